Context: an optimization exercise on an open-source flow, tuned for a short achievable clock period and few clock cycles per item. The choices shown serve that exercise and are no tape-out recipe. Only simulation tests tie the RTL to the original design; equivalence was not proved. Runs are listed by start time; runs that overlapped did not see each other's results, and the first one shown may already differ from the original design. Not every run is shown, and edits may drop behaviour that the tests do not exercise.

--- flow/design.v ---
module bbj_engine (
    input  wire        clk,
    input  wire        rst,
    input  wire        frame_start,
    input  wire [1:0]  msg_kind,      
    input  wire [15:0] msg_mask,
    input  wire [15:0] step_budget,   
    output reg  [2:0]  run_state,     
    output reg         frame_done,
    output reg         mem_req,
    output reg         mem_we,
    output reg  [23:0] mem_addr,
    output reg  [7:0]  mem_wdata,
    input  wire        mem_ready,
    input  wire        mem_rvalid,
    input  wire [7:0]  mem_rdata,
    output reg         pix_valid,
    input  wire        pix_ready,
    output reg  [23:0] pix_rgb
);
    localparam RS_IDLE    = 3'd1;
    localparam RS_RUNNING = 3'd2;
    localparam RS_HALTED  = 3'd4;
    localparam S_IDLE  = 4'd0;
    localparam S_HALT  = 4'd1;
    localparam S_INJ0  = 4'd2;    
    localparam S_INJ1  = 4'd3;    
    localparam S_SEED  = 4'd4;    
    localparam S_FETCH = 4'd5;    
    localparam S_SRC   = 4'd6;    
    localparam S_WRITE = 4'd7;    
    localparam S_VIDEO = 4'd8;    
    localparam S_PIXRD = 4'd9;    
    localparam S_PIXO  = 4'd10;   
    reg [3:0]  state;
    reg        busy;          
    reg        waiting;       
    reg [3:0]  k;             
    reg [15:0] mask;
    reg [23:0] pc;
    reg [71:0] ibuf;          
    reg [7:0]  t;             
    reg [15:0] steps;         
    reg [7:0]  bank;
    reg [15:0] pix_idx;
    wire [23:0] f_src  = ibuf[71:48];
    wire [23:0] f_dst  = ibuf[47:24];
    wire [23:0] f_next = ibuf[23:0];
    wire [24:0] fetch_addr = {1'b0, pc} + {21'd0, k};
    wire        accepted = mem_req && mem_ready;
    wire        rdone    = waiting && mem_rvalid;
    function [23:0] palette;
        input [7:0] v;
        reg [7:0] r, g, b;
        begin
            if (v < 8'd216) begin
                r = (v / 8'd36) * 8'd51;
                g = ((v / 8'd6) % 8'd6) * 8'd51;
                b = (v % 8'd6) * 8'd51;
            end else begin
                r = 8'd0;
                g = 8'd0;
                b = 8'd0;
            end
            palette = {r, g, b};
        end
    endfunction
    always @(posedge clk) begin
        if (rst) begin
            state      <= S_IDLE;
            run_state  <= RS_IDLE;
            frame_done <= 1'b0;
            mem_req    <= 1'b0;
            mem_we     <= 1'b0;
            mem_addr   <= 24'd0;
            mem_wdata  <= 8'd0;
            pix_valid  <= 1'b0;
            pix_rgb    <= 24'd0;
            busy       <= 1'b0;
            waiting    <= 1'b0;
            k          <= 4'd0;
            mask       <= 16'd0;
            pc         <= 24'd0;
            ibuf       <= 72'd0;
            t          <= 8'd0;
            steps      <= 16'd0;
            bank       <= 8'd0;
            pix_idx    <= 16'd0;
        end else begin
            frame_done <= 1'b0;
            if (accepted) begin
                mem_req <= 1'b0;
                if (!mem_we)
                    waiting <= 1'b1;
            end
            if (rdone)
                waiting <= 1'b0;
            case (state)
            S_IDLE: begin
                if (frame_start) begin
                    if (msg_kind == 2'd2) begin
                        state     <= S_HALT;
                        run_state <= RS_HALTED;
                    end else begin
                        run_state <= RS_RUNNING;
                        mask      <= msg_mask;
                        steps     <= step_budget - 16'd1;
                        busy      <= 1'b0;
                        k         <= 4'd0;
                        state     <= (msg_kind == 2'd1) ? S_INJ0 : S_SEED;
                    end
                end
            end
            S_HALT: ;
            S_INJ0, S_INJ1: begin
                if (!busy) begin
                    busy      <= 1'b1;
                    mem_req   <= 1'b1;
                    mem_we    <= 1'b1;
                    mem_addr  <= (state == S_INJ0) ? 24'd0 : 24'd1;
                    mem_wdata <= (state == S_INJ0) ? mask[15:8] : mask[7:0];
                end else if (accepted) begin
                    busy  <= 1'b0;
                    state <= (state == S_INJ0) ? S_INJ1 : S_SEED;
                end
            end
            S_SEED: begin
                if (!busy) begin
                    busy     <= 1'b1;
                    mem_req  <= 1'b1;
                    mem_we   <= 1'b0;
                    mem_addr <= 24'd2 + {20'd0, k};
                end else if (rdone) begin
                    busy <= 1'b0;
                    pc   <= {pc[15:0], mem_rdata};
                    if (k == 4'd2) begin
                        k     <= 4'd0;
                        state <= S_FETCH;
                    end else begin
                        k <= k + 4'd1;
                    end
                end
            end
            S_FETCH: begin
                if (!busy) begin
                    if (fetch_addr[24]) begin
                        ibuf <= {ibuf[63:0], 8'd0};
                        if (k == 4'd8) begin
                            k     <= 4'd0;
                            state <= S_SRC;
                        end else begin
                            k <= k + 4'd1;
                        end
                    end else begin
                        busy     <= 1'b1;
                        mem_req  <= 1'b1;
                        mem_we   <= 1'b0;
                        mem_addr <= fetch_addr[23:0];
                    end
                end else if (rdone) begin
                    busy <= 1'b0;
                    ibuf <= {ibuf[63:0], mem_rdata};
                    if (k == 4'd8) begin
                        k     <= 4'd0;
                        state <= S_SRC;
                    end else begin
                        k <= k + 4'd1;
                    end
                end
            end
            S_SRC: begin
                if (!busy) begin
                    busy     <= 1'b1;
                    mem_req  <= 1'b1;
                    mem_we   <= 1'b0;
                    mem_addr <= f_src;
                end else if (rdone) begin
                    busy  <= 1'b0;
                    t     <= mem_rdata;
                    state <= S_WRITE;
                end
            end
            S_WRITE: begin
                if (!busy) begin
                    busy      <= 1'b1;
                    mem_req   <= 1'b1;
                    mem_we    <= 1'b1;
                    mem_addr  <= f_dst;
                    mem_wdata <= t;
                end else if (accepted) begin
                    busy  <= 1'b0;
                    pc    <= f_next;
                    steps <= steps - 16'd1;
                    if (steps == 16'd0)
                        state <= S_VIDEO;
                    else
                        state <= S_FETCH;
                end
            end
            S_VIDEO: begin
                if (!busy) begin
                    busy     <= 1'b1;
                    mem_req  <= 1'b1;
                    mem_we   <= 1'b0;
                    mem_addr <= 24'd5;
                end else if (rdone) begin
                    busy    <= 1'b0;
                    bank    <= mem_rdata;
                    pix_idx <= 16'd0;
                    state   <= S_PIXRD;
                end
            end
            S_PIXRD: begin
                if (!busy) begin
                    busy     <= 1'b1;
                    mem_req  <= 1'b1;
                    mem_we   <= 1'b0;
                    mem_addr <= {bank, pix_idx};
                end else if (rdone) begin
                    busy      <= 1'b0;
                    pix_valid <= 1'b1;
                    pix_rgb   <= palette(mem_rdata);
                    state     <= S_PIXO;
                end
            end
            S_PIXO: begin
                if (pix_ready) begin
                    pix_valid <= 1'b0;
                    pix_idx   <= pix_idx + 16'd1;
                    if (pix_idx == 16'hffff) begin
                        state      <= S_IDLE;
                        run_state  <= RS_IDLE;
                        frame_done <= 1'b1;
                    end else begin
                        state <= S_PIXRD;
                    end
                end
            end
            default: state <= S_IDLE;
            endcase
        end
    end
endmodule
--- flow/run.sh ---
#!/bin/bash
# synth_recipe.tcl (not shown) runs the flow's synth.tcl, then flattens the netlist and writes it again
# the make line also repeats each setting of config.mk as NAME=value (left out here)
make -C /OpenROAD-flow-scripts/flow DESIGN_CONFIG=/design/flow/config.mk WORK_HOME=/design/flow/orfs CLKGATE_MAP_FILE= SYNTH_SCRIPT=/design/flow/synth_recipe.tcl finish
--- flow/config.mk ---
export PLATFORM = sky130hd
export DESIGN_NAME = bbj_engine
export DESIGN_NICKNAME = bbj_engine
export VERILOG_FILES = /design/flow/design.v
export SDC_FILE = /design/flow/constraint.sdc
export NUM_CORES = 4
export LEC_CHECK = 0
export CAP_MARGIN = 20
export CORE_MARGIN = 2
export CORE_UTILIZATION = 40
export SLEW_MARGIN = 20
--- flow/constraint.sdc ---
create_clock -name core_clock -period 8.0 [get_ports {clk}]
set_input_delay 1.6000 -clock core_clock [delete_from_list [all_inputs] [get_ports {clk}]]
set_output_delay 1.6000 -clock core_clock [all_outputs]
set_load 0.01 [all_outputs]
==> metrics.md, run 1 <==
| Metric | Value |
|---|---|
| Num CTS Buffers | 26 |
| Crit path to | pix_rgb[15] |
| Htree depth | 1 |
| Most common cell on crit path | inv_1 |
| Largest net degree at the start of global routing | 126 |
| Most numerous cell in the Yosys netlist | nand2_1 |
| Height of the die | 183 um |
| CP Launch Type | primary input |
| I/O pin total | 111 |
| Final Routed Wirelength | 36,400 um |
| Post-synth top area cell | dfxtp_1 |
| Synthesis-to-layout area growth | 20.8% |
| Worst hold path class | reg2reg |
| Fin. Hold Viols | 0 |
| Syn Inst Count | 1,666 |
| Wirelength per Cell | 16.7 um |
| DR vias/cell | 5.54 |
| Synth cell count leaders | nand2_1, dfxtp_1, nor2_1, a21oi_1, clkbuf_1 |
| Worst Tran Pin Value | 1.02 ns |
| Overflow after GRT | 0 |
| N_diodes | 0 |
| Largest fanout on the critical path | 7 |
| Setup violators final | 0 |
| Tcrit/Tclk final | 0.948 |
| Post-synth EDFFs | 0 |
| WP data arrival | 8.02 ns |
| Final worst path period need | 7.58 ns |
| ANT nets after route | 0 |
| Worst Clk Skew | 0.0273 ns |
| Reg2reg start | state[3] |
| Port buffer count | 110 |
| # Post-CTS Setup Buffers | 0 |
| Pre-antenna DRT Iters | 8 |
| Initial antenna violation count | 0 |
| Critical Setup Path Class | in2reg |
| Nets@finish | 1,875 |
| Max-cap violations | 0 |
| # rows | 65 |
| #FFs+latches synth | 233 |
| Synthesized area | 0.0128 mm^2 |
| DPL Wire Length | 24,900 um |
| Residual DRC | 0 |
| Status | finished clean |
| R2R Setup Slk | 4.01 ns |
| Sequential share of the synthesized area | 0.363 |
| Critical path required time | 8.44 ns |
| Synth top area cells | dfxtp_1, nand2_1, a21oi_1, nor2_1, ha_1 |
| Max-slew headroom | 0.321 |
| Critical Path Slowest Stage Cell | fa_1 |
| CTS tree | done |
| Critical path origin | mem_rdata[7] |
| First-pass GRT wire length | 59,900 um |
| Proportion of layout cells with a drive suffix above 1 | 0.0813 |
| Worst r2r path cells | 10 |
| Final-layout fill cell count | 3,131 |
| Top-area cell type share of the netlist area | 0.363 |
| DIE WIDTH | 183 um |
| CTS clk-pin slew, worst paths | 0.06 ns |
| First DRT Iteration DRCs | 896 |
| Clock Path Buffers | 3 |
| Post-synth ARST share | 0 |
| Initial Util | 0.407 |
| Clock latency on the worst-skew pair | 0.55 ns |
| Clk root buf | clkbuf_16 |
| Final core occ | 0.492 |
| FMAX | 132 MHz |
| Ys Warns | 1 |
| GPL Wtd Cong | 0.845 |
| Reg2Reg Capture Point | steps[15] |
| Core area | 0.0316 mm^2 |
| CTS Sinks | 233 |
| Largest stage delay on the critical path | 0.54 ns |
| # hold bufs at CTS | 0 |
| Vias in the first global route | 11,600 |
| Vias | 12,100 |
| Crit. End Element | register |
| Avg Synthesized Cell Area | 7.71 um^2 |
| RSZ-0062 raised after global routing | no |
| Cell variety after synth | 86 |
| GRT Overall Usage | 0.216 |
| Main synth FF type | dfxtp_1 |
| Die outline area | 0.0336 mm^2 |
| Final Max Tran Viols | 0 |
## layer usage
metal,part of all wire,wire length (um),global-route usage
met5,0,0,0
met4,0.015,541,0.0426
met3,0.045,1650,0.0218
met2,0.47,17300,0.369
met1,0.47,16900,0.298
## cell type report
cell class | instances | area (um^2) | area share
clock inverter | 13 | 200 | 0.0129
inverter | 45 | 170 | 0.0110
timing repair buffer | 176 | 1600 | 0.103
tap | 402 | 503 | 0.0324
clock buffer | 35 | 766 | 0.0494
multi-input combinational | 1281 | 7610 | 0.491
sequential | 233 | 4660 | 0.301
## per-stage QoR
stage | area [um^2] | setup WS, ns | hold WS, ns | setup TNS (ns) | std cells
2_1_floorplan | 12800 | 0.00552 | 0.436 | 0 | 1668
3_3_place_gp | 14500 | 0.0181 | 0.441 | 0 | 2137
6_report | 15500 | 0.416 | 0.445 | 0 | 2185
5_1_grt | 15500 | 0.0554 | 0.465 | 0 | 2185
3_5_place_dp | 14500 | -0.148 | 0.446 | -0.148 | 2137
4_1_cts | 15500 | 0.353 | 0.448 | 0 | 2185
## what timing repair did
| item | CTS | global route |
|---|---|---|
| endpoints found under the hold margin | 0 | 0 |
| gates resized for setup | 0 | 4 |
| endpoints found under the setup margin | 0 | 1 |
## worst min path at each step
stage                         from  endpoint  slack [ns]  depth (start not counted)
after global routing      mask[12]  mask[12]        0.47                          2
after detailed placement  ibuf[65]  ibuf[65]        0.45                          2
after floorplan            mask[0]   mask[0]        0.44                          2
after global placement    mask[14]  mask[14]        0.44                          2
final                     ibuf[15]  ibuf[23]        0.44                          2
after CTS                 ibuf[15]  ibuf[23]        0.45                          2
## worst max-delay path: cells and delay by family
family                   cells  cell delay (ns)
adder cells (fa/ha/maj)      6             2.13
AO/OA/AOI/OAI                9             1.81
AND/OR/NAND/NOR              4             0.94
buffers and inverters        5             0.77
XOR/XNOR                     2             0.38
multiplexers                 1             0.37
## placed cells by master, fill, tap and decap left out, drive strengths merged, types with 11 or more instances in the layout
| cell type | n |
|---|---|
| o21ai | 76 |
| a311oi | 27 |
| or3 | 11 |
| nand2 | 338 |
| inv | 44 |
| dfxtp | 233 |
| a21oi | 172 |
| nand3 | 22 |
| a222oi | 19 |
| nor2 | 187 |
| and3 | 11 |
| clkbuf | 35 |
| a211oi | 14 |
| buf | 67 |
| xor2 | 33 |
| o211ai | 14 |
| a22oi | 57 |
| nand2b | 21 |
| ha | 54 |
| nor3 | 26 |
| clkdlybuf4s50 | 109 |
| mux2i | 18 |
| nor2b | 12 |
| xnor2 | 33 |
## kinds of logic after synthesis
family,synth area share
adder cells (fa/ha/maj),0.0682
AO/OA/AOI/OAI,0.231
flip-flops,0.363
other,0.000292
buffers and inverters,0.0486
XOR/XNOR,0.0450
AND/OR/NAND/NOR,0.227
multiplexers,0.0167
## registers in the layout (all words and copies together), names as in the netlist, 3 cells and up
signal     flops
ibuf          72
run_state      3
pc            24
pix_idx       16
mem_wdata      8
t              8
state          4
steps         16
pix_rgb       24
bank           8
mem_addr      24
k              4
mask          16
Testbench counts, summed over its fixed seeds: cycles 18,874,496, frames 8.
Power of run 1 is not shown: the default activity estimate is doubtful for this run.
==> run 2, diff against run 1 <==
==> flow/design.v (replaced) <==
module bbj_engine (
    input  wire        clk,
    input  wire        rst,
    input  wire        frame_start,
    input  wire [1:0]  msg_kind,      
    input  wire [15:0] msg_mask,
    input  wire [15:0] step_budget,   
    output reg  [2:0]  run_state,     
    output reg         frame_done,
    output reg         mem_req,
    output reg         mem_we,
    output reg  [23:0] mem_addr,
    output reg  [7:0]  mem_wdata,
    input  wire        mem_ready,
    input  wire        mem_rvalid,
    input  wire [7:0]  mem_rdata,
    output wire        pix_valid,
    input  wire        pix_ready,
    output wire [23:0] pix_rgb
);
    localparam NI  = 128;             
    localparam NIB = 7;
    localparam ND  = 128;             
    localparam NDB = 7;
    localparam RS_IDLE    = 3'd1;
    localparam RS_RUNNING = 3'd2;
    localparam RS_HALTED  = 3'd4;
    localparam P_IDLE = 3'd0;
    localparam P_HALT = 3'd1;
    localparam P_INJ  = 3'd2;    
    localparam P_SEED = 3'd3;    
    localparam P_STEP = 3'd4;    
    localparam P_VID  = 3'd5;    
    localparam P_PIX  = 3'd6;    
    reg [2:0]  phase;
    reg [15:0] mask;
    reg        inj;               
    reg [1:0]  sq_iss, sq_rcv;    
    reg        vid_iss;           
    reg        rv_q;
    reg [7:0]  rd_q;
    reg        s_v;
    reg        s_we;
    reg [23:0] s_addr;
    reg [7:0]  s_wdata;
    wire       can_put = !s_v;
    reg        va;                
    reg [23:0] pca;
    reg [16:0] steps_a;           
    reg        vb;                
    reg [23:0] srcb, dstb;
    reg        wv;
    reg [23:0] wa;
    reg [7:0]  wd;
    reg [19:0] wa_hm1;            
    reg        wa_hm1_ok;         
    reg [NI-1:0]   iv;
    reg [NIB-1:0]  irr;
    reg [ND-1:0]   dv;
    reg [NDB-1:0]  drr;
    reg        ifill;             
    reg [3:0]  fi_n;              
    reg [3:0]  fi_iss, fi_rcv;
    reg [71:0] fbuf;
    reg        dfill;             
    reg        df_iss;
    wire ifill_commit = ifill && (fi_rcv == fi_n);
    wire dfill_commit = dfill && df_iss && rv_q;
    wire [NI-1:0]    imatch;
    wire [ND-1:0]    dmatch;
    reg  [NI*72-1:0] idat;        
    reg  [ND*8-1:0]  ddat;        
    wire [71:0]      instr;
    wire [7:0]       draw;
    genvar gi, gb;
    generate
        for (gi = 0; gi < NI; gi = gi + 1) begin : g_ic
            reg  [23:0] tag;
            assign imatch[gi] = iv[gi] && (tag == pca);
            wire        eq0  = (tag[23:4] == wa[23:4]);
            wire        eq1  = wa_hm1_ok && (tag[23:4] == wa_hm1);
            wire [5:0]  off  = {1'b0, eq1, wa[3:0]} - {2'b0, tag[3:0]};
            wire        hitw = wv && iv[gi] && (eq0 || eq1) && (off <= 6'd8);
            integer j;
            always @(posedge clk) begin
                if (ifill_commit && irr == gi) begin
                    tag <= pca;
                    idat[gi*72 +: 72] <= fbuf;
                end else if (hitw) begin
                    for (j = 0; j < 9; j = j + 1)
                        if (off[3:0] == j)
                            idat[gi*72 + 71 - 8*j -: 8] <= wd;
                end
            end
        end
        for (gi = 0; gi < ND; gi = gi + 1) begin : g_dc
            reg  [23:0] tag;
            assign dmatch[gi] = dv[gi] && (tag == srcb);
            wire hitw = wv && dv[gi] && (tag == wa);
            always @(posedge clk) begin
                if (dfill_commit && drr == gi) begin
                    tag <= srcb;
                    ddat[gi*8 +: 8] <= rd_q;
                end else if (hitw) begin
                    ddat[gi*8 +: 8] <= wd;
                end
            end
        end
        for (gb = 0; gb < 72; gb = gb + 1) begin : g_ior
            wire [NI-1:0] col;
            for (gi = 0; gi < NI; gi = gi + 1) begin : g_c
                assign col[gi] = idat[gi*72 + gb] & imatch[gi];
            end
            assign instr[gb] = |col;
        end
        for (gb = 0; gb < 8; gb = gb + 1) begin : g_dor
            wire [ND-1:0] col;
            for (gi = 0; gi < ND; gi = gi + 1) begin : g_c
                assign col[gi] = ddat[gi*8 + gb] & dmatch[gi];
            end
            assign draw[gb] = |col;
        end
    endgenerate
    wire       dbyp = wv && (wa == srcb);
    wire       ihit = |imatch;
    wire       dhit = (|dmatch) || dbyp;
    wire [7:0] tb   = dbyp ? wd : draw;
    wire fire = (phase == P_STEP) && vb && dhit && !dfill && can_put;
    wire [24:0] woff = {1'b0, wa} - {1'b0, pca};
    wire        win  = wv && (woff[24:4] == 21'd0) && (woff[3:0] <= 4'd8);
    wire [24:0] poff = {1'b0, dstb} - {1'b0, pca};
    wire        pin  = vb && (poff[24:4] == 21'd0) && (poff[3:0] <= 4'd8);
    reg  [71:0] instr_p;
    integer pj;
    always @(*) begin
        instr_p = instr;
        for (pj = 0; pj < 9; pj = pj + 1) begin
            if (win && woff[3:0] == pj)
                instr_p[71 - 8*pj -: 8] = wd;
            if (pin && poff[3:0] == pj)
                instr_p[71 - 8*pj -: 8] = tb;
        end
    end
    wire amove = (phase == P_STEP) && va && ihit && !ifill && (steps_a != 17'd0)
                 && (!vb || fire);
    wire imiss = (phase == P_STEP) && va && !ihit && !ifill && !vb && (steps_a != 17'd0);
    wire dmiss = (phase == P_STEP) && vb && !dhit && !dfill;
    reg  imiss_q, dmiss_q;
    wire ifill_start = imiss_q && !ifill;
    wire dfill_start = dmiss_q && !dfill;
    reg [15:0] pix_iss;           
    reg        pix_iss_done;
    reg [15:0] pix_taken;
    reg [3:0]  pix_res;           
    reg [7:0]  bank;
    reg [191:0] pf;               
    reg [2:0]  pf_wp, pf_rp;
    reg [3:0]  pf_cnt;
    assign pix_valid = (pf_cnt != 4'd0);
    assign pix_rgb   = pf[pf_rp*24 +: 24];
    wire   pix_take  = pix_valid && pix_ready;
    function [23:0] palette;
        input [7:0] v;
        begin
            case (v)
                8'd0: palette = 24'h000000;
                8'd1: palette = 24'h000033;
                8'd2: palette = 24'h000066;
                8'd3: palette = 24'h000099;
                8'd4: palette = 24'h0000cc;
                8'd5: palette = 24'h0000ff;
                8'd6: palette = 24'h003300;
                8'd7: palette = 24'h003333;
                8'd8: palette = 24'h003366;
                8'd9: palette = 24'h003399;
                8'd10: palette = 24'h0033cc;
                8'd11: palette = 24'h0033ff;
                8'd12: palette = 24'h006600;
                8'd13: palette = 24'h006633;
                8'd14: palette = 24'h006666;
                8'd15: palette = 24'h006699;
                8'd16: palette = 24'h0066cc;
                8'd17: palette = 24'h0066ff;
                8'd18: palette = 24'h009900;
                8'd19: palette = 24'h009933;
                8'd20: palette = 24'h009966;
                8'd21: palette = 24'h009999;
                8'd22: palette = 24'h0099cc;
                8'd23: palette = 24'h0099ff;
                8'd24: palette = 24'h00cc00;
                8'd25: palette = 24'h00cc33;
                8'd26: palette = 24'h00cc66;
                8'd27: palette = 24'h00cc99;
                8'd28: palette = 24'h00cccc;
                8'd29: palette = 24'h00ccff;
                8'd30: palette = 24'h00ff00;
                8'd31: palette = 24'h00ff33;
                8'd32: palette = 24'h00ff66;
                8'd33: palette = 24'h00ff99;
                8'd34: palette = 24'h00ffcc;
                8'd35: palette = 24'h00ffff;
                8'd36: palette = 24'h330000;
                8'd37: palette = 24'h330033;
                8'd38: palette = 24'h330066;
                8'd39: palette = 24'h330099;
                8'd40: palette = 24'h3300cc;
                8'd41: palette = 24'h3300ff;
                8'd42: palette = 24'h333300;
                8'd43: palette = 24'h333333;
                8'd44: palette = 24'h333366;
                8'd45: palette = 24'h333399;
                8'd46: palette = 24'h3333cc;
                8'd47: palette = 24'h3333ff;
                8'd48: palette = 24'h336600;
                8'd49: palette = 24'h336633;
                8'd50: palette = 24'h336666;
                8'd51: palette = 24'h336699;
                8'd52: palette = 24'h3366cc;
                8'd53: palette = 24'h3366ff;
                8'd54: palette = 24'h339900;
                8'd55: palette = 24'h339933;
                8'd56: palette = 24'h339966;
                8'd57: palette = 24'h339999;
                8'd58: palette = 24'h3399cc;
                8'd59: palette = 24'h3399ff;
                8'd60: palette = 24'h33cc00;
                8'd61: palette = 24'h33cc33;
                8'd62: palette = 24'h33cc66;
                8'd63: palette = 24'h33cc99;
                8'd64: palette = 24'h33cccc;
                8'd65: palette = 24'h33ccff;
                8'd66: palette = 24'h33ff00;
                8'd67: palette = 24'h33ff33;
                8'd68: palette = 24'h33ff66;
                8'd69: palette = 24'h33ff99;
                8'd70: palette = 24'h33ffcc;
                8'd71: palette = 24'h33ffff;
                8'd72: palette = 24'h660000;
                8'd73: palette = 24'h660033;
                8'd74: palette = 24'h660066;
                8'd75: palette = 24'h660099;
                8'd76: palette = 24'h6600cc;
                8'd77: palette = 24'h6600ff;
                8'd78: palette = 24'h663300;
                8'd79: palette = 24'h663333;
                8'd80: palette = 24'h663366;
                8'd81: palette = 24'h663399;
                8'd82: palette = 24'h6633cc;
                8'd83: palette = 24'h6633ff;
                8'd84: palette = 24'h666600;
                8'd85: palette = 24'h666633;
                8'd86: palette = 24'h666666;
                8'd87: palette = 24'h666699;
                8'd88: palette = 24'h6666cc;
                8'd89: palette = 24'h6666ff;
                8'd90: palette = 24'h669900;
                8'd91: palette = 24'h669933;
                8'd92: palette = 24'h669966;
                8'd93: palette = 24'h669999;
                8'd94: palette = 24'h6699cc;
                8'd95: palette = 24'h6699ff;
                8'd96: palette = 24'h66cc00;
                8'd97: palette = 24'h66cc33;
                8'd98: palette = 24'h66cc66;
                8'd99: palette = 24'h66cc99;
                8'd100: palette = 24'h66cccc;
                8'd101: palette = 24'h66ccff;
                8'd102: palette = 24'h66ff00;
                8'd103: palette = 24'h66ff33;
                8'd104: palette = 24'h66ff66;
                8'd105: palette = 24'h66ff99;
                8'd106: palette = 24'h66ffcc;
                8'd107: palette = 24'h66ffff;
                8'd108: palette = 24'h990000;
                8'd109: palette = 24'h990033;
                8'd110: palette = 24'h990066;
                8'd111: palette = 24'h990099;
                8'd112: palette = 24'h9900cc;
                8'd113: palette = 24'h9900ff;
                8'd114: palette = 24'h993300;
                8'd115: palette = 24'h993333;
                8'd116: palette = 24'h993366;
                8'd117: palette = 24'h993399;
                8'd118: palette = 24'h9933cc;
                8'd119: palette = 24'h9933ff;
                8'd120: palette = 24'h996600;
                8'd121: palette = 24'h996633;
                8'd122: palette = 24'h996666;
                8'd123: palette = 24'h996699;
                8'd124: palette = 24'h9966cc;
                8'd125: palette = 24'h9966ff;
                8'd126: palette = 24'h999900;
                8'd127: palette = 24'h999933;
                8'd128: palette = 24'h999966;
                8'd129: palette = 24'h999999;
                8'd130: palette = 24'h9999cc;
                8'd131: palette = 24'h9999ff;
                8'd132: palette = 24'h99cc00;
                8'd133: palette = 24'h99cc33;
                8'd134: palette = 24'h99cc66;
                8'd135: palette = 24'h99cc99;
                8'd136: palette = 24'h99cccc;
                8'd137: palette = 24'h99ccff;
                8'd138: palette = 24'h99ff00;
                8'd139: palette = 24'h99ff33;
                8'd140: palette = 24'h99ff66;
                8'd141: palette = 24'h99ff99;
                8'd142: palette = 24'h99ffcc;
                8'd143: palette = 24'h99ffff;
                8'd144: palette = 24'hcc0000;
                8'd145: palette = 24'hcc0033;
                8'd146: palette = 24'hcc0066;
                8'd147: palette = 24'hcc0099;
                8'd148: palette = 24'hcc00cc;
                8'd149: palette = 24'hcc00ff;
                8'd150: palette = 24'hcc3300;
                8'd151: palette = 24'hcc3333;
                8'd152: palette = 24'hcc3366;
                8'd153: palette = 24'hcc3399;
                8'd154: palette = 24'hcc33cc;
                8'd155: palette = 24'hcc33ff;
                8'd156: palette = 24'hcc6600;
                8'd157: palette = 24'hcc6633;
                8'd158: palette = 24'hcc6666;
                8'd159: palette = 24'hcc6699;
                8'd160: palette = 24'hcc66cc;
                8'd161: palette = 24'hcc66ff;
                8'd162: palette = 24'hcc9900;
                8'd163: palette = 24'hcc9933;
                8'd164: palette = 24'hcc9966;
                8'd165: palette = 24'hcc9999;
                8'd166: palette = 24'hcc99cc;
                8'd167: palette = 24'hcc99ff;
                8'd168: palette = 24'hcccc00;
                8'd169: palette = 24'hcccc33;
                8'd170: palette = 24'hcccc66;
                8'd171: palette = 24'hcccc99;
                8'd172: palette = 24'hcccccc;
                8'd173: palette = 24'hccccff;
                8'd174: palette = 24'hccff00;
                8'd175: palette = 24'hccff33;
                8'd176: palette = 24'hccff66;
                8'd177: palette = 24'hccff99;
                8'd178: palette = 24'hccffcc;
                8'd179: palette = 24'hccffff;
                8'd180: palette = 24'hff0000;
                8'd181: palette = 24'hff0033;
                8'd182: palette = 24'hff0066;
                8'd183: palette = 24'hff0099;
                8'd184: palette = 24'hff00cc;
                8'd185: palette = 24'hff00ff;
                8'd186: palette = 24'hff3300;
                8'd187: palette = 24'hff3333;
                8'd188: palette = 24'hff3366;
                8'd189: palette = 24'hff3399;
                8'd190: palette = 24'hff33cc;
                8'd191: palette = 24'hff33ff;
                8'd192: palette = 24'hff6600;
                8'd193: palette = 24'hff6633;
                8'd194: palette = 24'hff6666;
                8'd195: palette = 24'hff6699;
                8'd196: palette = 24'hff66cc;
                8'd197: palette = 24'hff66ff;
                8'd198: palette = 24'hff9900;
                8'd199: palette = 24'hff9933;
                8'd200: palette = 24'hff9966;
                8'd201: palette = 24'hff9999;
                8'd202: palette = 24'hff99cc;
                8'd203: palette = 24'hff99ff;
                8'd204: palette = 24'hffcc00;
                8'd205: palette = 24'hffcc33;
                8'd206: palette = 24'hffcc66;
                8'd207: palette = 24'hffcc99;
                8'd208: palette = 24'hffcccc;
                8'd209: palette = 24'hffccff;
                8'd210: palette = 24'hffff00;
                8'd211: palette = 24'hffff33;
                8'd212: palette = 24'hffff66;
                8'd213: palette = 24'hffff99;
                8'd214: palette = 24'hffffcc;
                8'd215: palette = 24'hffffff;
                8'd216: palette = 24'h000000;
                8'd217: palette = 24'h000000;
                8'd218: palette = 24'h000000;
                8'd219: palette = 24'h000000;
                8'd220: palette = 24'h000000;
                8'd221: palette = 24'h000000;
                8'd222: palette = 24'h000000;
                8'd223: palette = 24'h000000;
                8'd224: palette = 24'h000000;
                8'd225: palette = 24'h000000;
                8'd226: palette = 24'h000000;
                8'd227: palette = 24'h000000;
                8'd228: palette = 24'h000000;
                8'd229: palette = 24'h000000;
                8'd230: palette = 24'h000000;
                8'd231: palette = 24'h000000;
                8'd232: palette = 24'h000000;
                8'd233: palette = 24'h000000;
                8'd234: palette = 24'h000000;
                8'd235: palette = 24'h000000;
                8'd236: palette = 24'h000000;
                8'd237: palette = 24'h000000;
                8'd238: palette = 24'h000000;
                8'd239: palette = 24'h000000;
                8'd240: palette = 24'h000000;
                8'd241: palette = 24'h000000;
                8'd242: palette = 24'h000000;
                8'd243: palette = 24'h000000;
                8'd244: palette = 24'h000000;
                8'd245: palette = 24'h000000;
                8'd246: palette = 24'h000000;
                8'd247: palette = 24'h000000;
                8'd248: palette = 24'h000000;
                8'd249: palette = 24'h000000;
                8'd250: palette = 24'h000000;
                8'd251: palette = 24'h000000;
                8'd252: palette = 24'h000000;
                8'd253: palette = 24'h000000;
                8'd254: palette = 24'h000000;
                8'd255: palette = 24'h000000;
                default: palette = 24'h000000;
            endcase
        end
    endfunction
    wire pix_issue = (phase == P_PIX) && !pix_iss_done && !pix_res[3] && can_put;
    always @(posedge clk) begin
        if (rv_q && phase == P_PIX)
            pf[pf_wp*24 +: 24] <= palette(rd_q);
    end
    wire inj_put  = (phase == P_INJ) && can_put;
    wire seed_put = (phase == P_SEED) && (sq_iss != 2'd3) && can_put;
    wire df_put   = (phase == P_STEP) && dfill && !df_iss && can_put;
    wire if_put   = (phase == P_STEP) && ifill && (fi_iss != fi_n) && can_put;
    wire vid_put  = (phase == P_VID) && !vid_iss && can_put;
    reg        put, put_we;
    reg [23:0] put_addr;
    reg [7:0]  put_wdata;
    always @(*) begin
        put       = 1'b1;
        put_we    = 1'b0;
        put_addr  = {bank, pix_iss};
        put_wdata = tb;
        if (fire) begin
            put_we   = 1'b1;
            put_addr = dstb;
        end else if (inj_put) begin
            put_we    = 1'b1;
            put_addr  = {23'd0, inj};
            put_wdata = inj ? mask[7:0] : mask[15:8];
        end else if (seed_put)
            put_addr = 24'd2 + {22'd0, sq_iss};
        else if (df_put)
            put_addr = srcb;
        else if (if_put)
            put_addr = pca + {20'd0, fi_iss};
        else if (vid_put)
            put_addr = 24'd5;
        else if (!pix_issue)
            put = 1'b0;
    end
    always @(posedge clk) begin
        if (rst) begin
            phase      <= P_IDLE;
            run_state  <= RS_IDLE;
            frame_done <= 1'b0;
            mem_req    <= 1'b0;
            mem_we     <= 1'b0;
            mem_addr   <= 24'd0;
            mem_wdata  <= 8'd0;
            s_v        <= 1'b0;
            s_we       <= 1'b0;
            s_addr     <= 24'd0;
            s_wdata    <= 8'd0;
            mask       <= 16'd0;
            inj        <= 1'b0;
            sq_iss     <= 2'd0;
            sq_rcv     <= 2'd0;
            vid_iss    <= 1'b0;
            va         <= 1'b0;
            pca        <= 24'd0;
            steps_a    <= 17'd0;
            vb         <= 1'b0;
            srcb       <= 24'd0;
            dstb       <= 24'd0;
            wv         <= 1'b0;
            wa         <= 24'd0;
            wd         <= 8'd0;
            wa_hm1     <= 20'd0;
            wa_hm1_ok  <= 1'b0;
            iv         <= {NI{1'b0}};
            dv         <= {ND{1'b0}};
            irr        <= {NIB{1'b0}};
            drr        <= {NDB{1'b0}};
            ifill      <= 1'b0;
            fi_n       <= 4'd0;
            fi_iss     <= 4'd0;
            fi_rcv     <= 4'd0;
            fbuf       <= 72'd0;
            dfill      <= 1'b0;
            df_iss     <= 1'b0;
            pix_iss    <= 16'd0;
            pix_iss_done <= 1'b0;
            pix_taken  <= 16'd0;
            pix_res    <= 4'd0;
            bank       <= 8'd0;
            pf_wp      <= 3'd0;
            pf_rp      <= 3'd0;
            pf_cnt     <= 4'd0;
            rv_q       <= 1'b0;
            rd_q       <= 8'd0;
            imiss_q    <= 1'b0;
            dmiss_q    <= 1'b0;
        end else begin
            frame_done <= 1'b0;
            rv_q       <= mem_rvalid;
            rd_q       <= mem_rdata;
            imiss_q    <= imiss && !ifill_start;
            dmiss_q    <= dmiss && !dfill_start;
            if (!mem_req || mem_ready) begin
                if (s_v) begin
                    mem_req   <= 1'b1;
                    mem_we    <= s_we;
                    mem_addr  <= s_addr;
                    mem_wdata <= s_wdata;
                    s_v       <= 1'b0;
                end else begin
                    mem_req   <= put;
                    mem_we    <= put_we;
                    mem_addr  <= put_addr;
                    mem_wdata <= put_wdata;
                end
            end else if (put) begin
                s_v     <= 1'b1;
                s_we    <= put_we;
                s_addr  <= put_addr;
                s_wdata <= put_wdata;
            end
            wv <= fire;
            wa <= dstb;
            wd <= tb;
            wa_hm1    <= dstb[23:4] - 20'd1;
            wa_hm1_ok <= (dstb[23:4] != 20'd0);
            case (phase)
            P_IDLE: begin
                if (frame_start) begin
                    if (msg_kind == 2'd2) begin
                        phase     <= P_HALT;
                        run_state <= RS_HALTED;
                    end else begin
                        run_state <= RS_RUNNING;
                        mask      <= msg_mask;
                        steps_a   <= (step_budget == 16'd0) ? 17'h10000 : {1'b0, step_budget};
                        inj       <= 1'b0;
                        sq_iss    <= 2'd0;
                        sq_rcv    <= 2'd0;
                        iv        <= {NI{1'b0}};
                        dv        <= {ND{1'b0}};
                        irr       <= {NIB{1'b0}};
                        drr       <= {NDB{1'b0}};
                        va        <= 1'b0;
                        vb        <= 1'b0;
                        ifill     <= 1'b0;
                        dfill     <= 1'b0;
                        phase     <= (msg_kind == 2'd1) ? P_INJ : P_SEED;
                    end
                end
            end
            P_HALT: ;
            P_INJ: begin
                if (inj_put) begin
                    inj <= 1'b1;
                    if (inj)
                        phase <= P_SEED;
                end
            end
            P_SEED: begin
                if (seed_put)
                    sq_iss <= sq_iss + 2'd1;
                if (rv_q) begin
                    pca    <= {pca[15:0], rd_q};
                    sq_rcv <= sq_rcv + 2'd1;
                    if (sq_rcv == 2'd2) begin
                        va    <= 1'b1;
                        phase <= P_STEP;
                    end
                end
            end
            P_STEP: begin
                if (fire) begin
                    vb <= 1'b0;
                    if (steps_a == 17'd0) begin
                        phase   <= P_VID;
                        vid_iss <= 1'b0;
                    end
                end
                if (amove) begin
                    vb      <= 1'b1;
                    srcb    <= instr_p[71:48];
                    dstb    <= instr_p[47:24];
                    pca     <= instr_p[23:0];
                    steps_a <= steps_a - 17'd1;
                end
                if (dfill_start) begin
                    dfill  <= 1'b1;
                    df_iss <= 1'b0;
                end
                if (df_put)
                    df_iss <= 1'b1;
                if (dfill_commit) begin
                    dfill   <= 1'b0;
                    dv[drr] <= 1'b1;
                    drr     <= drr + 1'b1;
                end
                if (ifill_start) begin
                    ifill  <= 1'b1;
                    fi_iss <= 4'd0;
                    fi_rcv <= 4'd0;
                    fbuf   <= 72'd0;
                    fi_n   <= (pca[23:4] == 20'hfffff && pca[3]) ? (4'd0 - pca[3:0]) : 4'd9;
                end
                if (if_put)
                    fi_iss <= fi_iss + 4'd1;
                if (ifill && rv_q) begin
                    fbuf   <= fbuf | ({64'd0, rd_q} << (8 * (4'd8 - fi_rcv)));
                    fi_rcv <= fi_rcv + 4'd1;
                end
                if (ifill_commit) begin
                    ifill   <= 1'b0;
                    iv[irr] <= 1'b1;
                    irr     <= irr + 1'b1;
                end
            end
            P_VID: begin
                if (vid_put)
                    vid_iss <= 1'b1;
                if (rv_q) begin
                    bank         <= rd_q;
                    pix_iss      <= 16'd0;
                    pix_iss_done <= 1'b0;
                    pix_taken    <= 16'd0;
                    pix_res      <= 4'd0;
                    pf_wp        <= 3'd0;
                    pf_rp        <= 3'd0;
                    pf_cnt       <= 4'd0;
                    phase        <= P_PIX;
                end
            end
            P_PIX: begin
                if (pix_issue) begin
                    pix_iss <= pix_iss + 16'd1;
                    if (pix_iss == 16'hffff)
                        pix_iss_done <= 1'b1;
                end
                if (rv_q)
                    pf_wp <= pf_wp + 3'd1;
                if (pix_take) begin
                    pf_rp     <= pf_rp + 3'd1;
                    pix_taken <= pix_taken + 16'd1;
                    if (pix_taken == 16'hffff) begin
                        phase      <= P_IDLE;
                        run_state  <= RS_IDLE;
                        frame_done <= 1'b1;
                    end
                end
                pf_cnt  <= pf_cnt + {3'd0, rv_q} - {3'd0, pix_take};
                pix_res <= pix_res + {3'd0, pix_issue} - {3'd0, pix_take};
            end
            default: phase <= P_IDLE;
            endcase
        end
    end
endmodule
--- a/flow/config.mk
+++ b/flow/config.mk
@@ -7,5 +7,8 @@
 export LEC_CHECK = 0
 export CAP_MARGIN = 20
 export CORE_MARGIN = 2
-export CORE_UTILIZATION = 40
+export CORE_UTILIZATION = 50
+export PLACE_DENSITY = 0.62
+export SETUP_SLACK_MARGIN = 3.5
 export SLEW_MARGIN = 20
+export TNS_END_PERCENT = 5
==> metrics.md, run 2 <==
| Metric | Value |
|---|---|
| Fail Step | synthesis (1_2_yosys) |
| Tool error | ERROR: TCL interpreter returned an error: Source files actually used in the design: |
| Status | stopped before the end |
| Ys Warns | 1 |
Testbench counts for the RTL of run 2, summed over its fixed seeds: cycles 1,060,776, frames 8.
==> run 3, diff against run 2 <==
==> flow/design.v (replaced) <==
module bbj_engine (
    input  wire        clk,
    input  wire        rst,
    input  wire        frame_start,
    input  wire [1:0]  msg_kind,      
    input  wire [15:0] msg_mask,
    input  wire [15:0] step_budget,   
    output reg  [2:0]  run_state,     
    output reg         frame_done,
    output reg         mem_req,
    output reg         mem_we,
    output reg  [23:0] mem_addr,
    output reg  [7:0]  mem_wdata,
    input  wire        mem_ready,
    input  wire        mem_rvalid,
    input  wire [7:0]  mem_rdata,
    output wire        pix_valid,
    input  wire        pix_ready,
    output wire [23:0] pix_rgb
);
    localparam NI  = 32;              
    localparam NIB = 5;
    localparam ND  = 32;              
    localparam NDB = 5;
    localparam RS_IDLE    = 3'd1;
    localparam RS_RUNNING = 3'd2;
    localparam RS_HALTED  = 3'd4;
    localparam P_IDLE = 3'd0;
    localparam P_HALT = 3'd1;
    localparam P_INJ  = 3'd2;    
    localparam P_SEED = 3'd3;    
    localparam P_STEP = 3'd4;    
    localparam P_VID  = 3'd5;    
    localparam P_PIX  = 3'd6;    
    reg [2:0]  phase;
    reg [15:0] mask;
    reg        inj;               
    reg [1:0]  sq_iss, sq_rcv;    
    reg        vid_iss;           
    reg        rv_q;
    reg [7:0]  rd_q;
    reg        s_v;
    reg        s_we;
    reg [23:0] s_addr;
    reg [7:0]  s_wdata;
    wire       can_put = !s_v;
    reg        va;                
    reg [23:0] pca;
    reg [16:0] steps_a;           
    reg        vb;                
    reg [23:0] srcb, dstb;
    reg        wv;
    reg [23:0] wa;
    reg [7:0]  wd;
    reg [19:0] wa_hm1;            
    reg        wa_hm1_ok;         
    reg [NI-1:0]   iv;
    reg [NIB-1:0]  irr;
    reg [ND-1:0]   dv;
    reg [NDB-1:0]  drr;
    reg        ifill;             
    reg [3:0]  fi_n;              
    reg [3:0]  fi_iss, fi_rcv;    
    reg        dfill;             
    reg        df_iss;
    wire fi_tail      = (fi_rcv >= fi_n);
    wire ifill_wr     = ifill && (fi_rcv != 4'd9) && (fi_tail || rv_q);
    wire ifill_commit = ifill && (fi_rcv == 4'd9);
    wire dfill_commit = dfill && df_iss && rv_q;
    wire [7:0] wbus = (ifill || dfill) ? (fi_tail && ifill ? 8'd0 : rd_q) : wd;
    wire [NI-1:0]    imatch;
    wire [ND-1:0]    dmatch;
    reg  [NI*72-1:0] idat;        
    reg  [ND*8-1:0]  ddat;        
    wire [71:0]      instr;
    wire [7:0]       draw;
    genvar gi, gb;
    generate
        for (gi = 0; gi < NI; gi = gi + 1) begin : g_ic
            reg  [23:0] tag;
            assign imatch[gi] = iv[gi] && (tag == pca);
            wire        eq0  = (tag[23:4] == wa[23:4]);
            wire        eq1  = wa_hm1_ok && (tag[23:4] == wa_hm1);
            wire [5:0]  off  = {1'b0, eq1, wa[3:0]} - {2'b0, tag[3:0]};
            wire        hitw = wv && iv[gi] && (eq0 || eq1) && (off <= 6'd8);
            wire        fsel = ifill_wr && (irr == gi);
            integer j;
            always @(posedge clk) begin
                if (ifill_commit && irr == gi)
                    tag <= pca;
                for (j = 0; j < 9; j = j + 1)
                    if ((fsel && fi_rcv == j) || (hitw && off[3:0] == j))
                        idat[gi*72 + 71 - 8*j -: 8] <= wbus;
            end
        end
        for (gi = 0; gi < ND; gi = gi + 1) begin : g_dc
            reg  [23:0] tag;
            assign dmatch[gi] = dv[gi] && (tag == srcb);
            wire hitw = wv && dv[gi] && (tag == wa);
            always @(posedge clk) begin
                if (dfill_commit && drr == gi) begin
                    tag <= srcb;
                    ddat[gi*8 +: 8] <= wbus;
                end else if (hitw) begin
                    ddat[gi*8 +: 8] <= wbus;
                end
            end
        end
        for (gb = 0; gb < 72; gb = gb + 1) begin : g_ior
            wire [NI-1:0] col;
            for (gi = 0; gi < NI; gi = gi + 1) begin : g_c
                assign col[gi] = idat[gi*72 + gb] & imatch[gi];
            end
            assign instr[gb] = |col;
        end
        for (gb = 0; gb < 8; gb = gb + 1) begin : g_dor
            wire [ND-1:0] col;
            for (gi = 0; gi < ND; gi = gi + 1) begin : g_c
                assign col[gi] = ddat[gi*8 + gb] & dmatch[gi];
            end
            assign draw[gb] = |col;
        end
    endgenerate
    wire       dbyp = wv && (wa == srcb);
    wire       ihit = |imatch;
    wire       dhit = (|dmatch) || dbyp;
    wire [7:0] tb   = dbyp ? wd : draw;
    wire fire = (phase == P_STEP) && vb && dhit && !dfill && can_put;
    wire [24:0] woff = {1'b0, wa} - {1'b0, pca};
    wire        win  = wv && (woff[24:4] == 21'd0) && (woff[3:0] <= 4'd8);
    wire [24:0] poff = {1'b0, dstb} - {1'b0, pca};
    wire        pin  = vb && (poff[24:4] == 21'd0) && (poff[3:0] <= 4'd8);
    reg  [71:0] instr_p;
    integer pj;
    always @(*) begin
        instr_p = instr;
        for (pj = 0; pj < 9; pj = pj + 1) begin
            if (win && woff[3:0] == pj)
                instr_p[71 - 8*pj -: 8] = wd;
            if (pin && poff[3:0] == pj)
                instr_p[71 - 8*pj -: 8] = tb;
        end
    end
    wire amove = (phase == P_STEP) && va && ihit && !ifill && (steps_a != 17'd0)
                 && (!vb || fire);
    wire imiss = (phase == P_STEP) && va && !ihit && !ifill && !vb && (steps_a != 17'd0);
    wire dmiss = (phase == P_STEP) && vb && !dhit && !dfill;
    reg  imiss_q, dmiss_q;
    wire ifill_start = imiss_q && !ifill;
    wire dfill_start = dmiss_q && !dfill;
    reg [15:0] pix_iss;           
    reg        pix_iss_done;
    reg [15:0] pix_taken;
    reg [3:0]  pix_res;           
    reg [7:0]  bank;
    reg [191:0] pf;               
    reg [2:0]  pf_wp, pf_rp;
    reg [3:0]  pf_cnt;
    assign pix_valid = (pf_cnt != 4'd0);
    assign pix_rgb   = pf[pf_rp*24 +: 24];
    wire   pix_take  = pix_valid && pix_ready;
    localparam [256*24-1:0] PALETTE = {
        96'h000000000000000000000000,
        96'h000000000000000000000000,
        96'h000000000000000000000000,
        96'h000000000000000000000000,
        96'h000000000000000000000000,
        96'h000000000000000000000000,
        96'h000000000000000000000000,
        96'h000000000000000000000000,
        96'h000000000000000000000000,
        96'h000000000000000000000000,
        96'hffffffffffccffff99ffff66,
        96'hffff33ffff00ffccffffcccc,
        96'hffcc99ffcc66ffcc33ffcc00,
        96'hff99ffff99ccff9999ff9966,
        96'hff9933ff9900ff66ffff66cc,
        96'hff6699ff6666ff6633ff6600,
        96'hff33ffff33ccff3399ff3366,
        96'hff3333ff3300ff00ffff00cc,
        96'hff0099ff0066ff0033ff0000,
        96'hccffffccffccccff99ccff66,
        96'hccff33ccff00ccccffcccccc,
        96'hcccc99cccc66cccc33cccc00,
        96'hcc99ffcc99cccc9999cc9966,
        96'hcc9933cc9900cc66ffcc66cc,
        96'hcc6699cc6666cc6633cc6600,
        96'hcc33ffcc33cccc3399cc3366,
        96'hcc3333cc3300cc00ffcc00cc,
        96'hcc0099cc0066cc0033cc0000,
        96'h99ffff99ffcc99ff9999ff66,
        96'h99ff3399ff0099ccff99cccc,
        96'h99cc9999cc6699cc3399cc00,
        96'h9999ff9999cc999999999966,
        96'h9999339999009966ff9966cc,
        96'h996699996666996633996600,
        96'h9933ff9933cc993399993366,
        96'h9933339933009900ff9900cc,
        96'h990099990066990033990000,
        96'h66ffff66ffcc66ff9966ff66,
        96'h66ff3366ff0066ccff66cccc,
        96'h66cc9966cc6666cc3366cc00,
        96'h6699ff6699cc669999669966,
        96'h6699336699006666ff6666cc,
        96'h666699666666666633666600,
        96'h6633ff6633cc663399663366,
        96'h6633336633006600ff6600cc,
        96'h660099660066660033660000,
        96'h33ffff33ffcc33ff9933ff66,
        96'h33ff3333ff0033ccff33cccc,
        96'h33cc9933cc6633cc3333cc00,
        96'h3399ff3399cc339999339966,
        96'h3399333399003366ff3366cc,
        96'h336699336666336633336600,
        96'h3333ff3333cc333399333366,
        96'h3333333333003300ff3300cc,
        96'h330099330066330033330000,
        96'h00ffff00ffcc00ff9900ff66,
        96'h00ff3300ff0000ccff00cccc,
        96'h00cc9900cc6600cc3300cc00,
        96'h0099ff0099cc009999009966,
        96'h0099330099000066ff0066cc,
        96'h006699006666006633006600,
        96'h0033ff0033cc003399003366,
        96'h0033330033000000ff0000cc,
        96'h000099000066000033000000
    };
    function [23:0] palette;
        input [7:0] v;
        palette = PALETTE[v*24 +: 24];
    endfunction
    wire pix_issue = (phase == P_PIX) && !pix_iss_done && !pix_res[3] && can_put;
    always @(posedge clk) begin
        if (rv_q && phase == P_PIX)
            pf[pf_wp*24 +: 24] <= palette(rd_q);
    end
    wire inj_put  = (phase == P_INJ) && can_put;
    wire seed_put = (phase == P_SEED) && (sq_iss != 2'd3) && can_put;
    wire df_put   = (phase == P_STEP) && dfill && !df_iss && can_put;
    wire if_put   = (phase == P_STEP) && ifill && (fi_iss != fi_n) && can_put;
    wire vid_put  = (phase == P_VID) && !vid_iss && can_put;
    reg        put, put_we;
    reg [23:0] put_addr;
    reg [7:0]  put_wdata;
    always @(*) begin
        put       = 1'b1;
        put_we    = 1'b0;
        put_addr  = {bank, pix_iss};
        put_wdata = tb;
        if (fire) begin
            put_we   = 1'b1;
            put_addr = dstb;
        end else if (inj_put) begin
            put_we    = 1'b1;
            put_addr  = {23'd0, inj};
            put_wdata = inj ? mask[7:0] : mask[15:8];
        end else if (seed_put)
            put_addr = 24'd2 + {22'd0, sq_iss};
        else if (df_put)
            put_addr = srcb;
        else if (if_put)
            put_addr = pca + {20'd0, fi_iss};
        else if (vid_put)
            put_addr = 24'd5;
        else if (!pix_issue)
            put = 1'b0;
    end
    always @(posedge clk) begin
        if (rst) begin
            phase      <= P_IDLE;
            run_state  <= RS_IDLE;
            frame_done <= 1'b0;
            mem_req    <= 1'b0;
            mem_we     <= 1'b0;
            mem_addr   <= 24'd0;
            mem_wdata  <= 8'd0;
            s_v        <= 1'b0;
            s_we       <= 1'b0;
            s_addr     <= 24'd0;
            s_wdata    <= 8'd0;
            mask       <= 16'd0;
            inj        <= 1'b0;
            sq_iss     <= 2'd0;
            sq_rcv     <= 2'd0;
            vid_iss    <= 1'b0;
            va         <= 1'b0;
            pca        <= 24'd0;
            steps_a    <= 17'd0;
            vb         <= 1'b0;
            srcb       <= 24'd0;
            dstb       <= 24'd0;
            wv         <= 1'b0;
            wa         <= 24'd0;
            wd         <= 8'd0;
            wa_hm1     <= 20'd0;
            wa_hm1_ok  <= 1'b0;
            iv         <= {NI{1'b0}};
            dv         <= {ND{1'b0}};
            irr        <= {NIB{1'b0}};
            drr        <= {NDB{1'b0}};
            ifill      <= 1'b0;
            fi_n       <= 4'd0;
            fi_iss     <= 4'd0;
            fi_rcv     <= 4'd0;
            dfill      <= 1'b0;
            df_iss     <= 1'b0;
            pix_iss    <= 16'd0;
            pix_iss_done <= 1'b0;
            pix_taken  <= 16'd0;
            pix_res    <= 4'd0;
            bank       <= 8'd0;
            pf_wp      <= 3'd0;
            pf_rp      <= 3'd0;
            pf_cnt     <= 4'd0;
            rv_q       <= 1'b0;
            rd_q       <= 8'd0;
            imiss_q    <= 1'b0;
            dmiss_q    <= 1'b0;
        end else begin
            frame_done <= 1'b0;
            rv_q       <= mem_rvalid;
            rd_q       <= mem_rdata;
            imiss_q    <= imiss && !ifill_start;
            dmiss_q    <= dmiss && !dfill_start;
            if (!mem_req || mem_ready) begin
                if (s_v) begin
                    mem_req   <= 1'b1;
                    mem_we    <= s_we;
                    mem_addr  <= s_addr;
                    mem_wdata <= s_wdata;
                    s_v       <= 1'b0;
                end else begin
                    mem_req   <= put;
                    mem_we    <= put_we;
                    mem_addr  <= put_addr;
                    mem_wdata <= put_wdata;
                end
            end else if (put) begin
                s_v     <= 1'b1;
                s_we    <= put_we;
                s_addr  <= put_addr;
                s_wdata <= put_wdata;
            end
            wv <= fire;
            wa <= dstb;
            wd <= tb;
            wa_hm1    <= dstb[23:4] - 20'd1;
            wa_hm1_ok <= (dstb[23:4] != 20'd0);
            case (phase)
            P_IDLE: begin
                if (frame_start) begin
                    if (msg_kind == 2'd2) begin
                        phase     <= P_HALT;
                        run_state <= RS_HALTED;
                    end else begin
                        run_state <= RS_RUNNING;
                        mask      <= msg_mask;
                        steps_a   <= (step_budget == 16'd0) ? 17'h10000 : {1'b0, step_budget};
                        inj       <= 1'b0;
                        sq_iss    <= 2'd0;
                        sq_rcv    <= 2'd0;
                        iv        <= {NI{1'b0}};
                        dv        <= {ND{1'b0}};
                        irr       <= {NIB{1'b0}};
                        drr       <= {NDB{1'b0}};
                        va        <= 1'b0;
                        vb        <= 1'b0;
                        ifill     <= 1'b0;
                        dfill     <= 1'b0;
                        phase     <= (msg_kind == 2'd1) ? P_INJ : P_SEED;
                    end
                end
            end
            P_HALT: ;
            P_INJ: begin
                if (inj_put) begin
                    inj <= 1'b1;
                    if (inj)
                        phase <= P_SEED;
                end
            end
            P_SEED: begin
                if (seed_put)
                    sq_iss <= sq_iss + 2'd1;
                if (rv_q) begin
                    pca    <= {pca[15:0], rd_q};
                    sq_rcv <= sq_rcv + 2'd1;
                    if (sq_rcv == 2'd2) begin
                        va    <= 1'b1;
                        phase <= P_STEP;
                    end
                end
            end
            P_STEP: begin
                if (fire) begin
                    vb <= 1'b0;
                    if (steps_a == 17'd0) begin
                        phase   <= P_VID;
                        vid_iss <= 1'b0;
                    end
                end
                if (amove) begin
                    vb      <= 1'b1;
                    srcb    <= instr_p[71:48];
                    dstb    <= instr_p[47:24];
                    pca     <= instr_p[23:0];
                    steps_a <= steps_a - 17'd1;
                end
                if (dfill_start) begin
                    dfill  <= 1'b1;
                    df_iss <= 1'b0;
                end
                if (df_put)
                    df_iss <= 1'b1;
                if (dfill_commit) begin
                    dfill   <= 1'b0;
                    dv[drr] <= 1'b1;
                    drr     <= drr + 1'b1;
                end
                if (ifill_start) begin
                    ifill  <= 1'b1;
                    fi_iss <= 4'd0;
                    fi_rcv <= 4'd0;
                    iv[irr] <= 1'b0;
                    fi_n   <= (pca[23:4] == 20'hfffff && pca[3]) ? (4'd0 - pca[3:0]) : 4'd9;
                end
                if (if_put)
                    fi_iss <= fi_iss + 4'd1;
                if (ifill_wr)
                    fi_rcv <= fi_rcv + 4'd1;
                if (ifill_commit) begin
                    ifill   <= 1'b0;
                    iv[irr] <= 1'b1;
                    irr     <= irr + 1'b1;
                end
            end
            P_VID: begin
                if (vid_put)
                    vid_iss <= 1'b1;
                if (rv_q) begin
                    bank         <= rd_q;
                    pix_iss      <= 16'd0;
                    pix_iss_done <= 1'b0;
                    pix_taken    <= 16'd0;
                    pix_res      <= 4'd0;
                    pf_wp        <= 3'd0;
                    pf_rp        <= 3'd0;
                    pf_cnt       <= 4'd0;
                    phase        <= P_PIX;
                end
            end
            P_PIX: begin
                if (pix_issue) begin
                    pix_iss <= pix_iss + 16'd1;
                    if (pix_iss == 16'hffff)
                        pix_iss_done <= 1'b1;
                end
                if (rv_q)
                    pf_wp <= pf_wp + 3'd1;
                if (pix_take) begin
                    pf_rp     <= pf_rp + 3'd1;
                    pix_taken <= pix_taken + 16'd1;
                    if (pix_taken == 16'hffff) begin
                        phase      <= P_IDLE;
                        run_state  <= RS_IDLE;
                        frame_done <= 1'b1;
                    end
                end
                pf_cnt  <= pf_cnt + {3'd0, rv_q} - {3'd0, pix_take};
                pix_res <= pix_res + {3'd0, pix_issue} - {3'd0, pix_take};
            end
            default: phase <= P_IDLE;
            endcase
        end
    end
endmodule
--- a/flow/config.mk
+++ b/flow/config.mk
@@ -6,9 +6,11 @@
 export NUM_CORES = 4
 export LEC_CHECK = 0
 export CAP_MARGIN = 20
+export CELL_PAD_IN_SITES_DETAIL_PLACEMENT = 1
+export CELL_PAD_IN_SITES_GLOBAL_PLACEMENT = 2
 export CORE_MARGIN = 2
-export CORE_UTILIZATION = 50
-export PLACE_DENSITY = 0.62
-export SETUP_SLACK_MARGIN = 3.5
+export CORE_UTILIZATION = 35
+export PLACE_DENSITY = 0.45
+export SETUP_SLACK_MARGIN = 3
 export SLEW_MARGIN = 20
 export TNS_END_PERCENT = 5
==> metrics.md, run 3 <==
| Metric | Value |
|---|---|
| Setup TNS | 0 ns |
| # rows | 300 |
| GRT Overall Usage | 0.414 |
| Largest family of logic cells by synthesized area | XOR/XNOR gates |
| Height of the die | 823 um |
| Worst hold path class | reg2reg |
| Largest Register | idat |
| I/O pin total | 111 |
| Top Layer Used | met5 |
| CP delay by family, top | simple AND/OR/NAND/NOR gates |
| Post-synthesis compound-gate area fraction | 0.0746 |
| Worst path depth | 14 |
| Final setup margin | 2.52 ns |
| Wirelength per Cell | 49.3 um |
| CTS tree | done |
| Reg2reg start | pca[2] |
| Critical path origin | pca[2] |
| Largest register FFs | 2,304 |
| Die outline area | 0.677 mm^2 |
| GPL Wtd Cong | 0.985 |
| #FFs+latches synth | 4,685 |
| Synth cell count leaders | edfxtp_1, xnor2_1, nand3_1, nand4_1, xor2_1 |
| DPL Wire Length | 972,000 um |
| Initial antenna violation count | 180 |
| RSZ-0062 raised after global routing | yes |
| Most numerous cell in the Yosys netlist | edfxtp_1 |
| Worst Tran Pin Value | 1.31 ns |
| Final Max Tran Viols | 0 |
| Htree depth | 6 |
| Clock latency on the worst-skew pair | 1.18 ns |
| CTS Sinks | 4,685 |
| Num CTS Buffers | 577 |
| WP data arrival | 6.50 ns |
| CTS clk-pin slew, worst paths | 0.07 ns |
| DR vias/cell | 6.60 |
| Adder-cell area share of the yosys netlist | 0.0157 |
| Critical path required time | 9.01 ns |
| Top Registers | idat (2304), g_dc.tag (768), g_ic.tag (768) |
| Initial Util | 0.351 |
| Multiplexer share of the synthesized area | 0.0129 |
| Final Routed Wirelength | 1,450,000 um |
| Met2 routed wirelength | 592,000 um |
| First DRT Iteration DRCs | 32,500 |
| Metal-1 WL | 609,000 um |
| Met3 wire length | 173,000 um |
| ANT nets after route | 0 |
| Cell variety after synth | 112 |
| Clock Path Buffers | 4 |
| Reg2Reg Capture Point | pca[8] |
| Worst Setup Slack post-DPL | 1.74 ns |
| Syn Inst Count | 19,000 |
| FMAX | 182 MHz |
| Synthesized area | 0.235 mm^2 |
| Post-synth top area cell | edfxtp_1 |
| Crit path buffers/inverters | 4 |
| Largest fanout on the critical path | 17 |
| Final worst path period need | 5.48 ns |
| CP Cell Sequence | buf_12, buf_4, xnor2_1, nand4_1, nor4_2, buf_4, and2_4, buf_6, a22oi_1, and3_1, nand4_1, mux2i_2, o21ai_1, a32o_1 |
| Post-synth ARST share | 0 |
| Most frequent cells in the layout | edfxtp_1, xnor2_1, nand3_1 |
| Main synth FF type | edfxtp_1 |
| Crit path to | pca[8] |
| Port buffer count | 110 |
| Proportion of layout cells with a drive suffix above 1 | 0.149 |
| Nets@finish | 20,300 |
| Tcrit/Tclk final | 0.685 |
| Vias | 195,000 |
| DIE WIDTH | 823 um |
| Post-synth EDFFs | 4,288 |
| Pre-antenna DRT Iters | 6 |
| Core area | 0.668 mm^2 |
| First-pass GRT wire length | 1,870,000 um |
| Worst Clk Skew | 0.133 ns |
| Commonest non-fill, non-tap cell in the layout | edfxtp_1 |
| Overflow after GRT | 0 |
| Residual DRC | 0 |
| Max-slew headroom | 0.121 |
| Status | finished clean |
| Largest net degree at the start of global routing | 149 |
| Critical Path Slowest Stage Cell | xnor2_1 |
| CP Launch Type | register |
| # hold bufs at CTS | 0 |
| Fin. Hold Viols | 0 |
| Setup violators final | 0 |
| Sequential share of the synthesized area | 0.583 |
| R2R Setup Slk | 2.52 ns |
| Crit. End Element | register |
| Clk root buf | clkbuf_16 |
| Largest stage delay on the critical path | 0.72 ns |
| Ys Warns | 1 |
| Max-cap violations | 0 |
| Synthesis-to-layout area growth | 18.4% |
| Worst r2r path cells | 14 |
| Simple-gate area share of the yosys netlist | 0.142 |
| XOR/XNOR Fraction of Synth Area | 0.144 |
| Critical Setup Path Class | reg2reg |
| Top-area cell type share of the netlist area | 0.549 |
| Vias in the first global route | 181,000 |
| Synth top area cells | edfxtp_1, xnor2_1, xor2_1, dfxtp_1, nand4_1 |
| Avg Synthesized Cell Area | 12.3 um^2 |
run 3: metrics by stage:
| stage | cells | utilization | hold slack [ns] | area, um^2 |
|---|---|---|---|---|
| after floorplan | 19000 | - | 0.429 | 235000 |
| after global placement | 27900 | 0.379 | 0.440 | 253000 |
| after detailed placement | 27900 | 0.380 | 0.444 | 254000 |
| after CTS | 29300 | 0.414 | 0.453 | 277000 |
| after global routing | 29400 | 0.416 | 0.479 | 278000 |
| final | 29500 | 0.416 | 0.455 | 278000 |
run 3: repair_timing:
item,in CTS,in global routing
gates cloned,14,0
pin swaps,53,3
setup buffers,334,60
resized for setup,131,26
endpoints found under the setup margin,1112,1255
run 3: worst register-to-register path, stage by stage, from the launching register on:
cell	delay, ns
dfxtp_4	0.41
buf_12	0.18
buf_4	0.27
xnor2_1	0.73
nand4_1	0.21
nor4_2	0.32
buf_4	0.42
and2_4	0.39
buf_6	0.36
a22oi_1	0.20
and3_1	0.22
nand4_1	0.71
mux2i_2	0.23
o21ai_1	0.52
a32o_1	0.26
run 3: worst min-delay path by stage:
stage	startpoint	to	slack [ns]	cells after the start
after floorplan	s_we	s_we	0.43	2
after global placement	s_wdata[6]	s_wdata[6]	0.44	2
after detailed placement	s_wdata[1]	s_wdata[1]	0.44	2
after CTS	s_wdata[1]	s_wdata[1]	0.45	2
after global routing	mask[11]	mask[11]	0.48	2
final	s_wdata[1]	s_wdata[1]	0.45	2
run 3: kinds of logic after synthesis:
group	count (synthesis)
multiplexers	234
AND/OR/NAND/NOR	6055
adder cells (fa/ha/maj)	272
XOR/XNOR	3848
AO/OA/AOI/OAI	2473
flip-flops	4685
buffers and inverters	1434
run 3: area by class of cell:
cell class | count | area [um^2]
fill | 68900 | 390000
sequential | 4685 | 137000
multi-input combinational | 12900 | 94300
clock buffer | 757 | 15600
timing repair buffer | 1585 | 15600
tap | 8909 | 11100
clock inverter | 278 | 2710
inverter | 288 | 1090
antenna | 103 | 258
run 3: routing by layer:
| layer | global-route usage | up-vias |
|---|---|---|
| li1 | - | 74300 |
| met4 | 0.185 | 60 |
| met2 | 0.584 | 13800 |
| met1 | 0.589 | 104000 |
| met3 | 0.115 | 2709 |
| met5 | 0 | - |
Testbench counts for the RTL of run 3, summed over its fixed seeds: cycles 3,932,932, frames 8.
Power of run 3 is not shown: the default activity estimate is doubtful for this run.
==> run 4, diff against run 3 <==
--- a/flow/design.v
+++ b/flow/design.v
@@ -18,10 +18,10 @@
     input  wire        pix_ready,
     output wire [23:0] pix_rgb
 );
-    localparam NI  = 32;              
-    localparam NIB = 5;
-    localparam ND  = 32;              
-    localparam NDB = 5;
+    localparam NI  = 80;              
+    localparam NIB = 7;
+    localparam ND  = 80;              
+    localparam NDB = 7;
     localparam RS_IDLE    = 3'd1;
     localparam RS_RUNNING = 3'd2;
     localparam RS_HALTED  = 3'd4;
@@ -415,7 +415,7 @@
                 if (dfill_commit) begin
                     dfill   <= 1'b0;
                     dv[drr] <= 1'b1;
-                    drr     <= drr + 1'b1;
+                    drr     <= (drr == ND - 1) ? {NDB{1'b0}} : drr + 1'b1;
                 end
                 if (ifill_start) begin
                     ifill  <= 1'b1;
@@ -431,7 +431,7 @@
                 if (ifill_commit) begin
                     ifill   <= 1'b0;
                     iv[irr] <= 1'b1;
-                    irr     <= irr + 1'b1;
+                    irr     <= (irr == NI - 1) ? {NIB{1'b0}} : irr + 1'b1;
                 end
             end
             P_VID: begin
--- a/flow/config.mk
+++ b/flow/config.mk
@@ -9,8 +9,8 @@
 export CELL_PAD_IN_SITES_DETAIL_PLACEMENT = 1
 export CELL_PAD_IN_SITES_GLOBAL_PLACEMENT = 2
 export CORE_MARGIN = 2
-export CORE_UTILIZATION = 35
-export PLACE_DENSITY = 0.45
+export CORE_UTILIZATION = 30
+export PLACE_DENSITY = 0.4
 export SETUP_SLACK_MARGIN = 3
 export SLEW_MARGIN = 20
 export TNS_END_PERCENT = 5
==> metrics.md, run 4 <==
| Metric | Value |
|---|---|
| Post-route insts no fill | 65,700 |
| Total placed cells including tap cells | 61,700 |
| Top Layer Used | met5 |
| CTS clk-pin slew, worst paths | 0.06 ns |
| Status | finished with violations |
| Max-slew headroom | -0.111 |
| Final Max Tran Viols | 79 |
| Residual DRC | 0 |
| Ys Warns | 1 |
| Setup TNS | 0 ns |
| Met2 routed wirelength | 1,610,000 um |
| Tcrit/Tclk final | 0.729 |
| Initial Util | 0.301 |
| Most numerous cell in the Yosys netlist | edfxtp_1 |
| Num CTS Buffers | 1,428 |
| Met3 wire length | 358,000 um |
| Largest fanout on the critical path | 8 |
| Synthesized area | 0.513 mm^2 |
| Critical path required time | 9.16 ns |
| Critical Path Slowest Stage Cell | nor4bb_4 |
| Avg Synthesized Cell Area | 13.5 um^2 |
| Syn Inst Count | 37,900 |
| Layout check faults | slew limit |
| Largest stage delay on the critical path | 1.16 ns |
| Critical Setup Path Class | reg2reg |
| DR vias/cell | 6.19 |
| Main synth FF type | edfxtp_1 |
| CP delay by family, top | simple AND/OR/NAND/NOR gates |
| Largest register FFs | 5,760 |
| Port buffer count | 110 |
| WP data arrival | 6.99 ns |
| Synthesis-to-layout area growth | 25.2% |
| Synth cell count leaders | edfxtp_1, xnor2_1, xor2_1, a22oi_1, nand2_1 |
| Wirelength per Cell | 57.3 um |
| Largest net degree at the start of global routing | 185 |
| Worst Tran Pin Value | 1.67 ns |
| Final Routed Wirelength | 3,770,000 um |
| Cell variety after synth | 100 |
| RSZ-0062 raised after global routing | yes |
| Initial antenna violation count | 483 |
| Nets@finish | 42,200 |
| CP Cell Sequence | buf_12, buf_16, buf_6, buf_12, buf_16, buf_4, xnor2_1, nand4_1, nor4_4, buf_12, buf_16, a22oi_2, nand2_2, nor4_4, nand4_1, nor4bb_4, a211oi_2, o31ai_1, a211oi_1 |
| GRT Overall Usage | 0.422 |
| # hold bufs at CTS | 0 |
| FMAX | 172 MHz |
| Post-synth EDFFs | 10,400 |
| Vias in the first global route | 384,000 |
| Die outline area | 1.72 mm^2 |
| GPL Wtd Cong | 1.01 |
| Post-synth ARST share | 0 |
| CTS Sinks | 10,900 |
| Top-area cell type share of the netlist area | 0.611 |
| DPL Wire Length | 2,580,000 um |
| Synth top area cells | edfxtp_1, xnor2_1, xor2_1, a22oi_1, nand4_1 |
| Final worst path period need | 5.83 ns |
| Largest Register | idat |
| DIE WIDTH | 1310 um |
| Metal-1 WL | 1,460,000 um |
| Overflow after GRT | 0 |
| Fin. Hold Viols | 0 |
| Core area | 1.71 mm^2 |
| Max-cap violations | 0 |
| CP Launch Type | register |
| Height of the die | 1310 um |
| ANT nets after route | 0 |
| Pre-antenna DRT Iters | 8 |
| First DRT Iteration DRCs | 67,100 |
| Clk root buf | clkbuf_16 |
| Post-synth top area cell | edfxtp_1 |
| Commonest non-fill, non-tap cell in the layout | edfxtp_1 |
| Clock Path Buffers | 6 |
| Setup violators final | 0 |
| #FFs+latches synth | 10,900 |
| Worst Clk Skew | 0.171 ns |
| CTS tree | done |
| Top Registers | idat (5760), g_dc.tag (1920), g_ic.tag (1920) |
| Clock latency on the worst-skew pair | 1.46 ns |
| I/O pin total | 111 |
| # rows | 480 |
| Most frequent cells in the layout | edfxtp_1, xnor2_1, xor2_1 |
| Sequential share of the synthesized area | 0.630 |
| Placed Area | 0.572 mm^2 |
| Htree depth | 7 |
| Proportion of layout cells with a drive suffix above 1 | 0.199 |
| First-pass GRT wire length | 4,650,000 um |
| Crit path buffers/inverters | 8 |
| Crit. End Element | register |
| Vias | 407,000 |
| Post-route cell area | 0.642 mm^2 |
| Worst hold path class | reg2reg |
## run 4: cell types whose count changed in the layout (fill, tap and decap cells not counted), moves of 236 or more
cell       previous run  this run
edfxtp_1           4288     10432
xnor2_1            2767      5550
xor2_1             1051      3619
a22oi_1             146      2505
buf_4              1183      3066
nand2_1             802      1949
clkbuf_16           592      1470
nand3_1            1493       756
nor4_1              469      1168
buf_12              224       694
nand4_1            1265      1722
a221oi_1             13       267
inv_1               277       525
nor2_1              470       706
## run 4: path summary, 6_finish.rpt
path,from,to,slack [ns],cells after the start
setup / recovery,pca[4],pca[22],2.17,19
hold / removal,mask[9],mask[9],0.45,2
setup reg to reg,pca[4],pca[22],2.17,19
hold reg to reg,mask[9],mask[9],0.45,2
## run 4: layer usage
metal	vias up	global-route usage
li1	152000	-
met1	223000	0.533
met4	86	0.303
met5	-	0.00135
met2	25700	0.627
met3	6817	0.107
## run 4: kinds of logic after synthesis
logic type,after synthesis,share of synthesized area
buf+inv,2713,0.0237
flops,10900,0.630
xor+xnor,9260,0.158
simple gates,8385,0.0863
fa+ha+maj,506,0.0136
mux,181,0.00484
compound gates,5953,0.0831
## run 4: what timing repair did
action | in CTS | in global routing
pin swaps | 253 | 122
resized for setup | 1566 | 271
cloned | 105 | 14
setup buffers | 988 | 142
endpoints found under the setup margin | 5466 | 3178
## run 4: per-stage QoR
step	utilization	hold slack, ns	setup WS (ns)
detailed placement	0.335	0.445	0.664
global route	0.376	0.473	2.57
floorplan	-	0.429	-2.07
CTS	0.374	0.456	2.49
global placement	0.334	0.440	-1.36
finish	0.376	0.455	2.17
## run 4: cell type report
cell class	instances	area, um^2
Multi-Input combinational cell	24300	193000
Antenna cell	326	816
Tap cell	22700	28300
Timing Repair Buffer	4511	50800
Sequential cell	10900	324000
Inverter	535	2040
Clock buffer	1807	38000
Fill cell	174000	1060000
Clock inverter	692	5670
## run 4: worst register-to-register path, stage by stage, from the launching register on
cell      delay (ns)
dfxtp_4         0.36
buf_12          0.15
buf_16          0.21
buf_6           0.14
buf_12          0.14
buf_16          0.16
buf_4           0.19
xnor2_1         0.12
nand4_1         0.13
nor4_4          0.10
buf_12          0.18
buf_16          0.56
a22oi_2         0.21
nand2_2         0.10
nor4_4          0.34
nand4_1         0.81
nor4bb_4        1.17
a211oi_2        0.21
o31ai_1         0.26
a211oi_1        0.11
Testbench counts for the RTL of run 4, summed over its fixed seeds: cycles 1,060,776, frames 8.
Power of run 4 is not shown: the default activity estimate is doubtful for this run.
==> run 5, diff against run 4 <==
--- a/flow/design.v
+++ b/flow/design.v
@@ -18,10 +18,10 @@
     input  wire        pix_ready,
     output wire [23:0] pix_rgb
 );
-    localparam NI  = 80;              
-    localparam NIB = 7;
-    localparam ND  = 80;              
-    localparam NDB = 7;
+    localparam NI  = 64;              
+    localparam NIB = 6;
+    localparam ND  = 64;              
+    localparam NDB = 6;
     localparam RS_IDLE    = 3'd1;
     localparam RS_RUNNING = 3'd2;
     localparam RS_HALTED  = 3'd4;
@@ -54,6 +54,8 @@
     reg [7:0]  wd;
     reg [19:0] wa_hm1;            
     reg        wa_hm1_ok;         
+    reg            ifull, dfull;
+    reg [15:0]     lfsr;
     reg [NI-1:0]   iv;
     reg [NIB-1:0]  irr;
     reg [ND-1:0]   dv;
@@ -298,6 +300,9 @@
             dv         <= {ND{1'b0}};
             irr        <= {NIB{1'b0}};
             drr        <= {NDB{1'b0}};
+            ifull      <= 1'b0;
+            dfull      <= 1'b0;
+            lfsr       <= 16'hace1;
             ifill      <= 1'b0;
             fi_n       <= 4'd0;
             fi_iss     <= 4'd0;
@@ -318,6 +323,7 @@
             dmiss_q    <= 1'b0;
         end else begin
             frame_done <= 1'b0;
+            lfsr       <= {lfsr[14:0], lfsr[15] ^ lfsr[13] ^ lfsr[12] ^ lfsr[10]};
             rv_q       <= mem_rvalid;
             rd_q       <= mem_rdata;
             imiss_q    <= imiss && !ifill_start;
@@ -363,6 +369,8 @@
                         dv        <= {ND{1'b0}};
                         irr       <= {NIB{1'b0}};
                         drr       <= {NDB{1'b0}};
+                        ifull     <= 1'b0;
+                        dfull     <= 1'b0;
                         va        <= 1'b0;
                         vb        <= 1'b0;
                         ifill     <= 1'b0;
@@ -415,7 +423,9 @@
                 if (dfill_commit) begin
                     dfill   <= 1'b0;
                     dv[drr] <= 1'b1;
-                    drr     <= (drr == ND - 1) ? {NDB{1'b0}} : drr + 1'b1;
+                    drr     <= dfull ? lfsr[NDB-1:0] : drr + 1'b1;
+                    if (drr == ND - 1)
+                        dfull <= 1'b1;
                 end
                 if (ifill_start) begin
                     ifill  <= 1'b1;
@@ -431,7 +441,9 @@
                 if (ifill_commit) begin
                     ifill   <= 1'b0;
                     iv[irr] <= 1'b1;
-                    irr     <= (irr == NI - 1) ? {NIB{1'b0}} : irr + 1'b1;
+                    irr     <= ifull ? lfsr[NIB+7:8] : irr + 1'b1;
+                    if (irr == NI - 1)
+                        ifull <= 1'b1;
                 end
             end
             P_VID: begin
==> metrics.md, run 5 <==
| Metric | Value |
|---|---|
| CP delay by family, top | buffers and inverters |
| Height of the die | 1180 um |
| Top-area cell type share of the netlist area | 0.608 |
| CTS tree | done |
| Crit path buffers/inverters | 8 |
| Proportion of layout cells with a drive suffix above 1 | 0.189 |
| Clock Path Buffers | 6 |
| Pre-antenna DRT Iters | 8 |
| Ys Warns | 1 |
| Wirelength per Cell | 54.0 um |
| DR vias/cell | 6.18 |
| First-pass GRT wire length | 3,520,000 um |
| Critical path required time | 9.20 ns |
| Final worst path period need | 5.76 ns |
| Final Max Tran Viols | 9 |
| Max-cap violations | 0 |
| Largest register FFs | 4,608 |
| Main synth FF type | edfxtp_1 |
| Most used routing layer | met2 |
| Fin. Hold Viols | 0 |
| Port buffer count | 110 |
| FMAX | 174 MHz |
| First DRT Iteration DRCs | 54,400 |
| Syn Inst Count | 29,700 |
| Layout check faults | slew limit |
| Critical Setup Path Class | reg2reg |
| Synthesis-to-layout area growth | 24.3% |
| Largest Register | idat |
| I/O pin total | 111 |
| Sequential share of the synthesized area | 0.631 |
| Synthesized area | 0.414 mm^2 |
| Residual DRC | 0 |
| Status | finished with violations |
| Worst Clk Skew | 0.183 ns |
| Post-synth ARST share | 0 |
| RSZ-0062 raised after global routing | yes |
| Overflow after GRT | 0 |
| WP data arrival | 6.95 ns |
| Crit. End Element | register |
| Most numerous cell in the Yosys netlist | edfxtp_1 |
| DPL Wire Length | 1,840,000 um |
| Max-slew headroom | -0.0171 |
| CTS Sinks | 8,865 |
| Num CTS Buffers | 1,184 |
| Avg Synthesized Cell Area | 13.9 um^2 |
| Final Routed Wirelength | 2,810,000 um |
| GPL Wtd Cong | 0.993 |
| Hold_ws | 0.408 ns |
| GR Util met3 | 0.104 |
| Synth cell count leaders | edfxtp_1, xnor2_1, xor2_1, nand4_1, a22o_1 |
| Largest fanout on the critical path | 22 |
| Initial antenna violation count | 407 |
| CP Launch Type | register |
| GRT met1 Usage | 0.548 |
| Synth top area cells | edfxtp_1, xnor2_1, xor2_1, a22o_1, a221oi_1 |
| Initial Util | 0.301 |
| Most frequent cells in the layout | edfxtp_1, xnor2_1, xor2_1 |
| # rows | 431 |
| Tcrit/Tclk final | 0.720 |
| Vias | 322,000 |
| Clk root buf | clkbuf_16 |
| DIE WIDTH | 1180 um |
| Worst Tran Pin Value | 1.53 ns |
| Setup violators final | 0 |
| Cell variety after synth | 99 |
| Worst hold path class | reg2reg |
| GR Util met2 | 0.564 |
| ANT nets after route | 0 |
| Nets@finish | 33,000 |
| Htree depth | 7 |
| GRT Overall Usage | 0.391 |
| CP Cell Sequence | buf_16, buf_12, buf_16, buf_12, xor2_4, nor4_1, nand3_1, nor4_4, buf_12, buf_16, buf_4, a221oi_2, nand4_1, nor4_4, buf_6, o21ai_2, a21oi_2, o31ai_1 |
| Largest stage delay on the critical path | 0.68 ns |
| Clock latency on the worst-skew pair | 1.43 ns |
| Die outline area | 1.39 mm^2 |
| Commonest non-fill, non-tap cell in the layout | edfxtp_1 |
| Post-synth EDFFs | 8,384 |
| Largest net degree at the start of global routing | 175 |
| Critical Path Slowest Stage Cell | nor4_4 |
| Top Registers | idat (4608), g_dc.tag (1536), g_ic.tag (1536) |
| CTS clk-pin slew, worst paths | 0.06 ns |
| Core area | 1.38 mm^2 |
| Post-synth top area cell | edfxtp_1 |
| #FFs+latches synth | 8,865 |
| Vias in the first global route | 303,000 |
[run 5: cell types whose count changed in the layout (fill, tap and decap cells not counted), moves of 189 or more]
| cell | previous run | this run |
|---|---|---|
| nand4_1 | 1722 | 1332 |
| a22oi_1 | 2505 | 101 |
| xor2_1 | 3619 | 3430 |
| nand2_1 | 1949 | 846 |
| clkbuf_16 | 1470 | 1213 |
| nor4_1 | 1168 | 915 |
| a22o_1 | 342 | 1280 |
| nor2_1 | 706 | 486 |
| buf_4 | 3066 | 2188 |
| edfxtp_1 | 10432 | 8384 |
| xnor2_1 | 5550 | 3930 |
| a221oi_1 | 267 | 1168 |
[run 5: worst paths after layout]
| kind | from | end | slack (ns) | cells past startpoint |
|---|---|---|---|---|
| hold / removal | lfsr[14] | lfsr[15] | 0.41 | 1 |
| hold reg to reg | lfsr[14] | lfsr[15] | 0.41 | 1 |
| setup reg to reg | pca[6] | pca[23] | 2.24 | 18 |
| setup / recovery | pca[6] | pca[23] | 2.24 | 18 |
[run 5: timing repair]
action | in CTS | in global routing
endpoints found under the setup margin | 3539 | 3309
hold buffers | 0 | 0
gates resized for setup | 958 | 60
cloned | 108 | 2
setup buffers | 740 | 105
pin swaps | 156 | 17
[run 5: logic make-up (layout without fill, tap and decap cells)]
logic type,Yosys count,in the layout,share of synthesized area
flops,8865,8865,0.631
other cells,0,332,0
simple gates,5628,5628,0.0766
compound gates,5103,5104,0.0929
xor+xnor,7454,7454,0.158
buf+inv,2124,5745,0.0226
fa+ha+maj,427,427,0.0142
mux,144,144,0.00510
[run 5: cell type report]
cell class	instances	area, um^2
diodes	332	831
fillers	140000	862000
clock buffers	1517	31800
clock inverters	497	3670
multi-input cells	18800	154000
flip-flops and latches	8865	262000
repair buffers	3342	38900
inverters	389	1480
well taps	18400	23000
[run 5: through the flow]
| step | util | TNS [ns] | area (um^2) | worst slack, ns | instances |
|---|---|---|---|---|---|
| 2_1_floorplan | - | -2085.92 | 414000 | -0.407 | 29700 |
| 5_1_grt | 0.374 | 0 | 515000 | 2.55 | 52000 |
| 3_3_place_gp | 0.333 | 0 | 459000 | 0.462 | 48700 |
| 3_5_place_dp | 0.334 | 0 | 460000 | 1.22 | 48800 |
| 4_1_cts | 0.372 | 0 | 512000 | 2.44 | 51700 |
| 6_report | 0.374 | 0 | 515000 | 2.24 | 52100 |
[run 5: worst register-to-register path, cell delays in order (launching register included)]
cell and delay, ns:
dfxtp_4 0.37, buf_16 0.18, buf_12 0.27, buf_16 0.16, buf_12 0.18, xor2_4 0.20, nor4_1 0.08, nand3_1 0.14
nor4_4 0.06, buf_12 0.17, buf_16 1.15, buf_4 0.21, a221oi_2 0.32, nand4_1 0.45, nor4_4 0.69, buf_6 0.33
o21ai_2 0.13, a21oi_2 0.42, o31ai_1 0.13
[run 5: routing by layer]
layer	share of wire	vias to the layer above	routed length [um]
met5	0.00022	-	618
met2	0.42	20200	1170000
li1	-	121000	-
met1	0.42	177000	1190000
met3	0.10	4095	295000
met4	0.056	62	156000
Testbench counts for the RTL of run 5, summed over its fixed seeds: cycles 1,240,226, frames 8.
Power of run 5 is not shown: the default activity estimate is doubtful for this run.
==> run 6, diff against run 5 <==
--- a/flow/config.mk
+++ b/flow/config.mk
@@ -5,12 +5,12 @@
 export SDC_FILE = /design/flow/constraint.sdc
 export NUM_CORES = 4
 export LEC_CHECK = 0
-export CAP_MARGIN = 20
+export CAP_MARGIN = 30
 export CELL_PAD_IN_SITES_DETAIL_PLACEMENT = 1
 export CELL_PAD_IN_SITES_GLOBAL_PLACEMENT = 2
 export CORE_MARGIN = 2
 export CORE_UTILIZATION = 30
 export PLACE_DENSITY = 0.4
 export SETUP_SLACK_MARGIN = 3
-export SLEW_MARGIN = 20
+export SLEW_MARGIN = 45
 export TNS_END_PERCENT = 5
==> metrics.md, run 6 <==
| Metric | Value |
|---|---|
| CTS Sinks | 8,865 |
| Proportion of layout cells with a drive suffix above 1 | 0.191 |
| Residual DRC | 0 |
| Die outline area | 1.39 mm^2 |
| Worst Tran Pin Value | 1.02 ns |
| Crit path buffers/inverters | 7 |
| CP delay by family, top | compound AO/OA/AOI/OAI gates |
| Tcrit/Tclk final | 0.701 |
| CTS tree | done |
| DPL Wire Length | 1,870,000 um |
| ANT nets after route | 0 |
| Pre-antenna DRT Iters | 8 |
| Synth cell count leaders | edfxtp_1, xnor2_1, xor2_1, nand4_1, a22o_1 |
| Htree depth | 7 |
| Nets@finish | 33,000 |
| Port buffer count | 110 |
| Most numerous cell in the Yosys netlist | edfxtp_1 |
| Syn Inst Count | 29,700 |
| Largest register FFs | 4,608 |
| Worst hold path class | reg2reg |
| CP Launch Type | register |
| Initial antenna violation count | 386 |
| Critical Path Slowest Stage Cell | a221oi_1 |
| Hold_ws | 0.418 ns |
| RSZ-0062 raised after global routing | yes |
| Largest net degree at the start of global routing | 164 |
| Critical path required time | 9.21 ns |
| Largest fanout on the critical path | 36 |
| Vias | 318,000 |
| I/O pin total | 111 |
| Initial Util | 0.301 |
| Top-area cell type share of the netlist area | 0.608 |
| DIE WIDTH | 1180 um |
| Vias in the first global route | 302,000 |
| Synthesis-to-layout area growth | 24.5% |
| Avg Synthesized Cell Area | 13.9 um^2 |
| Clock latency on the worst-skew pair | 1.42 ns |
| First DRT Iteration DRCs | 52,300 |
| Setup violators final | 0 |
| Main synth FF type | edfxtp_1 |
| Worst Clk Skew | 0.174 ns |
| CP Cell Sequence | buf_12, buf_4, buf_16, buf_4, xor2_1, nor4_1, nand3_1, nor4_4, buf_4, buf_12, a22o_1, a221oi_1, nand4_1, nor4_2, buf_6, o21ai_0, a21oi_4, o21ai_0 |
| Clock Path Buffers | 6 |
| Fin. Hold Viols | 0 |
| Most common cell on crit path | buf_4 |
| Final setup margin | 2.40 ns |
| Synthesized area | 0.414 mm^2 |
| Crit. End Element | register |
| GPL Wtd Cong | 0.993 |
| Post-synth top area cell | edfxtp_1 |
| Cell variety after synth | 99 |
| Final Max Tran Viols | 0 |
| Top Registers | idat (4608), g_dc.tag (1536), g_ic.tag (1536) |
| WP data arrival | 6.81 ns |
| # rows | 431 |
| Post-synth ARST share | 0 |
| Synth top area cells | edfxtp_1, xnor2_1, xor2_1, a22o_1, a221oi_1 |
| Final Routed Wirelength | 2,760,000 um |
| Wirelength per Cell | 53.0 um |
| Post-synth EDFFs | 8,384 |
| Critical Setup Path Class | reg2reg |
| Overflow after GRT | 0 |
| Num CTS Buffers | 1,184 |
| #FFs+latches synth | 8,865 |
| # hold bufs at CTS | 0 |
| FMAX | 178 MHz |
| Worst Setup Slack post-DPL | 1.50 ns |
| Clk root buf | clkbuf_16 |
| Max-cap violations | 0 |
| GRT Overall Usage | 0.384 |
| Largest stage delay on the critical path | 0.61 ns |
| Largest Register | idat |
| Core area | 1.38 mm^2 |
| Status | finished clean |
| Most frequent cells in the layout | edfxtp_1, xnor2_1, xor2_1 |
| Ys Warns | 1 |
| CTS clk-pin slew, worst paths | 0.06 ns |
| Commonest non-fill, non-tap cell in the layout | edfxtp_1 |
| DR vias/cell | 6.11 |
| Max-slew headroom | 0.319 |
| First-pass GRT wire length | 3,470,000 um |
| Height of the die | 1180 um |
| Final worst path period need | 5.60 ns |
| Sequential share of the synthesized area | 0.631 |
-- run 6: cell counts after synthesis --
No cell type changed its count.
-- run 6: routing by layer --
layer	share of wire	global-route usage	vias to the layer above
li1	-	-	121000
met1	0.43	0.540	175000
met2	0.42	0.560	18900
met3	0.10	0.0965	3727
met4	0.054	0.165	48
met5	0.00024	0	-
-- run 6: layout make-up --
type	count	area, um^2
antenna	399	998
clock buffer	1514	31600
clock inverter	508	4020
fill	140000	861000
inverter	389	1490
multi-input combinational	18800	154000
sequential	8865	262000
tap	18400	23000
timing repair buffer	3322	38500
-- run 6: repair_timing --
item / 4_1_cts / 5_1_grt
gates cloned: 70 / 8
pin swaps: 107 / 39
resized for setup: 647 / 132
endpoints found under the setup margin: 1374 / 1379
setup buffers: 487 / 38
-- run 6: path summary, 6_finish.rpt --
path,from,endpoint,slack [ns],cells past startpoint
worst max register to register,pca[14],pca[20],2.40,18
worst min register to register,lfsr[6],lfsr[7],0.42,1
worst max-delay path,pca[14],pca[20],2.40,18
worst min-delay path,lfsr[6],lfsr[7],0.42,1
-- run 6: metrics by stage --
| step | util | setup TNS (ns) | area (um^2) | instances |
|---|---|---|---|---|
| 2_1_floorplan | - | -2085.92 | 414000 | 29700 |
| 3_3_place_gp | 0.333 | 0 | 459000 | 48700 |
| 3_5_place_dp | 0.339 | 0 | 466000 | 49100 |
| 4_1_cts | 0.372 | 0 | 513000 | 51700 |
| 5_1_grt | 0.374 | 0 | 516000 | 52000 |
| 6_report | 0.375 | 0 | 516000 | 52200 |
-- run 6: logic make-up after synthesis --
family,count (synthesis),share of synthesized area
flops,8865,0.631
mux,144,0.00510
compound gates,5103,0.0929
fa+ha+maj,427,0.0142
xor+xnor,7454,0.158
buf+inv,2124,0.0226
simple gates,5628,0.0766
-- run 6: worst register-to-register path, stage by stage, from the launching register on --
cell	delay, ns
dfxtp_4	0.36
buf_12	0.17
buf_4	0.36
buf_16	0.21
buf_4	0.20
xor2_1	0.14
nor4_1	0.07
nand3_1	0.15
nor4_4	0.06
buf_4	0.22
buf_12	0.30
a22o_1	0.82
a221oi_1	0.62
nand4_1	0.36
nor4_2	0.37
buf_6	0.38
o21ai_0	0.28
a21oi_4	0.35
o21ai_0	0.12
Power of run 6 is not shown: the default activity estimate is doubtful for this run.

[port drivers added, routing unchanged]
The flow's constraints put no driver on any port. The routed layouts listed below were extracted and timed again, unchanged, in two steps.
Step 1, drivers: a clkbuf_16 drives clk and a buf_2 each remaining input, both assumed.
Step 2 times the ports against the registers' clock, not the clock port: input delays grow and output delays shrink by t, the midpoint of the rising clock arrivals with the driver on.
Slacks: ideal / step 1 / step 2; pairs: ideal / step 1.
| run | t, ns | setup WS [ns] | latest minus earliest clock arrival (ns) | slew at the worst register clock pin (ns) |
|---|---|---|---|---|
| run 1 | 0.581 | 0.416 / 0.443 / -0.139 | 0.027 / 0.027 | 0.06 / 0.06 |
| run 3 | 1.272 | 2.517 / 2.517 / 2.225 | 0.136 / 0.135 | 0.07 / 0.07 |
| run 4 | 1.578 | 2.169 / 2.169 / 1.572 | 0.197 / 0.196 | 0.07 / 0.07 |
| run 5 | 1.544 | 2.244 / 2.244 / 2.244 | 0.190 / 0.190 | 0.07 / 0.07 |
| run 6 | 1.501 | 2.396 / 2.396 / 2.396 | 0.184 / 0.184 | 0.07 / 0.07 |
With both steps, setup timing fails in run 1, where it was met with ideal ports. For run 4, which loses most, drivers alone change the setup slack by 0.000 ns; drivers and shift together by -0.597 ns.
